This is an optimization exercise on Yosys and OpenROAD, whose aim is small area, a short achievable clock period and few clock cycles per item, not a production implementation.
In this exercise RTL edits were held to simulation tests only and were not proved equivalent to the original.
Runs are listed by start time; runs that overlapped did not see each other's results, and the first one shown may already differ from the original design.
Some runs may be left out. An edit can pass the tests and still lose a function that they never use.
Power figures rest on the tool's default switching activity, not on a simulated workload.

## config.mk

```make
export PLATFORM = sky130hd
export DESIGN_NAME = lbp_pixel_unit
export DESIGN_NICKNAME = lbp_pixel_unit
export VERILOG_FILES = /design/flow/design.v
export SDC_FILE = /design/flow/constraint.sdc
export NUM_CORES = 4
export LEC_CHECK = 0
export CAP_MARGIN = 20
export CORE_MARGIN = 2
export CORE_UTILIZATION = 40
export SLEW_MARGIN = 20
```

## constraint.sdc

```tcl
create_clock -name core_clock -period 20.0 [get_ports {clk}]
set_input_delay 4.0000 -clock core_clock [delete_from_list [all_inputs] [get_ports {clk}]]
set_output_delay 4.0000 -clock core_clock [all_outputs]
set_load 0.01 [all_outputs]
```

## design.v

```verilog
module lbp_pixel_unit (
    input  wire         clk,
    input  wire         rst,
    input  wire         in_valid,
    output wire         in_ready,
    input  wire [7:0]   in_cen,       
    input  wire [511:0] in_samples,   
    input  wire [7:0]   in_p,         
    input  wire [63:0]  in_band,      
    input  wire         in_rule,      
    input  wire         in_order,     
    input  wire [1:0]   in_post,      
    output wire         out_valid,
    input  wire         out_ready,
    output wire [7:0]   out_code,
    output wire [3:0]   out_ecode
);
    reg  [1:0] ph;          
    reg        ov;          
    wire       slot = ~ov | out_ready;
    wire       last = (ph == 2'd2) | ((ph == 2'd0) & ~in_rule);
    assign in_ready = slot & last;
    wire       take = in_valid & in_ready;
    always @(posedge clk) begin
        if (rst) begin
            ph <= 2'd0;
            ov <= 1'b0;
        end else begin
            if (!in_valid)           ph <= 2'd0;
            else if (ph == 2'd0)     ph <= in_rule ? 2'd1 : 2'd0;
            else if (ph == 2'd1)     ph <= 2'd2;
            else if (slot)           ph <= 2'd0;
            if (take)                ov <= 1'b1;
            else if (out_ready)      ov <= 1'b0;
        end
    end
    wire b_illegal = (in_band[63] & (in_band[62:0] != 63'd0)) | (in_band[62:52] == 11'h7ff);
    wire [2:0] ecode_n = (in_post == 2'd3)            ? 3'd4 :
                         (in_p == 8'd0)               ? 3'd1 :
                         (in_rule & b_illegal)        ? 3'd1 :
                         (in_p > 8'd8)                ? 3'd2 : 3'd0;
    reg [2:0] ck_n;
    integer j;
    always @* begin
        ck_n = 3'd0;
        for (j = 1; j < 8; j = j + 1)
            if (in_cen[j]) ck_n = j[2:0];
    end
    wire [7:0]  cn_n  = in_cen << (3'd7 - ck_n);
    wire        cz_n  = (in_cen == 8'd0);
    wire [62:0] cenf  = cz_n ? 63'd0 : {11'd1023 + {8'd0, ck_n}, cn_n[6:0], 45'd0};
    reg  [7:0]  cn_r;
    reg  [2:0]  ck_r;
    reg         cz_r;
    always @(posedge clk) begin
        cn_r <= cn_n;
        ck_r <= ck_n;
        cz_r <= cz_n;
    end
    wire [63:0] m_n;
    lbp_one_pm_b u_add (.b(in_band), .sub(ph == 2'd0), .y(m_n));
    reg  [63:0] m_r;
    always @(posedge clk) m_r <= m_n;
    wire [62:0] bound;      
    lbp_cen_mul u_mul (.cn(cn_r), .ck(ck_r), .cz(cz_r), .m(m_r), .y(bound));
    wire        bz   = (bound == 63'd0);
    wire        lneg = m_r[63] & ~bz;        
    wire [62:0] xv   = (ph == 2'd0) ? cenf : bound;
    wire        xz   = (ph == 2'd0) ? cz_n : bz;
    wire [1:0]  mode = (ph == 2'd2) ? 2'd2 : ((ph == 2'd1) & lneg) ? 2'd1 : 2'd0;
    wire        cin  = (mode == 2'd0);
    wire [7:0] bits;
    genvar g;
    generate
        for (g = 0; g < 8; g = g + 1) begin : smp
            wire [63:0] s    = in_samples[64*g +: 64];
            wire        n    = s[63];
            wire        mz   = (s[51:0] == 52'd0);
            wire        nan  = (s[62:52] == 11'h7ff) & ~mz;
            wire        zero = (s[62:52] == 11'd0) & mz;
            wire [63:0] sum  = {1'b0, s[62:0]} + {1'b0, ~xv} + {63'd0, cin};
            wire        c    = sum[63];
            assign bits[g] = ~nan & ((mode == 2'd0) ? ((~n & c) | (n & zero & xz)) :
                                     (mode == 2'd1) ? (~n | ~c) :
                                                      (n | ~c));
        end
    endgenerate
    reg  [7:0] lo_r;
    always @(posedge clk)
        if (ph == 2'd1) lo_r <= bits;
    wire [7:0] bits_f = (ph == 2'd2) ? (bits & lo_r) : bits;
    reg  [7:0] r_bits;
    reg  [2:0] r_ecode;
    reg  [3:0] r_p;
    reg        r_order;
    reg  [1:0] r_post;
    wire [7:0] pmask = 8'hff >> (4'd8 - in_p[3:0]);
    always @(posedge clk) begin
        if (take) begin
            r_bits  <= bits_f & pmask;
            r_ecode <= ecode_n;
            r_p     <= in_p[3:0];
            r_order <= in_order;
            r_post  <= in_post;
        end
    end
    wire [7:0] rev = {r_bits[0], r_bits[1], r_bits[2], r_bits[3],
                      r_bits[4], r_bits[5], r_bits[6], r_bits[7]};
    wire [7:0] v   = r_order ? r_bits : (rev >> (4'd8 - r_p));
    wire [7:0] ri_code;
    wire [7:0] u_code;
    lbp_rimin8 u_rimin (.v(v), .p(r_p), .y(ri_code));
    lbp_ucls8  u_ucls  (.v(v), .p(r_p), .y(u_code));
    assign out_valid = ov;
    assign out_ecode = {1'b0, r_ecode};
    assign out_code  = (r_ecode != 3'd0) ? 8'd0 :
                       (r_post == 2'd1)  ? ri_code :
                       (r_post == 2'd2)  ? u_code : v;
endmodule
module lbp_rimin8 (
    input  wire [7:0] v,
    input  wire [3:0] p,
    output reg  [7:0] y
);
    reg [7:0] r;
    integer k;
    always @* begin
        y = v;
        for (k = 1; k < 8; k = k + 1) begin
            r = (v << k) | (v >> (8 - k));
            if (k < p && r < y)
                y = r;
        end
    end
endmodule
module lbp_ucls8 (
    input  wire [7:0] v,
    input  wire [3:0] p,
    output wire [7:0] y
);
    wire [6:0] t = v[6:0] ^ v[7:1];
    wire [2:0] n = t[0] + t[1] + t[2] + t[3] + t[4] + t[5] + t[6];
    assign y = (n <= 3'd2) ? v : {4'd0, p} + 8'd1;
endmodule
module lbp_one_pm_b (
    input  wire [63:0] b,
    input  wire        sub,
    output reg  [63:0] y
);
    wire [63:0] a      = 64'h3ff0_0000_0000_0000;
    wire        sb_eff = b[63] ^ sub;
    wire        swap   = (a[62:0] < b[62:0]);
    wire        sx = swap ? sb_eff : a[63];
    wire        sy = swap ? a[63]  : sb_eff;
    wire [10:0] ex_raw = swap ? b[62:52] : a[62:52];
    wire [10:0] ey_raw = swap ? a[62:52] : b[62:52];
    wire [51:0] fx = swap ? b[51:0] : a[51:0];
    wire [51:0] fy = swap ? a[51:0] : b[51:0];
    wire [10:0] ex = (ex_raw == 11'd0) ? 11'd1 : ex_raw;
    wire [10:0] ey = (ey_raw == 11'd0) ? 11'd1 : ey_raw;
    wire [52:0] mx = {ex_raw != 11'd0, fx};
    wire [52:0] my = {ey_raw != 11'd0, fy};
    wire        eff_sub = sx ^ sy;
    wire [10:0] d       = ex - ey;
    wire [6:0]  dd      = (d > 11'd56) ? 7'd56 : d[6:0];
    wire [111:0] shifted = {my, 3'b000, 56'd0} >> dd;
    wire [55:0]  al      = {shifted[111:57], shifted[56] | (|shifted[55:0])};
    wire [55:0]  bigm    = {mx, 3'b000};
    wire [56:0]  sum     = eff_sub ? ({1'b0, bigm} - {1'b0, al})
                                   : ({1'b0, bigm} + {1'b0, al});
    reg  [6:0]  lz;
    reg  [6:0]  sh;
    reg  [55:0] norm;
    reg  [11:0] e;
    reg  [10:0] efield;
    reg         up;
    reg  [62:0] pk;
    integer i;
    always @* begin
        lz = 7'd56;
        for (i = 0; i < 56; i = i + 1)
            if (sum[i]) lz = 7'd55 - i[6:0];
        if (sum[56]) begin
            norm = {sum[56:2], sum[1] | sum[0]};
            e    = {1'b0, ex} + 12'd1;
            sh   = 7'd0;
        end else begin
            sh   = ({4'd0, lz} < {1'b0, ex}) ? lz : (ex[6:0] - 7'd1);
            norm = sum[55:0] << sh;
            e    = {1'b0, ex} - {5'd0, sh};
        end
        efield = norm[55] ? e[10:0] : 11'd0;
        up     = norm[2] & (norm[1] | norm[0] | norm[3]);
        pk = {efield, norm[54:3]} + {62'd0, up};
        if (sum == 57'd0)
            y = {eff_sub ? 1'b0 : sx, 63'd0};
        else if (e >= 12'd2047)
            y = {sx, 11'h7ff, 52'd0};
        else
            y = {sx, pk};
    end
endmodule
module lbp_cen_mul (
    input  wire [7:0]  cn,
    input  wire [2:0]  ck,
    input  wire        cz,
    input  wire [63:0] m,
    output reg  [62:0] y
);
    wire [10:0] em   = m[62:52];
    wire [60:0] prod = cn * {1'b1, m[51:0]};
    reg  [51:0] mant;
    reg         g;
    reg         st;
    reg  [11:0] e;
    reg         up;
    always @* begin
        if (prod[60]) begin
            mant = prod[59:8];
            g    = prod[7];
            st   = |prod[6:0];
            e    = {1'b0, em} + {9'd0, ck} + 12'd1;
        end else begin
            mant = prod[58:7];
            g    = prod[6];
            st   = |prod[5:0];
            e    = {1'b0, em} + {9'd0, ck};
        end
        up = g & (st | mant[0]);
        if (cz || em == 11'd0)
            y = 63'd0;
        else if (e >= 12'd2047)
            y = {11'h7ff, 52'd0};
        else
            y = {e[10:0], mant} + {62'd0, up};
    end
endmodule
```

## run.sh

```bash
#!/bin/bash
# synth_recipe.tcl (not shown) runs the flow's synth.tcl, then flattens the netlist and writes it again
# the make line also repeats each setting of config.mk as NAME=value (left out here)
make -C /OpenROAD-flow-scripts/flow DESIGN_CONFIG=/design/flow/config.mk WORK_HOME=/design/flow/orfs CLKGATE_MAP_FILE= SYNTH_SCRIPT=/design/flow/synth_recipe.tcl finish
```

==> results of run 1 <==
power groups by stage:
stage	clock, W	combinational (W)	sequential [W]
detailed placement	0	0.0109	0.000412
floorplan	0	0.00726	0.000340
global route	0.000216	0.0122	0.000420
CTS	0.000212	0.0110	0.000407
global placement	0	0.0108	0.000413
finish	0.000206	0.0113	0.000411
critical path, delay by kind of cell:
family | cells | cell delay [ps]
buffers and inverters | 15 | 3230
AO/OA/AOI/OAI | 22 | 6770
adder cells (fa/ha/maj) | 2 | 650
AND/OR/NAND/NOR | 19 | 3340
multiplexers | 3 | 1230
XOR/XNOR | 2 | 240
worst paths after layout:
kind,from,endpoint,slack (ps),cells past startpoint
hold reg to reg,ph[1],ph[0],660,2
hold / removal,ph[1],ph[0],660,2
setup reg to reg,cn_r[3],r_bits[5],2130,58
setup / recovery,in_band[27],m_r[42],780,63
synth_stat cells (40+ instances only):
| cell type | instances | area share |
|---|---|---|
| a211oi_1 | 124 | 0.016 |
| a21o_1 | 209 | 0.026 |
| a21oi_1 | 614 | 0.052 |
| a22oi_1 | 40 | 0.0051 |
| a31oi_1 | 85 | 0.0090 |
| and2_1 | 283 | 0.030 |
| and3_1 | 81 | 0.0085 |
| buf_1 | 41 | 0.0026 |
| buf_2 | 46 | 0.0039 |
| clkbuf_1 | 256 | 0.016 |
| dfxtp_1 | 79 | 0.027 |
| fa_1 | 313 | 0.11 |
| ha_1 | 782 | 0.16 |
| inv_1 | 473 | 0.030 |
| mux2_2 | 77 | 0.015 |
| mux2i_1 | 141 | 0.024 |
| nand2_1 | 877 | 0.055 |
| nand2b_1 | 156 | 0.016 |
| nand3_1 | 242 | 0.020 |
| nand4_1 | 239 | 0.025 |
| nor2_1 | 616 | 0.039 |
| nor2b_1 | 158 | 0.017 |
| nor3_1 | 194 | 0.016 |
| nor4_1 | 237 | 0.025 |
| o211ai_1 | 132 | 0.017 |
| o21a_1 | 63 | 0.0080 |
| o21ai_0 | 422 | 0.036 |
| o22ai_1 | 63 | 0.0066 |
| o31ai_1 | 42 | 0.0053 |
| or3_1 | 70 | 0.0074 |
| xnor2_1 | 141 | 0.021 |
| xor2_1 | 102 | 0.015 |
layer usage:
layer / track usage / vias to the layer above
met5: 0 / -
met4: 0.3204 / 16
met3: 0.09094 / 1197
met2: 0.6810 / 4372
met1: 0.5079 / 34930
li1: - / 32680
through the flow:
stage | setup WS, ps | total power (W)
2_1_floorplan | 1324 | 0.007601
3_3_place_gp | 786.6 | 0.01124
3_5_place_dp | 916.0 | 0.01136
4_1_cts | 447.7 | 0.01162
5_1_grt | -15.78 | 0.01287
6_report | 782.6 | 0.01189
timing repair:
item                                    CTS  global route
hold endpoints to repair                  0             0
gates resized for setup                   0             8
hold buffers                              0             0
endpoints found under the setup margin    0            22
setup buffers                             0             4
cells by family after synthesis:
group | synth area share
buffers and inverters | 0.05665
other | 0.0001265
muxes | 0.04033
and+or+nand+nor | 0.2907
xor gates and xnor gates | 0.03586
AOI/OAI and AO/OA | 0.2661
adders and majority gates | 0.2704
DFF | 0.03980
cell type report:
cell class,instances,share of cell area
diodes,49,0.001681
clock buffers,10,0.003191
clock inverters,6,0.0008749
inverters,479,0.02470
multi-input cells,7278,0.7381
flip-flops and latches,105,0.03249
well taps,1930,0.03311
repair buffers,1372,0.1658
sequential cells by signal, indices dropped and copies added (netlist names):
register and flops:
cz_r 1, r_order 1, r_bits 8, ph 2, lo_r 8, r_p 4
r_post 2, r_ecode 3, ov 1, m_r 64, ck_r 3, cn_r 8
==> impl_summary.txt, run 1 <==
----------------------------------------------------
[Status]
  Status ... finished clean

[Logic synthesis]
  Number of register bits inferred by synthesis ... 105
  Post-synthesis instance area ... 0.05935 mm^2
  EDFF count, synth ... 26
  Number of instances in the synthesized netlist ... 8,229
  FFs w/ async S/R, synth ... 0
  Synthesized area per cell ... 7.212 um^2
  Sequential-to-total area share from yosys stat ... 0.03980
  Yosys synthesis warning count ... 4
  Dominant synthesized flop cell ... dfxtp_1
  Yosys cell types ... 129

[Clock tree]
  CTS Buffer Depth ... 2
  Clock-pin slew on the worst setup and hold paths ... 70 ps
  Library cell used as clock root buffer ... clkbuf_16
  Cts bufs inserted ... 9
  TritonCTS clock tree ... built
  H-tree depth ... 3
  Clock latency (worst-skew pair) ... 430 ps
  Total number of clock tree sinks ... 105

[Global route]
  Global-route wire length before repair ... 484.9 mm
  Overflow left after global routing ... 0
  Pin count of the biggest net entering global routing ... 100
  Number of antenna violations at the first check in global routing ... 56
  GRT Overall Usage ... 0.4285
  Number of global-route vias before repair ... 70,500

[Timing]
  Fin crit share ... 0.9609
  Max Transition Viols Final ... 0
  Rel. slew slack ... 0.1548
  Number of endpoints failing setup at the final stage ... 0
  Highest attainable clock frequency ... 0.05204 GHz
  Endpoints failing hold ... 0
  Clock skew after layout ... 29.83 ps
  Post-Route Hold Slack ... 661.5 ps
  Setup total negative slack ... 0 ps
  Slew at the pin closest to its max-slew limit ... 1256 ps
  Final worst path period need ... 19,220 ps

[Power]
  Total net switching power ... 0.007283 W
  Leakage power of the design ... 31.61 nW
  Clock group share of total power ... 0.017
  Internal cell power ... 0.004603 W
  Switch share ... 0.6127
  Worst voltage drop across the vdd grid ... 0.1957 mV
  Part of the total power dissipated in sequential elements ... 0.035
  Combinational share of power ... 0.948
  Power density over the cells ... 163.0 mW/mm^2

[Routing]
  Top layer used by detailed routing ... met5
  Detailed-route vias per instance ... 6.518
  DR iter-0 viols ... 8,117
  Wire length on met2 ... 148.4 mm
  Post-DRT Antenna Nets ... 0
  Count of TritonRoute iterations in the first routing pass ... 8
  Detailed-routed wire length on met3 ... 32.24 mm
  WL met1 ... 127.7 mm
  Wirelength per Cell ... 30.12 um
  Vias post-DR ... 73,190
  Number of remaining DRC errors ... 0
  Aggregate routed wire length ... 338.3 mm

[Place]
  Placed cell count ... 11,160
  Port Buffers ... 612
  Detailed-placement wirelength estimate ... 282.3 mm
  Post-detailed-placement cell area ... 0.07243 mm^2
  Global placer's final weighted congestion ... 1.068

[Floorplanning]
  Row Count ... 141
  Die area ... 0.1515 mm^2
  Die Y ... 389.2 um
  Total I/O pin count ... 614
  Placeable core region ... 0.1475 mm^2
  Horizontal die dimension ... 389.2 um
  Initial cell density of the core ... 0.4024

[Job]
  Number of maximum-capacitance constraint violations ... 0

[Layout]
  Fill cell total of the finished layout ... 14,980
  Most common cell after layout, fill and taps aside ... nand2_1
  Synth-to-Final Area Change ... 22.89%
  Area occupied by multi-input gates ... 0.05384 mm^2
  NumNets Final ... 10,940
  Footprint of the flip-flops and latches ... 0.002370 mm^2
  Share of final-layout standard cells stronger than drive strength 1 ... 0.1122
  Top library cells by usage in the layout, fill and taps aside ... nand2_1 (874), ha_1 (780), buf_4 (737)
  Cell area after layout ... 0.07294 mm^2
  Layout Utilization ... 0.4945
  Fin cells ... 11,230

[Critical path]
  Slowest library cell on the worst path ... o31ai_1
  Crit Path Class ... input pin to flop
  Worst path required time ... 20,300 ps
  Kind of end point of the critical path ... flop
  Cell occurring most often along the worst timing path ... buf_4
  WP data arrival ... 19,520 ps
  Max FO, Critical Path ... 15
  Worst stage delay on the critical path ... 850 ps
  Startpoint types ... input pin

[Min path]
  Type of the most critical hold path ... flop to flop

----------------------------------------------------
Testbench counts, summed over its fixed seeds: cycles 24,086, items 16,000.
==> run 2: changes to the inputs <==
==> design.v (replaced) <==
module lbp_pixel_unit (
    input  wire         clk,
    input  wire         rst,
    input  wire         in_valid,
    output wire         in_ready,
    input  wire [7:0]   in_cen,       
    input  wire [511:0] in_samples,   
    input  wire [7:0]   in_p,         
    input  wire [63:0]  in_band,      
    input  wire         in_rule,      
    input  wire         in_order,     
    input  wire [1:0]   in_post,      
    output wire         out_valid,
    input  wire         out_ready,
    output wire [7:0]   out_code,
    output wire [3:0]   out_ecode
);
    reg  [1:0] ph;          
    reg        rv;          
    reg        ov;          
    wire       oslot = ~ov | out_ready;
    wire       slot  = ~rv | oslot;
    wire       last = (ph == 2'd2) | ((ph == 2'd0) & ~in_rule);
    assign in_ready = slot & last;
    wire       take = in_valid & in_ready;
    reg         m_s;
    reg  [10:0] m_e;
    reg  [53:0] m_sig;
    reg         m_up;
    reg         m_z;
    wire        a_s, a_up, a_z;
    wire [10:0] a_e;
    wire [53:0] a_sig;
    lbp_one_pm_b u_add (.b(in_band[62:0]), .sub(ph == 2'd0),
                        .s(a_s), .e(a_e), .sig(a_sig), .up(a_up), .z(a_z));
    wire        m_shift = (ph == 2'd1) & ~m_sig[53] & ~m_z;
    always @(posedge clk) begin
        if (rst) begin
            ph <= 2'd0;
            rv <= 1'b0;
            ov <= 1'b0;
        end else begin
            if (!in_valid)           ph <= 2'd0;
            else if (ph == 2'd0)     ph <= in_rule ? 2'd1 : 2'd0;
            else if (ph == 2'd1)     ph <= m_shift ? 2'd1 : 2'd2;
            else if (slot)           ph <= 2'd0;
            if (take)                rv <= 1'b1;
            else if (oslot)          rv <= 1'b0;
            if (rv & oslot)          ov <= 1'b1;
            else if (out_ready)      ov <= 1'b0;
        end
    end
    always @(posedge clk) begin
        if (m_shift) begin
            m_sig <= {m_sig[52:0], 1'b0};
            m_e   <= m_e - 11'd1;
        end else begin
            m_s   <= a_s;
            m_e   <= a_e;
            m_sig <= a_sig;
            m_up  <= a_up;
            m_z   <= a_z;
        end
    end
    wire b_illegal = (in_band[63] & (in_band[62:0] != 63'd0)) | (in_band[62:52] == 11'h7ff);
    wire [2:0] ecode_n = (in_post == 2'd3)            ? 3'd4 :
                         (in_p == 8'd0)               ? 3'd1 :
                         (in_rule & b_illegal)        ? 3'd1 :
                         (in_p > 8'd8)                ? 3'd2 : 3'd0;
    reg [2:0] ck_n;
    integer j;
    always @* begin
        ck_n = 3'd0;
        for (j = 1; j < 8; j = j + 1)
            if (in_cen[j]) ck_n = j[2:0];
    end
    wire [7:0]  cn_n  = in_cen << (3'd7 - ck_n);
    wire        cz_n  = (in_cen == 8'd0);
    wire [62:0] cenf  = cz_n ? 63'd0 : {11'd1023 + {8'd0, ck_n}, cn_n[6:0], 45'd0};
    reg  [6:0]  cn_r;
    reg  [2:0]  ck_r;
    reg         cz_r;
    always @(posedge clk) begin
        cn_r <= cn_n[6:0];
        ck_r <= ck_n;
        cz_r <= cz_n;
    end
    wire [62:0] bound;      
    lbp_cen_mul u_mul (.cn(cn_r), .ck(ck_r), .z(cz_r | m_z),
                       .e(m_e), .t(m_sig[53:1]), .up(m_up), .y(bound));
    wire        bz   = cz_r | m_z;
    wire        lneg = m_s & ~bz;           
    wire [62:0] xv   = (ph == 2'd0) ? cenf : bound;
    wire        xz   = (ph == 2'd0) ? cz_n : bz;
    wire [1:0]  mode = (ph == 2'd2) ? 2'd2 : ((ph == 2'd1) & lneg) ? 2'd1 : 2'd0;
    wire        cin  = (mode == 2'd0);
    wire [7:0] bits;
    genvar g;
    generate
        for (g = 0; g < 8; g = g + 1) begin : smp
            wire [63:0] s    = in_samples[64*g +: 64];
            wire        n    = s[63];
            wire        mz   = (s[51:0] == 52'd0);
            wire        nan  = (s[62:52] == 11'h7ff) & ~mz;
            wire        zero = (s[62:52] == 11'd0) & mz;
            wire [63:0] sum  = {1'b0, s[62:0]} + {1'b0, ~xv} + {63'd0, cin};
            wire        c    = sum[63];
            assign bits[g] = ~nan & ((mode == 2'd0) ? ((~n & c) | (n & zero & xz)) :
                                     (mode == 2'd1) ? (~n | ~c) :
                                                      (n | ~c));
        end
    endgenerate
    reg  [7:0] lo_r;
    always @(posedge clk)
        if (ph == 2'd1) lo_r <= bits;
    wire [7:0] bits_f = (ph == 2'd2) ? (bits & lo_r) : bits;
    reg  [7:0] r_bits;
    reg  [2:0] r_ecode;
    reg  [3:0] r_p;
    reg        r_order;
    reg  [1:0] r_post;
    wire [7:0] pmask = 8'hff >> (4'd8 - in_p[3:0]);
    always @(posedge clk) begin
        if (take) begin
            r_bits  <= bits_f & pmask;
            r_ecode <= ecode_n;
            r_p     <= in_p[3:0];
            r_order <= in_order;
            r_post  <= in_post;
        end
    end
    wire [7:0] rev = {r_bits[0], r_bits[1], r_bits[2], r_bits[3],
                      r_bits[4], r_bits[5], r_bits[6], r_bits[7]};
    wire [7:0] v   = r_order ? r_bits : (rev >> (4'd8 - r_p));
    wire [7:0] ri_code;
    wire [7:0] u_code;
    lbp_rimin8 u_rimin (.v(v), .p(r_p), .y(ri_code));
    lbp_ucls8  u_ucls  (.v(v), .p(r_p), .y(u_code));
    wire [7:0] code_n = (r_ecode != 3'd0) ? 8'd0 :
                        (r_post == 2'd1)  ? ri_code :
                        (r_post == 2'd2)  ? u_code : v;
    reg  [7:0] o_code;
    reg  [2:0] o_ecode;
    always @(posedge clk)
        if (rv & oslot) begin
            o_code  <= code_n;
            o_ecode <= r_ecode;
        end
    assign out_valid = ov;
    assign out_ecode = {1'b0, o_ecode};
    assign out_code  = o_code;
endmodule
module lbp_rimin8 (
    input  wire [7:0] v,
    input  wire [3:0] p,
    output wire [7:0] y
);
    wire [7:0] r [0:7];
    genvar k;
    generate
        for (k = 0; k < 8; k = k + 1) begin : rot
            if (k == 0) begin : r0
                assign r[k] = v;
            end else begin : rk
                assign r[k] = (k < p) ? ((v << k) | (v >> (8 - k))) : v;
            end
        end
    endgenerate
    wire [7:0] a0 = (r[1] < r[0]) ? r[1] : r[0];
    wire [7:0] a1 = (r[3] < r[2]) ? r[3] : r[2];
    wire [7:0] a2 = (r[5] < r[4]) ? r[5] : r[4];
    wire [7:0] a3 = (r[7] < r[6]) ? r[7] : r[6];
    wire [7:0] b0 = (a1 < a0) ? a1 : a0;
    wire [7:0] b1 = (a3 < a2) ? a3 : a2;
    assign y = (b1 < b0) ? b1 : b0;
endmodule
module lbp_ucls8 (
    input  wire [7:0] v,
    input  wire [3:0] p,
    output wire [7:0] y
);
    wire [6:0] t = v[6:0] ^ v[7:1];
    wire [2:0] n = t[0] + t[1] + t[2] + t[3] + t[4] + t[5] + t[6];
    assign y = (n <= 3'd2) ? v : {4'd0, p} + 8'd1;
endmodule
module lbp_one_pm_b (
    input  wire [62:0] b,
    input  wire        sub,
    output wire        s,
    output reg  [10:0] e,
    output reg  [53:0] sig,
    output reg         up,
    output wire        z
);
    wire [10:0] eb  = b[62:52];
    wire [51:0] f   = b[51:0];
    wire        big = (eb >= 11'd1023);             
    wire [10:0] ds  = 11'd1023 - eb;
    wire [5:0]  dsh = (ds > 11'd56) ? 6'd63 : ds[5:0];
    reg  [55:0] v;
    reg         st;
    integer k;
    always @* begin
        v  = {eb != 11'd0, f, 3'b000};
        st = 1'b0;
        for (k = 0; k < 6; k = k + 1)
            if (dsh[k]) begin
                st = st | ((v & ((56'd1 << (1 << k)) - 56'd1)) != 56'd0);
                v  = v >> (1 << k);
            end
        v[0] = v[0] | st;
    end
    wire [10:0] db  = eb - 11'd1023;
    wire [55:0] oh  = (db >= 11'd55) ? 56'd1 : (56'h80_0000_0000_0000 >> db[5:0]);
    wire [55:0] x   = big ? {1'b1, f, 3'b000} : {1'b1, 55'd0};
    wire [55:0] y   = big ? oh : v;
    wire [56:0] r   = {1'b0, x} + ({1'b0, y} ^ {57{sub}}) + {56'd0, sub};
    wire [10:0] ex  = big ? eb : 11'd1023;
    assign z = (r == 57'd0);
    assign s = sub & big & ~z;
    reg [55:0] n;
    always @* begin
        if (r[56]) begin
            n = {r[56:2], r[1] | r[0]};
            e = ex + 11'd1;
        end else if (r[55]) begin
            n = r[55:0];
            e = ex;
        end else if (r[54]) begin
            n = {r[54:0], 1'b0};
            e = ex - 11'd1;
        end else begin
            n = r[55:0];
            e = ex;
        end
        if (r[56] | r[55] | r[54]) begin
            sig = {n[55:3], 1'b0};
            up  = n[2] & (n[1] | n[0] | n[3]);
        end else begin
            sig = r[55:2];
            up  = 1'b0;
        end
    end
endmodule
module lbp_cen_mul (
    input  wire [6:0]  cn,
    input  wire [2:0]  ck,
    input  wire        z,
    input  wire [10:0] e,
    input  wire [52:0] t,
    input  wire        up,
    output reg  [62:0] y
);
    wire [60:0] prod;
    lbp_mul8x53 u_p (.c(cn), .t(t), .up(up), .y(prod));
    reg  [51:0] mant;
    reg         g;
    reg         st;
    reg  [11:0] ey;
    reg         rup;
    always @* begin
        if (prod[60]) begin
            mant = prod[59:8];
            g    = prod[7];
            st   = |prod[6:0];
            ey   = {1'b0, e} + {9'd0, ck} + 12'd1;
        end else begin
            mant = prod[58:7];
            g    = prod[6];
            st   = |prod[5:0];
            ey   = {1'b0, e} + {9'd0, ck};
        end
        rup = g & (st | mant[0]);
        if (z)
            y = 63'd0;
        else if (ey >= 12'd2047)
            y = {11'h7ff, 52'd0};
        else
            y = {ey[10:0], mant} + {62'd0, rup};
    end
endmodule
module lbp_mul8x53 (
    input  wire [6:0]  c,
    input  wire [52:0] t,
    input  wire        up,
    output wire [60:0] y
);
    function [54:0] brow;
        input        hi, mid, lo;
        input [52:0] tv;
        reg          one, two;
        reg   [54:0] ts;
        reg   [53:0] pp;
        integer      i;
        begin
            one = mid ^ lo;
            two = hi ? (~mid & ~lo) : (mid & lo);
            ts  = {1'b0, tv, 1'b0};
            for (i = 0; i < 54; i = i + 1)
                pp[i] = ((one & ts[i+1]) | (two & ts[i])) ^ hi;
            brow = {hi, pp};
        end
    endfunction
    localparam [60:0] K = 61'h1fff_ffff_ffff_ffff - (61'd1 << 54) - (61'd1 << 56) - (61'd1 << 58) + 61'd1;
    wire [54:0] r0 = brow(c[1], c[0], 1'b0, t);
    wire [54:0] r1 = brow(c[3], c[2], c[1], t);
    wire [54:0] r2 = brow(c[5], c[4], c[3], t);
    wire [54:0] r3 = brow(1'b0, c[6], c[5], t);
    wire [60:0] a0 = {6'd0, ~r0[54], r0[53:0]};
    wire [60:0] a1 = {4'd0, ~r1[54], r1[53:0], 1'b0, r0[54]};
    wire [60:0] a2 = {2'd0, ~r2[54], r2[53:0], 1'b0, r1[54], 2'd0};
    wire [60:0] a3 = {1'd0, r3[53:0], 1'b0, r2[54], 4'd0};
    wire [60:0] a4 = {1'b0, t, 7'd0};
    wire [60:0] a5 = K | (up ? {53'd0, 1'b1, c} : 61'd0);
    wire [60:0] s1 = a0 ^ a1 ^ a2;
    wire [60:0] c1 = ((a0 & a1) | (a0 & a2) | (a1 & a2)) << 1;
    wire [60:0] s2 = a3 ^ a4 ^ a5;
    wire [60:0] c2 = ((a3 & a4) | (a3 & a5) | (a4 & a5)) << 1;
    wire [60:0] s3 = s1 ^ c1 ^ s2;
    wire [60:0] c3 = ((s1 & c1) | (s1 & s2) | (c1 & s2)) << 1;
    wire [60:0] s4 = s3 ^ c3 ^ c2;
    wire [60:0] c4 = ((s3 & c3) | (s3 & c2) | (c3 & c2)) << 1;
    assign y = s4 + c4;
endmodule
==> impl_summary.txt, run 2 <==
----------------------------------------------------
[Timing]
  Rel. slew slack ... 0.1538 (was 0.1548)
  Fin crit share ... 0.7657 (was 0.9609)
  Slew at the pin closest to its max-slew limit ... 1261 ps (was 1256 ps)
  Max Transition Viols Final ... 0 (unchanged)
  Final worst path period need ... 15,310 ps (was 19,220 ps)
  Number of endpoints failing setup at the final stage ... 0 (unchanged)
  RSZ-0062 raised after global routing ... false
  Endpoints failing hold ... 0 (unchanged)
  Clock skew after layout ... 23.49 ps (was 29.83 ps)
  Highest attainable clock frequency ... 0.06530 GHz (was 0.05204 GHz)
  Setup total negative slack ... 0 ps (unchanged)

[Routing]
  Detailed-route vias per instance ... 6.373 (was 6.518)
  Aggregate routed wire length ... 240.9 mm (was 338.3 mm)
  DR iter-0 viols ... 5,769 (was 8,117)
  Number of remaining DRC errors ... 0 (unchanged)
  Count of TritonRoute iterations in the first routing pass ... 6 (was 8)
  Vias post-DR ... 54,880 (was 73,190)
  Wirelength per Cell ... 27.97 um (was 30.12 um)
  Post-DRT Antenna Nets ... 0 (unchanged)

[Clock tree]
  TritonCTS clock tree ... built (unchanged)
  Library cell used as clock root buffer ... clkbuf_16 (unchanged)
  Clock-pin slew on the worst setup and hold paths ... 80 ps (was 70 ps)
  H-tree depth ... 4 (was 3)
  Hold buffer count at CTS ... 0 (unchanged)
  CTS Buffer Depth ... 2 (unchanged)
  Number of gates resized after cts ... 0 (unchanged)
  Total number of clock tree sinks ... 120 (was 105)
  Total setup buffers inserted after CTS ... 0 (unchanged)
  Cts bufs inserted ... 17 (was 9)
  Clock latency (worst-skew pair) ... 510 ps (was 430 ps)

[Floorplanning]
  Die Y ... 352.1 um (was 389.2 um)
  Initial cell density of the core ... 0.4035 (was 0.4024)
  Placeable core region ... 0.1201 mm^2 (was 0.1475 mm^2)
  Horizontal die dimension ... 352.1 um (was 389.2 um)
  Row Count ... 127 (was 141)
  Die area ... 0.1240 mm^2 (was 0.1515 mm^2)
  Total I/O pin count ... 614 (unchanged)

[Logic synthesis]
  Number of register bits inferred by synthesis ... 120 (was 105)
  Most repeated cell in the gate-level netlist after synthesis ... ha_1 (was nand2_1)
  EDFF count, synth ... 40 (was 26)
  Yosys cell types ... 114 (was 129)
  Cell types occupying the most area after synthesis ... ha_1 (20%), fa_1 (6.9%), xnor2_1 (5.7%), a21oi_1 (5.3%), nand2_1 (4.6%) (was ha_1 (16%), fa_1 (11%), nand2_1 (5.5%), a21oi_1 (5.2%), nor2_1 (3.9%))
  Dominant synthesized flop cell ... dfxtp_1 (unchanged)
  FFs w/ async S/R, synth ... 0 (unchanged)
  Yosys synthesis warning count ... 5 (was 4)
  Post-synthesis instance area ... 0.04847 mm^2 (was 0.05935 mm^2)
  Area share of the largest cell type after synthesis ... 0.1962 (was 0.1649)
  Sequential-to-total area share from yosys stat ... 0.05782 (was 0.03980)
  Number of instances in the synthesized netlist ... 6,609 (was 8,229)
  Cell taking the most area after synthesis ... ha_1 (unchanged)
  Synthesized area per cell ... 7.334 um^2 (was 7.212 um^2)
  Synth top cells by count ... ha_1 (760), nand2_1 (589), a21oi_1 (510) (was nand2_1 (877), ha_1 (782), nor2_1 (616))

[Critical path]
  Worst path required time ... 20,350 ps (was 20,300 ps)
  Worst stage delay on the critical path ... 890 ps (was 850 ps)
  WP data arrival ... 15,670 ps (was 19,520 ps)
  Cell occurring most often along the worst timing path ... buf_4 (unchanged)
  Setup slack, reg-to-reg ... 4690 ps (was 2130 ps)
  Max FO, Critical Path ... 74 (was 15)
  Crit Path Class ... flop to flop (was input pin to flop)
  Startpoint types ... flop (was input pin)
  Capture point of the worst reg-to-reg path ... r_bits[7] (was r_bits[5])
  Cells on worst reg2reg path ... 46 (was 58)
  Slowest library cell on the worst path ... a32oi_1 (was o31ai_1)
  Kind of end point of the critical path ... flop (unchanged)
  Source of the worst register-to-register timing path ... cn_r[1] (was cn_r[3])

[Global route]
  Number of antenna violations at the first check in global routing ... 69 (was 56)
  Number of global-route vias before repair ... 51,690 (was 70,500)
  Global-route wire length before repair ... 351.7 mm (was 484.9 mm)
  GRT Overall Usage ... 0.3722 (was 0.4285)
  Overflow left after global routing ... 0 (unchanged)
  Pin count of the biggest net entering global routing ... 86 (was 100)

[Job]
  Number of maximum-capacitance constraint violations ... 0 (unchanged)

[Layout]
  Number of flip-flops in the largest register ... 54 (was 64)
  Top library cells by usage in the layout, fill and taps aside ... ha_1 (759), clkdlybuf4s50_1 (610), nand2_1 (587) (was nand2_1 (874), ha_1 (780), buf_4 (737))
  Synth-to-Final Area Change ... 16.85% (was 22.89%)
  Most common cell after layout, fill and taps aside ... ha_1 (was nand2_1)
  Share of final-layout standard cells stronger than drive strength 1 ... 0.04149 (was 0.1122)
  NumNets Final ... 8,456 (was 10,940)
  Register name with the most flops ... m_sig (was m_r)
  Leading registers by flop count ... m_sig x54, m_e x11
  Fill cell total of the finished layout ... 12,220 (was 14,980)

[Place]
  Port Buffers ... 612 (unchanged)
  Detailed-placement wirelength estimate ... 196.9 mm (was 282.3 mm)
  Global placer's final weighted congestion ... 1.055 (was 1.068)

[Status]
  Status ... finished clean (unchanged)

[Min path]
  Type of the most critical hold path ... flop to flop (unchanged)
  Hold-critical path depth ... 2 (unchanged)
  End point of the worst hold path ... m_sig[1] (was ph[0])
  Launch instance of the worst min-delay path ... m_sig[0] (was ph[1])

----------------------------------------------------
run 2: worst max-delay path: cells and delay by family, from the launching register on:
family	cells	cell delay (ps)
flops	1	710
xor+xnor	1	210
buf+inv	9	2960
simple gates	8	1520
mux	1	220
compound gates	21	6720
fa+ha+maj	6	2600
run 2: how the worst max path moves through the flow:
stage                     end  slack [ps]  cells past startpoint  startpoint
floorplan           r_bits[0]        7640                     52     cn_r[1]
global placement    r_bits[7]        4940                     46     cn_r[1]
detailed placement  r_bits[7]        5020                     46     cn_r[1]
CTS                 r_bits[7]        4920                     46     cn_r[1]
global route        r_bits[7]        4140                     46     cn_r[1]
finish              r_bits[7]        4690                     46     cn_r[1]
run 2: kinds of logic (layout without fill, tap and decap cells):
| kind of cell | after synthesis | in the layout | synth area share |
|---|---|---|---|
| flops | 120 | 120 | 0.05782 |
| other cells | 1 | 59 | 0.00007737 |
| simple gates | 2185 | 2185 | 0.2325 |
| buf+inv | 843 | 1176 | 0.06760 |
| fa+ha+maj | 927 | 927 | 0.2652 |
| xor+xnor | 390 | 390 | 0.07047 |
| mux | 203 | 203 | 0.04543 |
| compound gates | 1940 | 1940 | 0.2609 |
run 2: final cells by class:
class	instances	area (um^2)	area share
multi-input cells	5646	42590	0.7520
repair buffers	711	6859	0.1211
flip-flops and latches	120	2814	0.04968
well taps	1612	2017	0.03561
inverters	433	1625	0.02870
clock buffers	17	425.4	0.007511
clock inverters	15	158.9	0.002806
diodes	58	145.1	0.002563
run 2: metrics by stage:
stage	instance area, um^2	std cells	hold slack, ps	util	worst slack (ps)
after floorplan	48470	6609	408.8	-	7639
final	56640	8612	447.0	0.4715	4686
after global placement	55880	8522	432.0	0.4651	4941
after global routing	56610	8603	470.7	0.4713	4144
after detailed placement	55880	8522	435.9	0.4652	5018
after CTS	56470	8554	449.7	0.4700	4915
run 2: layer usage:
layer / GRT usage / part of all wire
met5: 0 / 0.00033
met4: 0.2378 / 0.072
met3: 0.05878 / 0.081
met2: 0.5955 / 0.44
met1: 0.4653 / 0.40
Testbench counts for the RTL of run 2, summed over its fixed seeds: cycles 25,534, items 16,000.
Power of run 2 is left out: the tool's default activity adds up to more than one toggle a clock period on the data nets, which glitch-free logic cannot reach.
==> run 3: changes to the inputs <==
--- a/design.v
+++ b/design.v
@@ -77,16 +77,37 @@
     wire [7:0]  cn_n  = in_cen << (3'd7 - ck_n);
     wire        cz_n  = (in_cen == 8'd0);
     wire [62:0] cenf  = cz_n ? 63'd0 : {11'd1023 + {8'd0, ck_n}, cn_n[6:0], 45'd0};
+    wire [7:0]  cb = {cn_n[6:0], 1'b0};
+    wire [3:0]  bo_n, bt_n;
+    wire [2:0]  bn_n;
+    genvar q;
+    generate
+        for (q = 0; q < 4; q = q + 1) begin : benc
+            wire hi  = (q == 3) ? 1'b0 : cb[2*q+2];
+            wire mid = cb[2*q+1];
+            wire lo  = cb[2*q];
+            assign bo_n[q] = mid ^ lo;
+            assign bt_n[q] = hi ? (~mid & ~lo) : (mid & lo);
+            if (q < 3) begin : neg
+                assign bn_n[q] = hi;
+            end
+        end
+    endgenerate
     reg  [6:0]  cn_r;
+    reg  [3:0]  bo_r, bt_r;
+    reg  [2:0]  bn_r;
     reg  [2:0]  ck_r;
     reg         cz_r;
     always @(posedge clk) begin
         cn_r <= cn_n[6:0];
+        bo_r <= bo_n;
+        bt_r <= bt_n;
+        bn_r <= bn_n;
         ck_r <= ck_n;
         cz_r <= cz_n;
     end
     wire [62:0] bound;      
-    lbp_cen_mul u_mul (.cn(cn_r), .ck(ck_r), .z(cz_r | m_z),
+    lbp_cen_mul u_mul (.cn(cn_r), .bo(bo_r), .bt(bt_r), .bn(bn_r), .ck(ck_r), .z(cz_r | m_z),
                        .e(m_e), .t(m_sig[53:1]), .up(m_up), .y(bound));
     wire        bz   = cz_r | m_z;
     wire        lneg = m_s & ~bz;           
@@ -216,7 +237,7 @@
     wire [55:0] y   = big ? oh : v;
     wire [56:0] r   = {1'b0, x} + ({1'b0, y} ^ {57{sub}}) + {56'd0, sub};
     wire [10:0] ex  = big ? eb : 11'd1023;
-    assign z = (r == 57'd0);
+    assign z = sub & (b == 63'h3ff0_0000_0000_0000);      
     assign s = sub & big & ~z;
     reg [55:0] n;
     always @* begin
@@ -244,68 +265,53 @@
 endmodule
 module lbp_cen_mul (
     input  wire [6:0]  cn,
+    input  wire [3:0]  bo,
+    input  wire [3:0]  bt,
+    input  wire [2:0]  bn,
     input  wire [2:0]  ck,
     input  wire        z,
     input  wire [10:0] e,
     input  wire [52:0] t,
     input  wire        up,
-    output reg  [62:0] y
+    output wire [62:0] y
 );
-    wire [60:0] prod;
-    lbp_mul8x53 u_p (.c(cn), .t(t), .up(up), .y(prod));
-    reg  [51:0] mant;
-    reg         g;
-    reg         st;
-    reg  [11:0] ey;
-    reg         rup;
-    always @* begin
-        if (prod[60]) begin
-            mant = prod[59:8];
-            g    = prod[7];
-            st   = |prod[6:0];
-            ey   = {1'b0, e} + {9'd0, ck} + 12'd1;
-        end else begin
-            mant = prod[58:7];
-            g    = prod[6];
-            st   = |prod[5:0];
-            ey   = {1'b0, e} + {9'd0, ck};
-        end
-        rup = g & (st | mant[0]);
-        if (z)
-            y = 63'd0;
-        else if (ey >= 12'd2047)
-            y = {11'h7ff, 52'd0};
-        else
-            y = {ey[10:0], mant} + {62'd0, rup};
-    end
+    wire [60:0] p;
+    lbp_mul8x53 u_p (.c(cn), .bo(bo), .bt(bt), .bn(bn), .t(t), .up(up), .y(p));
+    wire [11:0] e0   = {1'b0, e} + {9'd0, ck};
+    wire [11:0] e1   = e0 + 12'd1;
+    wire        rup0 = p[6] & ((|p[5:0]) | p[7]);
+    wire        rup1 = p[7] & ((|p[6:0]) | p[8]);
+    wire [62:0] y0   = (e0 >= 12'd2047) ? {11'h7ff, 52'd0} : ({e0[10:0], p[58:7]} + {62'd0, rup0});
+    wire [62:0] y1   = (e1 >= 12'd2047) ? {11'h7ff, 52'd0} : ({e1[10:0], p[59:8]} + {62'd0, rup1});
+    assign y = z ? 63'd0 : (p[60] ? y1 : y0);
 endmodule
 module lbp_mul8x53 (
     input  wire [6:0]  c,
+    input  wire [3:0]  bo,
+    input  wire [3:0]  bt,
+    input  wire [2:0]  bn,
     input  wire [52:0] t,
     input  wire        up,
     output wire [60:0] y
 );
     function [54:0] brow;
-        input        hi, mid, lo;
+        input        one, two, neg;
         input [52:0] tv;
-        reg          one, two;
         reg   [54:0] ts;
         reg   [53:0] pp;
         integer      i;
         begin
-            one = mid ^ lo;
-            two = hi ? (~mid & ~lo) : (mid & lo);
             ts  = {1'b0, tv, 1'b0};
             for (i = 0; i < 54; i = i + 1)
-                pp[i] = ((one & ts[i+1]) | (two & ts[i])) ^ hi;
-            brow = {hi, pp};
+                pp[i] = ((one & ts[i+1]) | (two & ts[i])) ^ neg;
+            brow = {neg, pp};
         end
     endfunction
     localparam [60:0] K = 61'h1fff_ffff_ffff_ffff - (61'd1 << 54) - (61'd1 << 56) - (61'd1 << 58) + 61'd1;
-    wire [54:0] r0 = brow(c[1], c[0], 1'b0, t);
-    wire [54:0] r1 = brow(c[3], c[2], c[1], t);
-    wire [54:0] r2 = brow(c[5], c[4], c[3], t);
-    wire [54:0] r3 = brow(1'b0, c[6], c[5], t);
+    wire [54:0] r0 = brow(bo[0], bt[0], bn[0], t);
+    wire [54:0] r1 = brow(bo[1], bt[1], bn[1], t);
+    wire [54:0] r2 = brow(bo[2], bt[2], bn[2], t);
+    wire [54:0] r3 = brow(bo[3], bt[3], 1'b0, t);
     wire [60:0] a0 = {6'd0, ~r0[54], r0[53:0]};
     wire [60:0] a1 = {4'd0, ~r1[54], r1[53:0], 1'b0, r0[54]};
     wire [60:0] a2 = {2'd0, ~r2[54], r2[53:0], 1'b0, r1[54], 2'd0};
==> impl_summary.txt, run 3 <==
----------------------------------------------------
[Layout]
  Share of final-layout standard cells stronger than drive strength 1 ... 0.04092 (was 0.04149)
  Most common cell after layout, fill and taps aside ... ha_1 (unchanged)
  Area occupied by multi-input gates ... 0.04288 mm^2 (was 0.04259 mm^2)
  Register name with the most flops ... m_sig (unchanged)
  Number of flip-flops in the largest register ... 54 (unchanged)
  Synth-to-Final Area Change ... 17.14% (was 16.85%)
  Footprint of the flip-flops and latches ... 0.002957 mm^2 (was 0.002814 mm^2)
  Fill cell total of the finished layout ... 12,190 (was 12,220)
  Leading registers by flop count ... m_sig x54, m_e x11 (unchanged)
  Top library cells by usage in the layout, fill and taps aside ... ha_1 (754), clkdlybuf4s50_1 (610), nand2_1 (550) (was ha_1 (759), clkdlybuf4s50_1 (610), nand2_1 (587))
  NumNets Final ... 8,473 (was 8,456)

[Critical path]
  Worst stage delay on the critical path ... 760 ps (was 890 ps)
  First element of the critical path ... in_band[53] (was cn_r[1])
  WP data arrival ... 13,520 ps (was 15,670 ps)
  Crit Path Class ... input pin to flop (was flop to flop)
  Kind of end point of the critical path ... flop (unchanged)
  Max FO, Critical Path ... 43 (was 74)
  Source of the worst register-to-register timing path ... bn_r[1] (was cn_r[1])
  Worst path required time ... 20,400 ps (was 20,350 ps)
  Startpoint types ... input pin (was flop)
  Slowest library cell on the worst path ... nor3_1 (was a32oi_1)

[Clock tree]
  TritonCTS clock tree ... built (unchanged)
  Library cell used as clock root buffer ... clkbuf_16 (unchanged)
  Clock latency (worst-skew pair) ... 490 ps (was 510 ps)
  H-tree depth ... 4 (unchanged)
  Clock-pin slew on the worst setup and hold paths ... 70 ps (was 80 ps)
  Cts bufs inserted ... 17 (unchanged)
  Hold buffer count at CTS ... 0 (unchanged)
  Number of gates resized after cts ... 0 (unchanged)
  Total number of clock tree sinks ... 127 (was 120)
  Total setup buffers inserted after CTS ... 0 (unchanged)
  CTS Buffer Depth ... 2 (unchanged)

[Logic synthesis]
  Synth top cells by count ... ha_1 (754), nand2_1 (550), inv_1 (467) (was ha_1 (760), nand2_1 (589), a21oi_1 (510))
  Area share of the largest cell type after synthesis ... 0.1926 (was 0.1962)
  FFs w/ async S/R, synth ... 0 (unchanged)
  Most repeated cell in the gate-level netlist after synthesis ... ha_1 (unchanged)
  Yosys cell types ... 110 (was 114)
  Dominant synthesized flop cell ... dfxtp_1 (unchanged)
  Yosys synthesis warning count ... 4 (was 5)
  Post-synthesis instance area ... 0.04897 mm^2 (was 0.04847 mm^2)
  Cell taking the most area after synthesis ... ha_1 (unchanged)
  Sequential-to-total area share from yosys stat ... 0.06009 (was 0.05782)
  Number of instances in the synthesized netlist ... 6,567 (was 6,609)
  EDFF count, synth ... 40 (unchanged)
  Synthesized area per cell ... 7.457 um^2 (was 7.334 um^2)
  Number of register bits inferred by synthesis ... 127 (was 120)
  Cell types occupying the most area after synthesis ... ha_1 (19%), xnor2_1 (6.9%), fa_1 (6.8%), mux2i_1 (4.5%), a21oi_1 (4.5%) (was ha_1 (20%), fa_1 (6.9%), xnor2_1 (5.7%), a21oi_1 (5.3%), nand2_1 (4.6%))

[Routing]
  Post-DRT Antenna Nets ... 0 (unchanged)
  Number of remaining DRC errors ... 0 (unchanged)
  Vias post-DR ... 55,290 (was 54,880)
  Detailed-route vias per instance ... 6.410 (was 6.373)
  Wirelength per Cell ... 28.92 um (was 27.97 um)
  Aggregate routed wire length ... 249.5 mm (was 240.9 mm)
  Count of TritonRoute iterations in the first routing pass ... 7 (was 6)
  DR iter-0 viols ... 5,488 (was 5,769)

[Status]
  Status ... finished clean (unchanged)

[Timing]
  Setup total negative slack ... 0 ps (unchanged)
  Clock skew after layout ... 16.12 ps (was 23.49 ps)
  Fin crit share ... 0.6562 (was 0.7657)
  Number of endpoints failing setup at the final stage ... 0 (unchanged)
  Worst setup slack after layout ... 6875 ps (was 4686 ps)
  Highest attainable clock frequency ... 0.07619 GHz (was 0.06530 GHz)
  Final worst path period need ... 13,120 ps (was 15,310 ps)
  RSZ-0062 raised after global routing ... false (unchanged)
  Endpoints failing hold ... 0 (unchanged)
  Slew at the pin closest to its max-slew limit ... 1187 ps (was 1261 ps)
  Rel. slew slack ... 0.2067 (was 0.1538)
  Max Transition Viols Final ... 0 (unchanged)

[Floorplanning]
  Die Y ... 353.9 um (was 352.1 um)
  Horizontal die dimension ... 353.9 um (was 352.1 um)
  Row Count ... 128 (was 127)
  Total I/O pin count ... 614 (unchanged)
  Die area ... 0.1252 mm^2 (was 0.1240 mm^2)
  Placeable core region ... 0.1216 mm^2 (was 0.1201 mm^2)
  Initial cell density of the core ... 0.4029 (was 0.4035)

[Min path]
  Type of the most critical hold path ... flop to flop (unchanged)
  Launch instance of the worst min-delay path ... m_sig[0] (unchanged)

[Job]
  Number of maximum-capacitance constraint violations ... 0 (unchanged)

[Global route]
  Number of antenna violations at the first check in global routing ... 40 (was 69)
  Overflow left after global routing ... 0 (unchanged)
  Pin count of the biggest net entering global routing ... 74 (was 86)
  GRT Overall Usage ... 0.3829 (was 0.3722)
  Number of global-route vias before repair ... 53,100 (was 51,690)
  Global-route wire length before repair ... 361.1 mm (was 351.7 mm)

[Place]
  Port Buffers ... 612 (unchanged)
  Detailed-placement wirelength estimate ... 203.1 mm (was 196.9 mm)
  Global placer's final weighted congestion ... 1.055 (about the same)
  Worst slack at placement ... 6711 ps (was 5018 ps)

----------------------------------------------------
==> run 3: cell types whose count changed after synthesis, sizes merged, moves of 30 or more <==
cell    previous run  this run
a21oi            513       438
clkbuf           316       246
xnor2            315       385
a22oi            121       189
a21o             233       289
o21ai            375       321
nand2b           103        51
mux2i            169       219
nor2b            107        67
inv              430       469
nand2            589       550
buf               94       124
nor4             192       222
==> run 3: area by class of cell <==
| type | count | area share |
|---|---|---|
| Multi-Input combinational cell | 5595 | 0.7476 |
| Sequential cell | 127 | 0.05154 |
| Clock inverter | 15 | 0.002574 |
| Clock buffer | 17 | 0.007416 |
| Antenna cell | 36 | 0.001570 |
| Timing Repair Buffer | 736 | 0.1228 |
| Tap cell | 1625 | 0.03544 |
| Inverter | 475 | 0.03108 |
==> run 3: path summary, 6_finish.rpt <==
kind / end / slack [ps] / depth (start not counted)
setup / recovery: m_e[6] / 6880 / 31
hold / removal: m_sig[1] / 430 / 2
setup reg to reg: r_bits[1] / 7080 / 34
hold reg to reg: m_sig[1] / 430 / 2
==> run 3: critical path, delay by kind of cell <==
kind | cells | cell delay [ps]
compound gates | 11 | 2530
xor+xnor | 2 | 300
fa+ha+maj | 3 | 960
buf+inv | 4 | 1190
simple gates | 11 | 4510
==> run 3: logic make-up (layout without fill, tap and decap cells) <==
| kind of cell | after synthesis | in the layout | synth area share |
|---|---|---|---|
| DFF | 127 | 127 | 0.06009 |
| other | 1 | 37 | 0.00007658 |
| xor gates and xnor gates | 463 | 463 | 0.08296 |
| muxes | 244 | 244 | 0.05350 |
| buffers and inverters | 845 | 1243 | 0.06753 |
| AOI/OAI and AO/OA | 1907 | 1907 | 0.2605 |
| and+or+nand+nor | 2059 | 2059 | 0.2144 |
| adders and majority gates | 921 | 921 | 0.2609 |
==> run 3: per-stage QoR <==
| stage | hold slack [ps] | area, um^2 | instances | util |
|---|---|---|---|---|
| after floorplan | 408.8 | 48970 | 6567 | - |
| after global placement | 416.2 | 56660 | 8556 | 0.4661 |
| after detailed placement | 419.9 | 56670 | 8557 | 0.4662 |
| after CTS | 436.9 | 57250 | 8589 | 0.4710 |
| after global routing | 473.7 | 57350 | 8621 | 0.4718 |
| final | 434.5 | 57360 | 8626 | 0.4719 |
==> run 3: routing by layer <==
layer	routed length, um	vias to the layer above	part of all wire	track usage
met1	97760	26560	0.39	0.4588
li1	-	25190	-	-
met3	19580	709	0.078	0.06366
met5	68	-	0.00027	0
met4	19390	10	0.078	0.2616
met2	112700	2817	0.45	0.6273
Testbench counts for the RTL of run 3, summed over its fixed seeds: cycles 25,534, items 16,000.
Power of run 3 is left out for the same reason.
==> run 4: changes to the inputs <==
==> flow/run.sh (new file) <==
#!/bin/bash
# The standard layout (standard.sh, unchanged synthesis and steps),
# with the port buffers made of sky130_fd_sc_hd__buf_2 instead of the
# default delay buffer: every input and output port still gets its buffer.
set -o pipefail
cd "$(dirname "$0")/.."
export BUFFER_PORTS_ARGS="-buffer_cell sky130_fd_sc_hd__buf_2"
bash standard.sh > standard.log 2>&1
==> standard.sh (new file) <==
#!/bin/bash
# synth_recipe.tcl (not shown) runs the flow's synth.tcl, then flattens the netlist and writes it again
# the make line also repeats each setting of config.mk as NAME=value (left out here)
make -C /OpenROAD-flow-scripts/flow DESIGN_CONFIG=/design/flow/config.mk WORK_HOME=/design/flow/orfs CLKGATE_MAP_FILE= SYNTH_SCRIPT=/design/flow/synth_recipe.tcl "${@:-finish}"
removed: run.sh
==> impl_summary.txt, run 4 <==
----------------------------------------------------
[Status]
  Status ... finished clean (unchanged)

[Min path]
  Hold-critical path depth ... 0 (was 2)
  End point of the worst hold path ... o_ecode[1] (was m_sig[1])
  Type of the most critical hold path ... flop to flop (unchanged)
  Launch instance of the worst min-delay path ... r_ecode[1] (was m_sig[0])

[Critical path]
  Cell occurring most often along the worst timing path ... a21o_1
  Largest delay contributor family on the critical path ... compound AO/OA/AOI/OAI gates (was simple AND/OR/NAND/NOR gates)
  Cells on worst reg2reg path ... 37 (was 34)
  Source of the worst register-to-register timing path ... bn_r[0] (was bn_r[1])
  Setup slack, reg-to-reg ... 7100 ps (was 7080 ps)
  Stages on worst setup path ... 37 (was 31)
  Number of buffer and inverter instances along the worst setup path ... 4 (unchanged)
  Crit Path Class ... flop to flop (was input pin to flop)
  Capture point of the worst reg-to-reg path ... r_bits[7] (was r_bits[1])
  Slowest library cell on the worst path ... a211oi_1 (was nor3_1)
  Max FO, Critical Path ... 44 (was 43)
  Worst stage delay on the critical path ... 960 ps (was 760 ps)
  Worst path required time ... 20,240 ps (was 20,400 ps)
  Kind of end point of the critical path ... flop (unchanged)
  WP data arrival ... 13,140 ps (was 13,520 ps)
  Startpoint types ... flop (was input pin)

[Clock tree]
  Library cell used as clock root buffer ... clkbuf_16 (unchanged)
  TritonCTS clock tree ... built (unchanged)
  Number of gates resized after cts ... 0 (unchanged)
  Total number of clock tree sinks ... 127 (unchanged)
  CTS Buffer Depth ... 2 (unchanged)
  Clock latency (worst-skew pair) ... 520 ps (was 490 ps)
  Total setup buffers inserted after CTS ... 0 (unchanged)
  Cts bufs inserted ... 17 (unchanged)
  Hold buffer count at CTS ... 0 (unchanged)
  Clock-pin slew on the worst setup and hold paths ... 60 ps (was 70 ps)
  H-tree depth ... 4 (unchanged)

[Layout]
  Synth-to-Final Area Change ... 10.98% (was 17.14%)
  Most common cell after layout, fill and taps aside ... ha_1 (unchanged)
  Fin cells ... 8,638 (was 8,626)
  Share of final-layout standard cells stronger than drive strength 1 ... 0.1289 (was 0.04092)
  Cell area after layout ... 0.05435 mm^2 (was 0.05736 mm^2)
  Register name with the most flops ... m_sig (unchanged)
  NumNets Final ... 8,480 (was 8,473)
  Top library cells by usage in the layout, fill and taps aside ... ha_1 (754), buf_2 (613), nand2_1 (550) (was ha_1 (754), clkdlybuf4s50_1 (610), nand2_1 (550))
  Number of flip-flops in the largest register ... 54 (unchanged)
  Leading registers by flop count ... m_sig x54, m_e x11 (unchanged)

[Place]
  Detailed-placement wirelength estimate ... 198.8 mm (was 203.1 mm)
  Post-detailed-placement cell area ... 0.05365 mm^2 (was 0.05667 mm^2)
  Port Buffers ... 612 (unchanged)
  Placed cell count ... 8,563 (was 8,557)
  Global placer's final weighted congestion ... 1.058 (was 1.055)

[Timing]
  Rel. slew slack ... 0.1879 (was 0.2067)
  Slew at the pin closest to its max-slew limit ... 1211 ps (was 1187 ps)
  Fin crit share ... 0.6452 (was 0.6562)
  RSZ-0062 raised after global routing ... false (unchanged)
  Clock skew after layout ... 34.40 ps (was 16.12 ps)
  Setup total negative slack ... 0 ps (unchanged)
  Number of endpoints failing setup at the final stage ... 0 (unchanged)
  Final worst path period need ... 12,900 ps (was 13,120 ps)
  Endpoints failing hold ... 0 (unchanged)
  Highest attainable clock frequency ... 0.07750 GHz (was 0.07619 GHz)
  Max Transition Viols Final ... 0 (unchanged)

[Routing]
  Wirelength per Cell ... 28.31 um (was 28.92 um)
  Aggregate routed wire length ... 244.5 mm (was 249.5 mm)
  Wire length on met2 ... 109.5 mm (was 112.7 mm)
  Vias post-DR ... 55,570 (was 55,290)
  WL met1 ... 95.01 mm (was 97.76 mm)
  DR iter-0 viols ... 5,741 (was 5,488)
  Count of TritonRoute iterations in the first routing pass ... 8 (was 7)
  Detailed-routed wire length on met3 ... 19.67 mm (was 19.58 mm)
  Detailed-route vias per instance ... 6.433 (was 6.410)
  Number of remaining DRC errors ... 0 (unchanged)
  Top layer used by detailed routing ... met5 (unchanged)
  Post-DRT Antenna Nets ... 0 (unchanged)

[Logic synthesis]
  Cell types occupying the most area after synthesis ... ha_1 (19%), xnor2_1 (6.9%), fa_1 (6.8%), mux2i_1 (4.5%), a21oi_1 (4.5%) (unchanged)
  Post-synthesis instance area ... 0.04897 mm^2 (unchanged)
  Sequential-to-total area share from yosys stat ... 0.06009 (unchanged)
  Synthesized area per cell ... 7.457 um^2 (unchanged)
  Yosys synthesis warning count ... 4 (unchanged)
  Yosys cell types ... 110 (unchanged)
  Number of register bits inferred by synthesis ... 127 (unchanged)
  Most repeated cell in the gate-level netlist after synthesis ... ha_1 (unchanged)
  Dominant synthesized flop cell ... dfxtp_1 (unchanged)
  Synth top cells by count ... ha_1 (754), nand2_1 (550), inv_1 (467) (unchanged)
  Cell taking the most area after synthesis ... ha_1 (unchanged)
  EDFF count, synth ... 40 (unchanged)
  FFs w/ async S/R, synth ... 0 (unchanged)
  Number of instances in the synthesized netlist ... 6,567 (unchanged)
  Area share of the largest cell type after synthesis ... 0.1926 (unchanged)

[Global route]
  Number of global-route vias before repair ... 53,210 (was 53,100)
  Overflow left after global routing ... 0 (unchanged)
  Number of antenna violations at the first check in global routing ... 48 (was 40)
  Pin count of the biggest net entering global routing ... 74 (unchanged)
  Global-route wire length before repair ... 355.8 mm (was 361.1 mm)
  GRT Overall Usage ... 0.3755 (was 0.3829)

[Floorplanning]
  Total I/O pin count ... 614 (unchanged)
  Horizontal die dimension ... 353.9 um (unchanged)
  Initial cell density of the core ... 0.4029 (unchanged)
  Die Y ... 353.9 um (unchanged)
  Placeable core region ... 0.1216 mm^2 (unchanged)
  Row Count ... 128 (unchanged)
  Die area ... 0.1252 mm^2 (unchanged)

[Job]
  Number of maximum-capacitance constraint violations ... 0 (unchanged)

----------------------------------------------------
[run 4: cell counts after synthesis]
No cell type changed its count.
[run 4: per-layer routing]
metal  vias up  global-route usage
met1     26590              0.4526
met2      3006              0.6061
met3       738             0.05918
met5         -                   0
li1      25230                   -
met4         6              0.2742
[run 4: how the worst max path moves through the flow]
stage / startpoint / endpoint / slack (ps)
6_report: bn_r[0] / r_bits[7] / 7100
3_3_place_gp: in_band[52] / m_e[6] / 7220
3_5_place_dp: in_band[52] / m_e[6] / 7060
5_1_grt: cn_r[5] / r_bits[3] / 6720
4_1_cts: in_band[52] / m_e[6] / 7570
2_1_floorplan: in_band[52] / m_e[6] / 8770
[run 4: worst reg2reg max path: cells and delay by family (launching register included)]
family                   cells  cell delay [ps]
buffers and inverters        4              970
AND/OR/NAND/NOR              8             2750
XOR/XNOR                     2              490
flip-flops                   1              470
AO/OA/AOI/OAI               18             5320
adder cells (fa/ha/maj)      5             2660
[run 4: logic make-up after synthesis]
kind of cell | synth area share
AOI/OAI and AO/OA | 0.2605
DFF | 0.06009
other | 0.00007658
and+or+nand+nor | 0.2144
adders and majority gates | 0.2609
muxes | 0.05350
buffers and inverters | 0.06753
xor gates and xnor gates | 0.08296
[run 4: final cells by class]
class / count / area, um^2
fill: 12650 / 67210
tap: 1625 / 2033
antenna: 41 / 102.6
clock buffer: 19 / 454.2
sequential: 127 / 2957
multi-input combinational: 5595 / 42870
clock inverter: 13 / 100.1
timing repair buffer: 743 / 4044
inverter: 475 / 1783
[run 4: through the flow]
step | hold WS (ps) | setup slack, ps | utilization
2_1_floorplan | 408.8 | 8772 | -
3_3_place_gp | 420.3 | 7215 | 0.4414
3_5_place_dp | 439.3 | 7063 | 0.4414
4_1_cts | 454.9 | 7570 | 0.4460
5_1_grt | 467.8 | 6719 | 0.4470
6_report | 452.0 | 7097 | 0.4471
Power of run 4 is left out for the same reason.
==> run 5: changes to the inputs <==
--- a/design.v
+++ b/design.v
@@ -216,50 +216,96 @@
     wire [10:0] eb  = b[62:52];
     wire [51:0] f   = b[51:0];
     wire        big = (eb >= 11'd1023);             
+    wire        bz  = (b == 63'd0);                 
+    assign z = sub & (b == 63'h3ff0_0000_0000_0000);      
+    assign s = sub & big & ~z;
     wire [10:0] ds  = 11'd1023 - eb;
     wire [5:0]  dsh = (ds > 11'd56) ? 6'd63 : ds[5:0];
-    reg  [55:0] v;
+    wire        ds1 = (eb == 11'd1022) & (f != 52'd0);    
+    reg  [55:0] y;
     reg         st;
     integer k;
     always @* begin
-        v  = {eb != 11'd0, f, 3'b000};
+        y  = {eb != 11'd0, f, 3'b000};
         st = 1'b0;
         for (k = 0; k < 6; k = k + 1)
             if (dsh[k]) begin
-                st = st | ((v & ((56'd1 << (1 << k)) - 56'd1)) != 56'd0);
-                v  = v >> (1 << k);
+                st = st | ((y & ((56'd1 << (1 << k)) - 56'd1)) != 56'd0);
+                y  = y >> (1 << k);
             end
-        v[0] = v[0] | st;
+        y[0] = y[0] | st;
     end
+    function [56:0] pre_or;
+        input [56:0] v;
+        integer d, i;
+        begin
+            for (d = 1; d < 57; d = d * 2)
+                for (i = 0; i < 57; i = i + 1)
+                    if (i & d)
+                        v[i] = v[i] | v[(i & ~(d - 1)) - 1];
+            pre_or = v;
+        end
+    endfunction
+    function [56:0] pre_and;
+        input [56:0] v;
+        integer d, i;
+        begin
+            for (d = 1; d < 57; d = d * 2)
+                for (i = 0; i < 57; i = i + 1)
+                    if (i & d)
+                        v[i] = v[i] & v[(i & ~(d - 1)) - 1];
+            pre_and = v;
+        end
+    endfunction
+    wire [56:0] yo  = pre_or({1'b0, y});
+    wire [55:0] ylo = {yo[54:0], 1'b0};        
+    wire [55:0] yn = y ^ ylo;                       
     wire [10:0] db  = eb - 11'd1023;
     wire [55:0] oh  = (db >= 11'd55) ? 56'd1 : (56'h80_0000_0000_0000 >> db[5:0]);
-    wire [55:0] x   = big ? {1'b1, f, 3'b000} : {1'b1, 55'd0};
-    wire [55:0] y   = big ? oh : v;
-    wire [56:0] r   = {1'b0, x} + ({1'b0, y} ^ {57{sub}}) + {56'd0, sub};
-    wire [10:0] ex  = big ? eb : 11'd1023;
-    assign z = sub & (b == 63'h3ff0_0000_0000_0000);      
-    assign s = sub & big & ~z;
-    reg [55:0] n;
+    wire [55:0] x   = {1'b1, f, 3'b000};
+    wire [56:0] hmo = pre_or({1'b0, oh});
+    wire [55:0] hm  = hmo[55:0];               
+    wire [56:0] cya = pre_and({1'b1, ~hm | (x ^ {56{sub}})});
+    wire [56:0] cy  = {cya[55:0], 1'b1};       
+    wire [55:0] rb  = x ^ (oh | (hm & ~oh & cy[55:0]));
+    wire        co  = ~sub & cy[56];                
     always @* begin
-        if (r[56]) begin
-            n = {r[56:2], r[1] | r[0]};
-            e = ex + 11'd1;
-        end else if (r[55]) begin
-            n = r[55:0];
-            e = ex;
-        end else if (r[54]) begin
-            n = {r[54:0], 1'b0};
-            e = ex - 11'd1;
-        end else begin
-            n = r[55:0];
-            e = ex;
-        end
-        if (r[56] | r[55] | r[54]) begin
-            sig = {n[55:3], 1'b0};
-            up  = n[2] & (n[1] | n[0] | n[3]);
+        if (!big) begin
+            if (!sub) begin
+                sig = {1'b1, y[54:3], 1'b0};
+                up  = y[2] & (y[1] | y[0] | y[3]);
+                e   = 11'd1023;
+            end else if (bz) begin
+                sig = {1'b1, 53'd0};
+                up  = 1'b0;
+                e   = 11'd1023;
+            end else if (ds1) begin
+                sig = {1'b0, yn[54:2]};
+                up  = 1'b0;
+                e   = 11'd1023;
+            end else begin
+                sig = {yn[54:2], 1'b0};
+                up  = yn[1] & (yn[0] | yn[2]);
+                e   = 11'd1022;
+            end
         end else begin
-            sig = r[55:2];
-            up  = 1'b0;
+            if (co) begin
+                sig = {1'b1, rb[55:4], 1'b0};
+                up  = rb[3] & (rb[2] | rb[1] | rb[0] | rb[4]);
+                e   = eb + 11'd1;
+            end else if (rb[55]) begin
+                sig = {rb[55:3], 1'b0};
+                up  = rb[2] & (rb[1] | rb[0] | rb[3]);
+                e   = eb;
+            end else if (rb[54]) begin
+                sig = {rb[54:2], 1'b0};
+                up  = rb[1] & (rb[0] | rb[2]);
+                e   = eb - 11'd1;
+            end else begin
+                sig = rb[55:2];
+                up  = 1'b0;
+                e   = eb;
+            end
         end
     end
 endmodule
==> impl_summary.txt, run 5 <==
----------------------------------------------------
[Global route]
  Global-route wire length before repair ... 377.4 mm (was 355.8 mm)
  Number of global-route vias before repair ... 54,710 (was 53,210)
  GRT Overall Usage ... 0.3839 (was 0.3755)
  Overflow left after global routing ... 0 (unchanged)
  Number of antenna violations at the first check in global routing ... 51 (was 48)
  Pin count of the biggest net entering global routing ... 71 (was 74)

[Layout]
  Fill cell total of the finished layout ... 13,000 (was 12,650)
  Most common cell after layout, fill and taps aside ... ha_1 (unchanged)
  Fin cells ... 8,879 (was 8,638)
  NumNets Final ... 8,653 (was 8,480)
  Register name with the most flops ... m_sig (unchanged)
  Top library cells by usage in the layout, fill and taps aside ... ha_1 (705), buf_2 (611), nand2_1 (521) (was ha_1 (754), buf_2 (613), nand2_1 (550))
  Share of final-layout standard cells stronger than drive strength 1 ... 0.1319 (was 0.1289)
  Synth-to-Final Area Change ... 9.612% (was 10.98%)
  Number of flip-flops in the largest register ... 54 (unchanged)
  Leading registers by flop count ... m_sig x54, m_e x11 (unchanged)

[Critical path]
  Setup slack, reg-to-reg ... 7230 ps (was 7100 ps)
  Source of the worst register-to-register timing path ... bn_r[0] (unchanged)
  First element of the critical path ... bn_r[0] (unchanged)
  Cells on worst reg2reg path ... 36 (was 37)
  Capture point of the worst reg-to-reg path ... r_bits[6] (was r_bits[7])
  Worst stage delay on the critical path ... 1020 ps (was 960 ps)
  Kind of end point of the critical path ... flop (unchanged)
  Max FO, Critical Path ... 53 (was 44)
  Crit Path Class ... flop to flop (unchanged)
  WP data arrival ... 13,030 ps (was 13,140 ps)
  Slowest library cell on the worst path ... a221oi_1 (was a211oi_1)
  End point of the critical path ... r_bits[6] (was r_bits[7])
  Worst path required time ... 20,260 ps (was 20,240 ps)
  Startpoint types ... flop (unchanged)

[Routing]
  Vias post-DR ... 58,810 (was 55,570)
  DR iter-0 viols ... 8,012 (was 5,741)
  Wirelength per Cell ... 29.42 um (was 28.31 um)
  Post-DRT Antenna Nets ... 0 (unchanged)
  Number of remaining DRC errors ... 0 (unchanged)
  Aggregate routed wire length ... 261.2 mm (was 244.5 mm)
  Count of TritonRoute iterations in the first routing pass ... 6 (was 8)
  Detailed-route vias per instance ... 6.623 (was 6.433)

[Logic synthesis]
  Synth top cells by count ... ha_1 (705), nand2_1 (522), nor2_1 (486) (was ha_1 (754), nand2_1 (550), inv_1 (467))
  Most repeated cell in the gate-level netlist after synthesis ... ha_1 (unchanged)
  Area share of the largest cell type after synthesis ... 0.1740 (was 0.1926)
  Post-synthesis instance area ... 0.05070 mm^2 (was 0.04897 mm^2)
  Post-synthesis share of cell area spent on xor and xnor gates ... 0.08336 (was 0.08296)
  Sequential-to-total area share from yosys stat ... 0.05804 (was 0.06009)
  Yosys cell types ... 126 (was 110)
  Area fraction in compound gates after synthesis ... 0.2778 (was 0.2605)
  Number of register bits inferred by synthesis ... 127 (unchanged)
  Cell taking the most area after synthesis ... ha_1 (unchanged)
  Simple-gate share of the synthesized area ... 0.2247 (was 0.2144)
  Synthesized-area fraction occupied by adder cells ... 0.2408 (was 0.2609)
  Number of instances in the synthesized netlist ... 6,903 (was 6,567)
  Cell types occupying the most area after synthesis ... ha_1 (17%), fa_1 (6.6%), xnor2_1 (6.5%), a21oi_1 (4.5%), nand2_1 (3.9%) (was ha_1 (19%), xnor2_1 (6.9%), fa_1 (6.8%), mux2i_1 (4.5%), a21oi_1 (4.5%))
  Dominant synthesized flop cell ... dfxtp_1 (unchanged)
  Yosys synthesis warning count ... 4 (unchanged)
  Largest family of logic cells by synthesized area ... compound AO/OA/AOI/OAI gates (was adder cells)
  Synthesized area per cell ... 7.345 um^2 (was 7.457 um^2)
  Mux cell area share after synthesis ... 0.04235 (was 0.05350)
  EDFF count, synth ... 40 (unchanged)
  FFs w/ async S/R, synth ... 0 (unchanged)

[Place]
  Port Buffers ... 612 (unchanged)
  Detailed-placement wirelength estimate ... 210.8 mm (was 198.8 mm)
  Placed cell count ... 8,812 (was 8,563)
  Global placer's final weighted congestion ... 1.048 (was 1.058)

[Floorplanning]
  Initial cell density of the core ... 0.4033 (was 0.4029)
  Die Y ... 360.0 um (was 353.9 um)
  Total I/O pin count ... 614 (unchanged)
  Horizontal die dimension ... 360.0 um (was 353.9 um)
  Placeable core region ... 0.1257 mm^2 (was 0.1216 mm^2)
  Die area ... 0.1296 mm^2 (was 0.1252 mm^2)
  Row Count ... 130 (was 128)

[Timing]
  Fin crit share ... 0.6387 (was 0.6452)
  Slew at the pin closest to its max-slew limit ... 1288 ps (was 1211 ps)
  Final worst path period need ... 12,770 ps (was 12,900 ps)
  Highest attainable clock frequency ... 0.07829 GHz (was 0.07750 GHz)
  Setup total negative slack ... 0 ps (unchanged)
  Rel. slew slack ... 0.1339 (was 0.1879)
  RSZ-0062 raised after global routing ... false (unchanged)
  Number of endpoints failing setup at the final stage ... 0 (unchanged)
  Endpoints failing hold ... 0 (unchanged)
  Post-Route Hold Slack ... 531.2 ps (was 452.0 ps)
  Clock skew after layout ... 21.91 ps (was 34.40 ps)
  Max Transition Viols Final ... 0 (unchanged)

[Clock tree]
  Number of gates resized after cts ... 0 (unchanged)
  Total setup buffers inserted after CTS ... 0 (unchanged)
  TritonCTS clock tree ... built (unchanged)
  Library cell used as clock root buffer ... clkbuf_16 (unchanged)
  Hold buffer count at CTS ... 0 (unchanged)
  Clock-pin slew on the worst setup and hold paths ... 70 ps (was 60 ps)
  H-tree depth ... 4 (unchanged)
  Clock latency (worst-skew pair) ... 460 ps (was 520 ps)
  Cts bufs inserted ... 17 (unchanged)
  CTS Buffer Depth ... 2 (unchanged)
  Total number of clock tree sinks ... 127 (unchanged)

[Job]
  Number of maximum-capacitance constraint violations ... 0 (unchanged)

[Status]
  Status ... finished clean (unchanged)

[Min path]
  Type of the most critical hold path ... flop to flop (unchanged)
  Hold-critical path depth ... 0 (unchanged)

----------------------------------------------------
==> run 5: critical path, delay by kind of cell (launching register included) <==
kind | cells | cell delay, ps
flip-flops | 1 | 310
AO/OA/AOI/OAI | 16 | 5420
adder cells (fa/ha/maj) | 5 | 2520
buffers and inverters | 3 | 800
AND/OR/NAND/NOR | 10 | 2910
XOR/XNOR | 2 | 480
==> run 5: area by class of cell <==
class,instances,area [um^2],area share
Inverter,454,1704,0.03066
Timing Repair Buffer,727,3929,0.07069
Multi-Input combinational cell,5854,44190,0.7951
Clock buffer,17,425.4,0.007655
Antenna cell,35,87.58,0.001576
Sequential cell,127,2957,0.05320
Clock inverter,15,222.7,0.004007
Tap cell,1650,2064,0.03715
==> run 5: metrics by stage <==
stage / setup slack, ps / utilization / cell area [um^2]
finish: 7227 / 0.4420 / 55580
global route: 6859 / 0.4418 / 55540
CTS: 7639 / 0.4411 / 55460
detailed placement: 7213 / 0.4360 / 54820
global placement: 7292 / 0.4358 / 54790
floorplan: 9548 / - / 50700
==> run 5: kinds of logic after synthesis <==
kind of cell / after synthesis
DFF: 127
and+or+nand+nor: 2220
muxes: 206
buffers and inverters: 922
other: 1
AOI/OAI and AO/OA: 2070
xor gates and xnor gates: 481
adders and majority gates: 876
==> run 5: routing by layer <==
metal / GRT usage / part of all wire / routed length (um) / vias up
met1: 0.5008 / 0.40 / 105700 / 28080
met2: 0.5741 / 0.42 / 109300 / 3648
li1: - / - / - / 26350
met5: 0 / 0.0010 / 271 / -
met4: 0.2169 / 0.067 / 17500 / 40
met3: 0.09503 / 0.11 / 28420 / 689
==> run 5: worst min path at each step <==
stage	from	to	slack [ps]
4_1_cts	r_ecode[2]	o_ecode[2]	530
5_1_grt	r_ecode[0]	o_ecode[0]	540
6_report	r_ecode[2]	o_ecode[2]	530
3_3_place_gp	m_e[0]	m_e[0]	500
2_1_floorplan	r_ecode[2]	o_ecode[2]	430
3_5_place_dp	r_ecode[2]	o_ecode[2]	510
Testbench counts for the RTL of run 5, summed over its fixed seeds: cycles 25,534, items 16,000.
Power of run 5 is left out for the same reason.
==> run 6: changes to the inputs <==
==> flow/run.sh (replaced) <==
#!/bin/bash
# The standard layout (standard.sh, unchanged synthesis and steps),
# with the port buffers made of sky130_fd_sc_hd__buf_2 instead of the
# default delay buffer (every input and output port still gets its buffer),
# and timing repair asked to leave 9 ns of setup slack at the design's
# clock period, so that it works on the paths that set the achieved period.
set -o pipefail
cd "$(dirname "$0")/.."
export BUFFER_PORTS_ARGS="-buffer_cell sky130_fd_sc_hd__buf_2"
bash standard.sh SETUP_SLACK_MARGIN=9 finish > standard.log 2>&1
==> impl_summary.txt, run 6 <==
----------------------------------------------------
[Logic synthesis]
  Number of register bits inferred by synthesis ... 127 (unchanged)
  Area share of the largest cell type after synthesis ... 0.1740 (unchanged)
  Cell taking the most area after synthesis ... ha_1 (unchanged)
  Synth top cells by count ... ha_1 (705), nand2_1 (522), nor2_1 (486) (unchanged)
  Sequential-to-total area share from yosys stat ... 0.05804 (unchanged)
  Most repeated cell in the gate-level netlist after synthesis ... ha_1 (unchanged)
  Synthesized area per cell ... 7.345 um^2 (unchanged)
  Yosys synthesis warning count ... 4 (unchanged)
  Number of instances in the synthesized netlist ... 6,903 (unchanged)
  EDFF count, synth ... 40 (unchanged)
  FFs w/ async S/R, synth ... 0 (unchanged)
  Yosys cell types ... 126 (unchanged)
  Dominant synthesized flop cell ... dfxtp_1 (unchanged)
  Cell types occupying the most area after synthesis ... ha_1 (17%), fa_1 (6.6%), xnor2_1 (6.5%), a21oi_1 (4.5%), nand2_1 (3.9%) (unchanged)
  Post-synthesis instance area ... 0.05070 mm^2 (unchanged)

[Layout]
  Fill cell total of the finished layout ... 12,930 (was 13,000)
  Register name with the most flops ... m_sig (unchanged)
  Number of flip-flops in the largest register ... 54 (unchanged)
  NumNets Final ... 8,680 (was 8,653)
  Most common cell after layout, fill and taps aside ... ha_1 (unchanged)
  Leading registers by flop count ... m_sig x54, m_e x11 (unchanged)
  Synth-to-Final Area Change ... 11.30% (was 9.612%)
  Top library cells by usage in the layout, fill and taps aside ... ha_1 (703), buf_2 (610), nand2_1 (510) (was ha_1 (705), buf_2 (611), nand2_1 (521))
  Area occupied by multi-input gates ... 0.04468 mm^2 (was 0.04419 mm^2)
  Share of final-layout standard cells stronger than drive strength 1 ... 0.1467 (was 0.1319)
  Footprint of the flip-flops and latches ... 0.002977 mm^2 (was 0.002957 mm^2)

[Critical path]
  Cell-by-cell trace of the critical path ... buf_6 -> clkbuf_8 -> clkinv_1 -> ha_1 -> buf_4 -> nor2_1 -> nand2_1 -> a211oi_1 -> o2111a_1 -> and3_1 -> o41ai_1 -> buf_4 -> a221oi_1 -> and4b_1 -> nand4_2 -> o21a_1 -> a211oi_4 -> buf_12 -> mux2_2 -> mux2i_1 -> or2_1 -> a221oi_1
  Slowest library cell on the worst path ... a221oi_1 (unchanged)
  Largest delay contributor family on the critical path ... compound AO/OA/AOI/OAI gates (unchanged)
  Max FO, Critical Path ... 70 (was 53)
  Number of buffer and inverter instances along the worst setup path ... 6 (was 3)
  Worst stage delay on the critical path ... 560 ps (was 1020 ps)
  Kind of end point of the critical path ... flop (unchanged)
  Crit Path Class ... input pin to flop (was flop to flop)
  Startpoint types ... input pin (was flop)
  Worst path required time ... 20,320 ps (was 20,260 ps)
  WP data arrival ... 11,200 ps (was 13,030 ps)

[Clock tree]
  Library cell used as clock root buffer ... clkbuf_16 (unchanged)
  Cts bufs inserted ... 17 (unchanged)
  Hold buffer count at CTS ... 0 (unchanged)
  Clock-pin slew on the worst setup and hold paths ... 70 ps (about the same)
  Clock latency (worst-skew pair) ... 460 ps (about the same)
  H-tree depth ... 4 (unchanged)
  Total number of clock tree sinks ... 127 (unchanged)
  TritonCTS clock tree ... built (unchanged)
  CTS Buffer Depth ... 2 (unchanged)

[Floorplanning]
  Die Y ... 360.0 um (unchanged)
  Total I/O pin count ... 614 (unchanged)
  Placeable core region ... 0.1257 mm^2 (unchanged)
  Die area ... 0.1296 mm^2 (unchanged)
  Initial cell density of the core ... 0.4033 (unchanged)
  Row Count ... 130 (unchanged)
  Horizontal die dimension ... 360.0 um (unchanged)

[Routing]
  Detailed-route vias per instance ... 6.679 (was 6.623)
  Post-DRT Antenna Nets ... 0 (unchanged)
  Detailed-routed wire length on met3 ... 28.60 mm (was 28.42 mm)
  Top layer used by detailed routing ... met5 (unchanged)
  Wire length on met2 ... 110.3 mm (was 109.3 mm)
  Count of TritonRoute iterations in the first routing pass ... 9 (was 6)
  Vias post-DR ... 59,510 (was 58,810)
  WL met1 ... 106.3 mm (was 105.7 mm)
  Number of remaining DRC errors ... 0 (unchanged)
  Wirelength per Cell ... 29.53 um (was 29.42 um)
  Aggregate routed wire length ... 263.1 mm (was 261.2 mm)
  DR iter-0 viols ... 8,661 (was 8,012)

[Global route]
  Number of global-route vias before repair ... 54,820 (was 54,710)
  Number of antenna violations at the first check in global routing ... 57 (was 51)
  Pin count of the biggest net entering global routing ... 71 (unchanged)
  Overflow left after global routing ... 0 (unchanged)
  Global-route wire length before repair ... 378.5 mm (was 377.4 mm)
  GRT Overall Usage ... 0.3848 (was 0.3839)

[Place]
  Port Buffers ... 612 (unchanged)
  Detailed-placement wirelength estimate ... 210.8 mm (unchanged)
  Global placer's final weighted congestion ... 1.048 (unchanged)

[Timing]
  Clock skew after layout ... 20.87 ps (was 21.91 ps)
  RSZ-0062 raised after global routing ... false (unchanged)
  Fin crit share ... 0.5441 (was 0.6387)
  Max Transition Viols Final ... 0 (unchanged)
  Number of endpoints failing setup at the final stage ... 0 (unchanged)
  Setup total negative slack ... 0 ps (unchanged)
  Endpoints failing hold ... 0 (unchanged)
  Highest attainable clock frequency ... 0.09190 GHz (was 0.07829 GHz)
  Rel. slew slack ... 0.1728 (was 0.1339)
  Slew at the pin closest to its max-slew limit ... 1231 ps (was 1288 ps)
  Final worst path period need ... 10,880 ps (was 12,770 ps)

[Job]
  Number of maximum-capacitance constraint violations ... 0 (unchanged)

[Status]
  Status ... finished clean (unchanged)

[Min path]
  Type of the most critical hold path ... flop to flop (unchanged)

----------------------------------------------------
-- run 6: cell counts after synthesis --
Identical to the previous run, type by type.
-- run 6: cell type report --
type	instances	area share
repair buffers	751	0.07556
multi-input cells	5857	0.7917
well taps	1650	0.03658
inverters	454	0.03026
diodes	38	0.001685
clock buffers	17	0.007538
clock inverters	15	0.003947
flip-flops and latches	127	0.05275
-- run 6: worst paths after layout --
| check | start | endpoint | slack, ps | depth (start not counted) |
|---|---|---|---|---|
| worst min-delay path | m_e[0] | m_e[0] | 530 | 1 |
| worst max-delay path | in_band[52] | m_sig[23] | 9120 | 22 |
| worst max register to register | m_sig[7] | r_bits[2] | 9270 | 36 |
| worst min register to register | m_e[0] | m_e[0] | 530 | 1 |
-- run 6: layer usage --
layer,track usage,vias up
li1,-,26400
met1,0.5034,28540
met2,0.5787,3794
met3,0.09195,741
met4,0.2125,38
met5,0,-
-- run 6: repair_timing --
item	CTS	global route
pin swaps	6	7
setup endpoints to repair	63	58
gates cloned	2	1
gates resized for setup	54	105
setup buffers	6	18
-- run 6: kinds of logic (layout without fill, tap and decap cells) --
family,Yosys count,in the layout,share of synthesized area
simple gates,2220,2223,0.2247
fa+ha+maj,876,876,0.2408
xor+xnor,481,481,0.08336
other cells,1,39,0.00007396
flops,127,127,0.05804
buf+inv,922,1237,0.07297
compound gates,2070,2070,0.2778
mux,206,206,0.04235
-- run 6: per-stage QoR --
step | hold WS, ps | setup slack (ps) | cell area [um^2] | util | cells
floorplan | 427.4 | 9548 | 50700 | - | 6903
global placement | 498.8 | 7292 | 54790 | 0.4358 | 8810
detailed placement | 512.0 | 7213 | 54820 | 0.4360 | 8812
CTS | 526.9 | 9051 | 55760 | 0.4435 | 8852
global route | 540.1 | 8936 | 56400 | 0.4486 | 8897
finish | 529.4 | 9119 | 56430 | 0.4488 | 8909
Power of run 6 is left out for the same reason.
==> run 7: changes to the inputs <==
==> flow/run.sh (replaced) <==
#!/bin/bash
# The standard layout (standard.sh, unchanged synthesis and steps),
# with the port buffers made of sky130_fd_sc_hd__buf_2 instead of the
# default delay buffer (every input and output port still gets its buffer),
# and timing repair asked to leave 11 ns of setup slack at the design's
# clock period, so that it works on the paths that set the achieved period.
set -o pipefail
cd "$(dirname "$0")/.."
export BUFFER_PORTS_ARGS="-buffer_cell sky130_fd_sc_hd__buf_2"
bash standard.sh SETUP_SLACK_MARGIN=11 finish > standard.log 2>&1
--- a/config.mk
+++ b/config.mk
@@ -5,6 +5,7 @@
 export SDC_FILE = /design/flow/constraint.sdc
 export NUM_CORES = 4
 export LEC_CHECK = 0
+export ABC_AREA = 1
 export CAP_MARGIN = 20
 export CORE_MARGIN = 2
 export CORE_UTILIZATION = 40
==> impl_summary.txt, run 7 <==
----------------------------------------------------
[Timing]
  Max Transition Viols Final ... 0 (unchanged)
  Final worst path period need ... 8994 ps (was 10,880 ps)
  Clock skew after layout ... 18.15 ps (was 20.87 ps)
  Slew at the pin closest to its max-slew limit ... 1247 ps (was 1231 ps)
  Setup total negative slack ... 0 ps (unchanged)
  Rel. slew slack ... 0.1612 (was 0.1728)
  Highest attainable clock frequency ... 0.1112 GHz (was 0.09190 GHz)
  Fin crit share ... 0.4497 (was 0.5441)
  RSZ-0062 raised after global routing ... true (was false)
  Number of endpoints failing setup at the final stage ... 0 (unchanged)
  Endpoints failing hold ... 0 (unchanged)

[Layout]
  Register name with the most flops ... m_sig (unchanged)
  Synth-to-Final Area Change ... 24.35% (was 11.30%)
  Top library cells by usage in the layout, fill and taps aside ... nand2_1 (1,908), inv_1 (1,136), ha_1 (638) (was ha_1 (703), buf_2 (610), nand2_1 (510))
  Fill cell total of the finished layout ... 12,820 (was 12,930)
  Area occupied by multi-input gates ... 0.04491 mm^2 (was 0.04468 mm^2)
  NumNets Final ... 10,440 (was 8,680)
  Share of final-layout standard cells stronger than drive strength 1 ... 0.1951 (was 0.1467)
  Leading registers by flop count ... m_sig x54, m_e x11 (unchanged)
  Most common cell after layout, fill and taps aside ... nand2_1 (was ha_1)
  Number of flip-flops in the largest register ... 54 (unchanged)
  Footprint of the flip-flops and latches ... 0.002974 mm^2 (was 0.002977 mm^2)
  Layout Utilization ... 0.5031 (was 0.4488)

[Critical path]
  First element of the critical path ... in_rule (was in_band[52])
  Worst path required time ... 16,000 ps (was 20,320 ps)
  Cells on worst reg2reg path ... 51 (was 36)
  Kind of end point of the critical path ... output port (was flop)
  Cell occurring most often along the worst timing path ... buf_2
  Setup slack, reg-to-reg ... 11,120 ps (was 9270 ps)
  Crit Path Class ... input pin to output port (was input pin to flop)
  Cell-by-cell trace of the critical path ... buf_2 -> o21ai_4 -> o21ai_0 -> inv_1 -> buf_2 (was buf_6 -> clkbuf_8 -> clkinv_1 -> ha_1 -> buf_4 -> nor2_1 -> nand2_1 -> a211oi_1 -> o2111a_1 -> and3_1 -> o41ai_1 -> buf_4 -> a221oi_1 -> and4b_1 -> nand4_2 -> o21a_1 -> a211oi_4 -> buf_12 -> mux2_2 -> mux2i_1 -> or2_1 -> a221oi_1)
  Capture point of the worst reg-to-reg path ... r_bits[0] (was r_bits[2])
  WP data arrival ... 4990 ps (was 11,200 ps)
  Startpoint types ... input pin (unchanged)
  Slowest library cell on the worst path ... o21ai_4 (was a221oi_1)
  Worst stage delay on the critical path ... 340 ps (was 560 ps)
  Source of the worst register-to-register timing path ... bt_r[0] (was m_sig[7])
  Max FO, Critical Path ... 3 (was 70)

[Logic synthesis]
  Area fraction in compound gates after synthesis ... 0.1778 (was 0.2778)
  Sequential-to-total area share from yosys stat ... 0.05953 (was 0.05804)
  Cell types occupying the most area after synthesis ... ha_1 (18%), nand2_1 (15%), inv_1 (8.9%), fa_1 (6.8%), o21ai_0 (6.2%) (was ha_1 (17%), fa_1 (6.6%), xnor2_1 (6.5%), a21oi_1 (4.5%), nand2_1 (3.9%))
  Most repeated cell in the gate-level netlist after synthesis ... nand2_1 (was ha_1)
  Dominant synthesized flop cell ... dfxtp_1 (unchanged)
  Synthesized area per cell ... 5.971 um^2 (was 7.345 um^2)
  EDFF count, synth ... 40 (unchanged)
  Number of instances in the synthesized netlist ... 8,279 (was 6,903)
  Yosys synthesis warning count ... 4 (unchanged)
  Area share of the largest cell type after synthesis ... 0.1784 (was 0.1740)
  Post-synthesis instance area ... 0.04944 mm^2 (was 0.05070 mm^2)
  Simple-gate share of the synthesized area ... 0.3341 (was 0.2247)
  Synthesized-area fraction occupied by adder cells ... 0.2461 (was 0.2408)
  Synth top cells by count ... nand2_1 (2,041), inv_1 (1,178), nor2_1 (714) (was ha_1 (705), nand2_1 (522), nor2_1 (486))
  Post-synthesis share of cell area spent on xor and xnor gates ... 0.06342 (was 0.08336)
  Mux cell area share after synthesis ... 0.003265 (was 0.04235)
  Largest family of logic cells by synthesized area ... simple AND/OR/NAND/NOR gates (was compound AO/OA/AOI/OAI gates)
  FFs w/ async S/R, synth ... 0 (unchanged)
  Yosys cell types ... 79 (was 126)
  Number of register bits inferred by synthesis ... 127 (unchanged)
  Cell taking the most area after synthesis ... ha_1 (unchanged)

[Floorplanning]
  Placeable core region ... 0.1222 mm^2 (was 0.1257 mm^2)
  Horizontal die dimension ... 355.6 um (was 360.0 um)
  Die Y ... 355.6 um (was 360.0 um)
  Initial cell density of the core ... 0.4046 (was 0.4033)
  Row Count ... 128 (was 130)
  Total I/O pin count ... 614 (unchanged)
  Die area ... 0.1264 mm^2 (was 0.1296 mm^2)

[Min path]
  End point of the worst hold path ... o_ecode[0] (was m_e[0])
  Type of the most critical hold path ... flop to flop (unchanged)
  Hold-critical path depth ... 0 (was 1)
  Launch instance of the worst min-delay path ... r_ecode[0] (was m_e[0])

[Routing]
  Post-DRT Antenna Nets ... 0 (unchanged)
  Detailed-routed wire length on met3 ... 23.48 mm (was 28.60 mm)
  Wire length on met2 ... 115.0 mm (was 110.3 mm)
  WL met1 ... 105.0 mm (was 106.3 mm)
  Number of remaining DRC errors ... 0 (unchanged)
  Top layer used by detailed routing ... met5 (unchanged)
  Count of TritonRoute iterations in the first routing pass ... 6 (was 9)
  Wirelength per Cell ... 24.52 um (was 29.53 um)
  DR iter-0 viols ... 6,674 (was 8,661)
  Detailed-route vias per instance ... 5.873 (was 6.679)
  Aggregate routed wire length ... 260.5 mm (was 263.1 mm)
  Vias post-DR ... 62,380 (was 59,510)

[Place]
  Port Buffers ... 612 (unchanged)
  Detailed-placement wirelength estimate ... 211.4 mm (was 210.8 mm)
  Global placer's final weighted congestion ... 1.086 (was 1.048)

[Clock tree]
  Clock-pin slew on the worst setup and hold paths ... 60 ps (was 70 ps)
  TritonCTS clock tree ... built (unchanged)
  Library cell used as clock root buffer ... clkbuf_16 (unchanged)
  Total number of clock tree sinks ... 127 (unchanged)
  CTS Buffer Depth ... 2 (unchanged)
  H-tree depth ... 4 (unchanged)
  Clock latency (worst-skew pair) ... 490 ps (was 460 ps)
  Hold buffer count at CTS ... 0 (unchanged)
  Cts bufs inserted ... 17 (unchanged)

[Job]
  Number of maximum-capacitance constraint violations ... 0 (unchanged)

[Status]
  Status ... finished clean (unchanged)

[Global route]
  GRT Overall Usage ... 0.3833 (was 0.3848)
  Number of global-route vias before repair ... 56,540 (was 54,820)
  Pin count of the biggest net entering global routing ... 84 (was 71)
  Number of antenna violations at the first check in global routing ... 28 (was 57)
  Global-route wire length before repair ... 366.1 mm (was 378.5 mm)
  Overflow left after global routing ... 0 (unchanged)

----------------------------------------------------
run 7: cell count changes after synthesis, moves of 110 or more:
cell	before	now
nand2_1	522	2041
inv_1	448	1178
xnor2_1	379	21
nand3_1	164	516
o21ai_0	338	608
xor2_1	101	332
nor2_1	486	714
a22oi_1	219	9
a21o_1	177	6
mux2i_1	167	15
clkbuf_1	327	182
o22ai_1	117	227
run 7: metal layers:
metal / vias up / track usage
met1: 29150 / 0.4887
li1: 29170 / -
met5: - / 0
met2: 3284 / 0.6114
met4: 18 / 0.2008
met3: 767 / 0.07391
run 7: critical path: cells and delay by family:
kind                   cells  cell delay (ps)
buffers and inverters      3              430
AO/OA/AOI/OAI              2              540
run 7: worst max-delay path by stage:
stage | end | slack, ps | depth (start not counted)
5_1_grt | r_bits[6] | 10800 | 51
3_5_place_dp | r_bits[7] | 8490 | 48
3_3_place_gp | r_bits[7] | 8800 | 50
2_1_floorplan | m_sig[30] | 11400 | 37
4_1_cts | r_bits[3] | 10980 | 50
6_report | in_ready | 11010 | 5
run 7: timing repair:
| action | in CTS | in global routing |
|---|---|---|
| endpoints found under the setup margin | 82 | 82 |
| cloned | 14 | 11 |
| pin swaps | 38 | 151 |
| gates resized for setup | 439 | 771 |
| setup buffers | 74 | 161 |
run 7: area by class of cell:
class	count	area share
Timing Repair inverter	5	0.0004885
Timing Repair Buffer	925	0.1009
Sequential cell	127	0.04838
Tap cell	1625	0.03307
Multi-Input combinational cell	6675	0.7305
Clock inverter	13	0.002544
Inverter	1221	0.07665
Antenna cell	12	0.0004885
Clock buffer	19	0.007042
run 7: cells by family (layout without fill, tap and decap cells):
| group | after synthesis | after routing |
|---|---|---|
| and+or+nand+nor | 3846 | 3851 |
| xor gates and xnor gates | 355 | 355 |
| other | 1 | 13 |
| AOI/OAI and AO/OA | 1580 | 1580 |
| adders and majority gates | 872 | 872 |
| buffers and inverters | 1482 | 2183 |
| muxes | 16 | 16 |
| DFF | 127 | 127 |
run 7: per-stage QoR:
step | instance area (um^2) | worst slack, ps | instances | hold slack, ps
floorplan | 49440 | 11400 | 8279 | 417.4
global route | 61480 | 10800 | 10620 | 453.6
detailed placement | 53990 | 8489 | 10320 | 424.3
finish | 61480 | 11010 | 10620 | 441.6
global placement | 53960 | 8804 | 10320 | 425.8
CTS | 57030 | 10980 | 10440 | 443.4
Power of run 7 is left out for the same reason.
==> run 8: changes to the inputs <==
==> design.v: back to that of run 3 <==
==> impl_summary.txt, run 8 <==
----------------------------------------------------
[Timing]
  Highest attainable clock frequency ... 0.1123 GHz (was 0.1112 GHz)
  Setup total negative slack ... 0 ps (unchanged)
  Endpoints failing hold ... 0 (unchanged)
  RSZ-0062 raised after global routing ... true (unchanged)
  Final worst path period need ... 8907 ps (was 8994 ps)
  Fin crit share ... 0.4453 (was 0.4497)
  Rel. slew slack ... 0.2409 (was 0.1612)
  Slew at the pin closest to its max-slew limit ... 1128 ps (was 1247 ps)
  Max Transition Viols Final ... 0 (unchanged)
  Clock skew after layout ... 24.90 ps (was 18.15 ps)
  Number of endpoints failing setup at the final stage ... 0 (unchanged)

[Floorplanning]
  Die Y ... 353.3 um (was 355.6 um)
  Total I/O pin count ... 614 (unchanged)
  Horizontal die dimension ... 353.3 um (was 355.6 um)
  Row Count ... 128 (unchanged)
  Initial cell density of the core ... 0.4019 (was 0.4046)
  Placeable core region ... 0.1214 mm^2 (was 0.1222 mm^2)
  Die area ... 0.1248 mm^2 (was 0.1264 mm^2)

[Place]
  Port Buffers ... 612 (unchanged)
  Global placer's final weighted congestion ... 1.071 (was 1.086)
  Placed cell count ... 10,090 (was 10,320)
  Detailed-placement wirelength estimate ... 219.5 mm (was 211.4 mm)

[Layout]
  Register name with the most flops ... m_sig (unchanged)
  Most common cell after layout, fill and taps aside ... nand2_1 (unchanged)
  Leading registers by flop count ... m_sig x54, m_e x11 (unchanged)
  Top library cells by usage in the layout, fill and taps aside ... nand2_1 (1,748), inv_1 (1,160), ha_1 (668) (was nand2_1 (1,908), inv_1 (1,136), ha_1 (638))
  Share of final-layout standard cells stronger than drive strength 1 ... 0.2350 (was 0.1951)
  Number of flip-flops in the largest register ... 54 (unchanged)
  Fin cells ... 10,470 (was 10,620)
  NumNets Final ... 10,330 (was 10,440)
  Synth-to-Final Area Change ... 30.17% (was 24.35%)

[Min path]
  Type of the most critical hold path ... flop to flop (unchanged)
  Hold-critical path depth ... 0 (unchanged)
  Launch instance of the worst min-delay path ... r_ecode[2] (was r_ecode[0])
  End point of the worst hold path ... o_ecode[2] (was o_ecode[0])

[Logic synthesis]
  Cell taking the most area after synthesis ... ha_1 (unchanged)
  Post-synthesis instance area ... 0.04879 mm^2 (was 0.04944 mm^2)
  Synthesized area per cell ... 6.101 um^2 (was 5.971 um^2)
  Number of instances in the synthesized netlist ... 7,997 (was 8,279)
  Yosys synthesis warning count ... 4 (unchanged)
  Dominant synthesized flop cell ... dfxtp_1 (unchanged)
  Number of register bits inferred by synthesis ... 127 (unchanged)
  Most repeated cell in the gate-level netlist after synthesis ... nand2_1 (unchanged)
  Area share of the largest cell type after synthesis ... 0.1934 (was 0.1784)
  EDFF count, synth ... 40 (unchanged)
  Synth top cells by count ... nand2_1 (1,905), inv_1 (1,220), ha_1 (754) (was nand2_1 (2,041), inv_1 (1,178), nor2_1 (714))
  FFs w/ async S/R, synth ... 0 (unchanged)
  Simple-gate share of the synthesized area ... 0.3081 (was 0.3341)
  Sequential-to-total area share from yosys stat ... 0.06032 (was 0.05953)
  Cell types occupying the most area after synthesis ... ha_1 (19%), nand2_1 (15%), inv_1 (9.4%), fa_1 (6.9%), xor2_1 (5.7%) (was ha_1 (18%), nand2_1 (15%), inv_1 (8.9%), fa_1 (6.8%), o21ai_0 (6.2%))
  Synthesized-area fraction occupied by adder cells ... 0.2619 (was 0.2461)
  Yosys cell types ... 70 (was 79)
  Largest family of logic cells by synthesized area ... simple AND/OR/NAND/NOR gates (unchanged)
  Post-synthesis share of cell area spent on xor and xnor gates ... 0.06639 (was 0.06342)
  Area fraction in compound gates after synthesis ... 0.1841 (was 0.1778)
  Mux cell area share after synthesis ... 0.002282 (was 0.003265)

[Global route]
  GRT Overall Usage ... 0.4165 (was 0.3833)
  Global-route wire length before repair ... 387.8 mm (was 366.1 mm)
  Number of antenna violations at the first check in global routing ... 40 (was 28)
  Number of global-route vias before repair ... 57,770 (was 56,540)
  Pin count of the biggest net entering global routing ... 68 (was 84)
  Overflow left after global routing ... 0 (unchanged)

[Routing]
  Count of TritonRoute iterations in the first routing pass ... 7 (was 6)
  Detailed-route vias per instance ... 5.984 (was 5.873)
  Number of remaining DRC errors ... 0 (unchanged)
  Aggregate routed wire length ... 279.1 mm (was 260.5 mm)
  DR iter-0 viols ... 6,957 (was 6,674)
  Vias post-DR ... 62,670 (was 62,380)
  Wirelength per Cell ... 26.65 um (was 24.52 um)
  Post-DRT Antenna Nets ... 0 (unchanged)

[Critical path]
  Kind of end point of the critical path ... flop (was output port)
  Max FO, Critical Path ... 12 (was 3)
  Slowest library cell on the worst path ... a2111oi_1 (was o21ai_4)
  WP data arrival ... 9330 ps (was 4990 ps)
  Capture point of the worst reg-to-reg path ... r_bits[2] (was r_bits[0])
  Crit Path Class ... input pin to flop (was input pin to output port)
  Worst path required time ... 20,420 ps (was 16,000 ps)
  Largest delay contributor family on the critical path ... simple AND/OR/NAND/NOR gates (was compound AO/OA/AOI/OAI gates)
  Source of the worst register-to-register timing path ... bt_r[0] (unchanged)
  Setup slack, reg-to-reg ... 11,100 ps (was 11,120 ps)
  Cell occurring most often along the worst timing path ... nand2_1 (was buf_2)
  Cells on worst reg2reg path ... 55 (was 51)
  Worst stage delay on the critical path ... 380 ps (was 340 ps)
  Number of buffer and inverter instances along the worst setup path ... 8 (was 3)
  Startpoint types ... input pin (unchanged)

[Clock tree]
  Total number of clock tree sinks ... 127 (unchanged)
  TritonCTS clock tree ... built (unchanged)
  Clock-pin slew on the worst setup and hold paths ... 70 ps (was 60 ps)
  Cts bufs inserted ... 17 (unchanged)
  H-tree depth ... 4 (unchanged)
  Clock latency (worst-skew pair) ... 500 ps (was 490 ps)
  CTS Buffer Depth ... 2 (unchanged)
  Library cell used as clock root buffer ... clkbuf_16 (unchanged)

[Job]
  Number of maximum-capacitance constraint violations ... 0 (unchanged)

[Status]
  Status ... finished clean (unchanged)

----------------------------------------------------
==> run 8: final cells by class <==
class,instances,area [um^2]
repair buffers,995,7183
fillers,12480,57890
diodes,24,60.06
clock buffers,17,425.4
repair inverters,9,112.6
clock inverters,15,167.7
multi-input cells,6403,45640
well taps,1625,2033
flip-flops and latches,127,2993
inverters,1258,4893
==> run 8: what timing repair did <==
action | 4_1_cts | 5_1_grt
pin swaps | 85 | 242
gates cloned | 25 | 14
resized for setup | 578 | 971
hold buffers | 0 | 0
setup endpoints to repair | 82 | 90
setup buffers | 108 | 182
==> run 8: how the worst max path moves through the flow <==
| stage | to | slack [ps] | cells after the start | from |
|---|---|---|---|---|
| after floorplan | m_sig[36] | 11390 | 37 | in_band[52] |
| after global placement | m_sig[51] | 8140 | 28 | in_band[52] |
| after detailed placement | m_sig[12] | 8290 | 28 | in_band[52] |
| after CTS | m_up | 11000 | 35 | in_band[52] |
| after global routing | r_bits[0] | 10800 | 55 | bo_r[1] |
| final | m_sig[35] | 11090 | 35 | in_band[53] |
==> run 8: cells by family (layout without fill, tap and decap cells) <==
| logic type | count (synthesis) | in the layout |
|---|---|---|
| compound gates | 1585 | 1585 |
| xor+xnor | 369 | 369 |
| fa+ha+maj | 921 | 921 |
| buf+inv | 1479 | 2294 |
| flops | 127 | 127 |
| mux | 11 | 11 |
| other cells | 1 | 25 |
| simple gates | 3504 | 3516 |
==> run 8: metal layers <==
layer | GRT usage | wire length (um)
met4 | 0.1944 | 17140
met1 | 0.5337 | 110700
met2 | 0.6575 | 121900
met5 | 0 | 131
met3 | 0.09995 | 29150
==> run 8: stage by stage <==
stage	setup slack (ps)	util	hold WS, ps	area, um^2
4_1_cts	11000	0.4768	442.4	57880
2_1_floorplan	11390	-	403.1	48790
3_5_place_dp	8291	0.4411	425.7	53550
5_1_grt	10800	0.5229	464.9	63480
3_3_place_gp	8138	0.4407	426.6	53500
6_report	11090	0.5231	441.3	63510
Testbench counts for the RTL of run 8, summed over its fixed seeds: cycles 25,534, items 16,000.
Power of run 8 is left out for the same reason.
==> run 9: changes to the inputs <==
==> design.v: back to that of run 5 <==
==> flow/run.sh (replaced) <==
#!/bin/bash
# The standard layout (standard.sh, unchanged synthesis and steps),
# with the port buffers made of sky130_fd_sc_hd__buf_2 instead of the
# default delay buffer (every input and output port still gets its buffer),
# and timing repair asked to leave 10.5 ns of setup slack at the design's
# clock period, so that it works on the paths that set the achieved period.
set -o pipefail
cd "$(dirname "$0")/.."
export BUFFER_PORTS_ARGS="-buffer_cell sky130_fd_sc_hd__buf_2"
bash standard.sh SETUP_SLACK_MARGIN=10.5 finish > standard.log 2>&1
==> impl_summary.txt, run 9 <==
----------------------------------------------------
[Status]
  Status ... finished clean (unchanged)

[Logic synthesis]
  Most repeated cell in the gate-level netlist after synthesis ... nand2_1 (unchanged)
  EDFF count, synth ... 40 (unchanged)
  Number of register bits inferred by synthesis ... 127 (unchanged)
  Cell taking the most area after synthesis ... ha_1 (unchanged)
  FFs w/ async S/R, synth ... 0 (unchanged)
  Post-synthesis instance area ... 0.04944 mm^2 (was 0.04879 mm^2)
  Synthesized-area fraction occupied by adder cells ... 0.2461 (was 0.2619)
  Yosys cell types ... 79 (was 70)
  Yosys synthesis warning count ... 4 (unchanged)
  Cell types occupying the most area after synthesis ... ha_1 (18%), nand2_1 (15%), inv_1 (8.9%), fa_1 (6.8%), o21ai_0 (6.2%) (was ha_1 (19%), nand2_1 (15%), inv_1 (9.4%), fa_1 (6.9%), xor2_1 (5.7%))
  Post-synthesis share of cell area spent on xor and xnor gates ... 0.06342 (was 0.06639)
  Simple-gate share of the synthesized area ... 0.3341 (was 0.3081)
  Largest family of logic cells by synthesized area ... simple AND/OR/NAND/NOR gates (unchanged)
  Sequential-to-total area share from yosys stat ... 0.05953 (was 0.06032)
  Area share of the largest cell type after synthesis ... 0.1784 (was 0.1934)
  Mux cell area share after synthesis ... 0.003265 (was 0.002282)
  Synth top cells by count ... nand2_1 (2,041), inv_1 (1,178), nor2_1 (714) (was nand2_1 (1,905), inv_1 (1,220), ha_1 (754))
  Dominant synthesized flop cell ... dfxtp_1 (unchanged)
  Synthesized area per cell ... 5.971 um^2 (was 6.101 um^2)
  Area fraction in compound gates after synthesis ... 0.1778 (was 0.1841)
  Number of instances in the synthesized netlist ... 8,279 (was 7,997)

[Timing]
  Highest attainable clock frequency ... 0.1069 GHz (was 0.1123 GHz)
  Endpoints failing hold ... 0 (unchanged)
  Fin crit share ... 0.4678 (was 0.4453)
  Max Transition Viols Final ... 0 (unchanged)
  Slew at the pin closest to its max-slew limit ... 1166 ps (was 1128 ps)
  Clock skew after layout ... 20.44 ps (was 24.90 ps)
  Final worst path period need ... 9355 ps (was 8907 ps)
  Rel. slew slack ... 0.2182 (was 0.2409)
  RSZ-0062 raised after global routing ... false (was true)
  Worst setup slack after layout ... 10,640 ps (was 11,090 ps)
  Setup total negative slack ... 0 ps (unchanged)
  Number of endpoints failing setup at the final stage ... 0 (unchanged)

[Layout]
  Top library cells by usage in the layout, fill and taps aside ... nand2_1 (1,968), inv_1 (1,167), ha_1 (672) (was nand2_1 (1,748), inv_1 (1,160), ha_1 (668))
  Share of final-layout standard cells stronger than drive strength 1 ... 0.1461 (was 0.2350)
  Register name with the most flops ... m_sig (unchanged)
  Number of flip-flops in the largest register ... 54 (unchanged)
  NumNets Final ... 10,320 (was 10,330)
  Most common cell after layout, fill and taps aside ... nand2_1 (unchanged)
  Synth-to-Final Area Change ... 17.13% (was 30.17%)
  Leading registers by flop count ... m_sig x54, m_e x11 (unchanged)
  Fin cells ... 10,500 (was 10,470)

[Routing]
  Post-DRT Antenna Nets ... 0 (unchanged)
  Wirelength per Cell ... 24.32 um (was 26.65 um)
  Count of TritonRoute iterations in the first routing pass ... 7 (unchanged)
  DR iter-0 viols ... 6,635 (was 6,957)
  Detailed-route vias per instance ... 5.849 (was 5.984)
  Vias post-DR ... 61,400 (was 62,670)
  Aggregate routed wire length ... 255.3 mm (was 279.1 mm)
  Number of remaining DRC errors ... 0 (unchanged)

[Critical path]
  Max FO, Critical Path ... 3 (was 12)
  Kind of end point of the critical path ... output port (was flop)
  Startpoint types ... input pin (unchanged)
  Crit Path Class ... input pin to output port (was input pin to flop)
  Setup slack, reg-to-reg ... 10,860 ps (was 11,100 ps)
  WP data arrival ... 5360 ps (was 9330 ps)
  Worst path required time ... 16,000 ps (was 20,420 ps)

[Clock tree]
  Clock latency (worst-skew pair) ... 490 ps (was 500 ps)
  TritonCTS clock tree ... built (unchanged)
  Total number of clock tree sinks ... 127 (unchanged)
  Cts bufs inserted ... 17 (unchanged)
  H-tree depth ... 4 (unchanged)
  Library cell used as clock root buffer ... clkbuf_16 (unchanged)
  CTS Buffer Depth ... 2 (unchanged)
  Clock-pin slew on the worst setup and hold paths ... 60 ps (was 70 ps)

[Floorplanning]
  Placeable core region ... 0.1222 mm^2 (was 0.1214 mm^2)
  Total I/O pin count ... 614 (unchanged)
  Horizontal die dimension ... 355.6 um (was 353.3 um)
  Initial cell density of the core ... 0.4046 (was 0.4019)
  Die area ... 0.1264 mm^2 (was 0.1248 mm^2)
  Row Count ... 128 (unchanged)
  Die Y ... 355.6 um (was 353.3 um)

[Place]
  Worst slack at placement ... 8489 ps (was 8291 ps)
  Port Buffers ... 612 (unchanged)
  Placed cell count ... 10,320 (was 10,090)
  Detailed-placement wirelength estimate ... 211.4 mm (was 219.5 mm)
  Global placer's final weighted congestion ... 1.086 (was 1.071)

[Global route]
  Pin count of the biggest net entering global routing ... 84 (was 68)
  Overflow left after global routing ... 0 (unchanged)
  Global-route wire length before repair ... 361.6 mm (was 387.8 mm)
  Number of antenna violations at the first check in global routing ... 27 (was 40)
  Number of global-route vias before repair ... 55,870 (was 57,770)
  GRT Overall Usage ... 0.3790 (was 0.4165)

[Min path]
  Type of the most critical hold path ... flop to flop (unchanged)

[Job]
  Number of maximum-capacitance constraint violations ... 0 (unchanged)

----------------------------------------------------
run 9: worst max-delay path: stages:
cell and delay, ps:
buf_2 190, o21ai_1 630, o21ai_0 260, inv_1 110, buf_2 150
run 9: what timing repair did:
action / in CTS / in global routing
endpoints found under the setup margin: 79 / 81
hold buffers: 0 / 0
setup buffers: 24 / 89
cloned: 9 / 10
pin swaps: 8 / 45
resized for setup: 142 / 457
run 9: layout make-up:
class | instances | area (um^2)
flip-flops and latches | 127 | 2968
well taps | 1625 | 2033
clock buffers | 19 | 432.9
diodes | 15 | 37.54
repair buffers | 797 | 4913
fillers | 13240 | 64290
multi-input cells | 6675 | 42660
inverters | 1221 | 4676
clock inverters | 13 | 156.4
repair inverters | 5 | 28.78
run 9: routing by layer:
| layer | part of all wire | track usage |
|---|---|---|
| met5 | 0.00044 | 0 |
| met4 | 0.061 | 0.1913 |
| met3 | 0.086 | 0.06540 |
| met2 | 0.44 | 0.6057 |
| met1 | 0.41 | 0.4895 |
run 9: logic make-up (layout without fill, tap and decap cells):
kind of cell / count (synthesis) / after routing
other: 1 / 16
and+or+nand+nor: 3846 / 3851
AOI/OAI and AO/OA: 1580 / 1580
buffers and inverters: 1482 / 2055
xor gates and xnor gates: 355 / 355
DFF: 127 / 127
adders and majority gates: 872 / 872
muxes: 16 / 16
run 9: per-stage QoR:
stage                     hold WS, ps    util  cell area, um^2
after floorplan                 417.4       -            49440
after global placement          425.8  0.4416            53960
after detailed placement        424.3  0.4418            53990
after CTS                       443.4  0.4539            55470
after global routing            453.6  0.4738            57900
final                           441.6  0.4739            57910
run 9: worst paths after layout:
kind / start / to / cells after the start
max: in_rule / in_ready / 5
max reg2reg: bo_r[0] / r_bits[2] / 49
min reg2reg: r_ecode[0] / o_ecode[0] / 0
min: r_ecode[0] / o_ecode[0] / 0
Testbench counts for the RTL of run 9, summed over its fixed seeds: cycles 25,534, items 16,000.
Power of run 9 is left out for the same reason.
==> run 10: changes to the inputs <==
==> flow/run.sh (replaced) <==
#!/bin/bash
# The standard layout (standard.sh, unchanged synthesis and steps),
# with the port buffers made of sky130_fd_sc_hd__buf_2 instead of the
# default delay buffer (every input and output port still gets its buffer),
# and timing repair asked to leave 10 ns of setup slack at the design's
# clock period, so that it works on the paths that set the achieved period.
set -o pipefail
cd "$(dirname "$0")/.."
export BUFFER_PORTS_ARGS="-buffer_cell sky130_fd_sc_hd__buf_2"
bash standard.sh SETUP_SLACK_MARGIN=10 finish > standard.log 2>&1
==> impl_summary.txt, run 10 <==
----------------------------------------------------
[Clock tree]
  Clock-pin slew on the worst setup and hold paths ... 60 ps (about the same)
  Clock latency (worst-skew pair) ... 490 ps (about the same)
  Library cell used as clock root buffer ... clkbuf_16 (unchanged)
  TritonCTS clock tree ... built (unchanged)
  H-tree depth ... 4 (unchanged)
  CTS Buffer Depth ... 2 (unchanged)
  Total number of clock tree sinks ... 127 (unchanged)
  Cts bufs inserted ... 17 (unchanged)
  Hold buffer count at CTS ... 0 (unchanged)

[Floorplanning]
  Horizontal die dimension ... 355.6 um (unchanged)
  Total I/O pin count ... 614 (unchanged)
  Placeable core region ... 0.1222 mm^2 (unchanged)
  Die Y ... 355.6 um (unchanged)
  Initial cell density of the core ... 0.4046 (unchanged)
  Die area ... 0.1264 mm^2 (unchanged)
  Row Count ... 128 (unchanged)

[Status]
  Status ... finished clean (unchanged)

[Timing]
  Rel. slew slack ... 0.1905 (was 0.2182)
  Clock skew after layout ... 20.04 ps (was 20.44 ps)
  Number of endpoints failing setup at the final stage ... 0 (unchanged)
  Endpoints failing hold ... 0 (unchanged)
  Setup total negative slack ... 0 ps (unchanged)
  Final worst path period need ... 9755 ps (was 9355 ps)
  Highest attainable clock frequency ... 0.1025 GHz (was 0.1069 GHz)
  RSZ-0062 raised after global routing ... true (was false)
  Max Transition Viols Final ... 0 (unchanged)
  Slew at the pin closest to its max-slew limit ... 1208 ps (was 1166 ps)
  Fin crit share ... 0.4877 (was 0.4678)

[Min path]
  Type of the most critical hold path ... flop to flop (unchanged)
  Hold-critical path depth ... 0 (unchanged)

[Layout]
  Synth-to-Final Area Change ... 12.78% (was 17.13%)
  Register name with the most flops ... m_sig (unchanged)
  Footprint of the flip-flops and latches ... 0.002954 mm^2 (was 0.002968 mm^2)
  Top library cells by usage in the layout, fill and taps aside ... nand2_1 (2,023), inv_1 (1,175), ha_1 (702) (was nand2_1 (1,968), inv_1 (1,167), ha_1 (672))
  Cell area after layout ... 0.05576 mm^2 (was 0.05791 mm^2)
  Most common cell after layout, fill and taps aside ... nand2_1 (unchanged)
  Number of flip-flops in the largest register ... 54 (unchanged)
  Share of final-layout standard cells stronger than drive strength 1 ... 0.1100 (was 0.1461)
  Leading registers by flop count ... m_sig x54, m_e x11 (unchanged)
  Area occupied by multi-input gates ... 0.04152 mm^2 (was 0.04266 mm^2)
  NumNets Final ... 10,210 (was 10,320)
  Fill cell total of the finished layout ... 13,410 (was 13,240)

[Critical path]
  Cell occurring most often along the worst timing path ... nand2_1 (was buf_2)
  Kind of end point of the critical path ... flop (was output port)
  Startpoint types ... input pin (unchanged)
  Number of buffer and inverter instances along the worst setup path ... 8 (was 3)
  Worst stage delay on the critical path ... 370 ps (was 630 ps)
  Slowest library cell on the worst path ... o21ai_1 (unchanged)
  Max FO, Critical Path ... 26 (was 3)
  Worst path required time ... 20,420 ps (was 16,000 ps)
  Crit Path Class ... input pin to flop (was input pin to output port)
  Stages on worst setup path ... 31 (was 5)
  Largest delay contributor family on the critical path ... simple AND/OR/NAND/NOR gates (was compound AO/OA/AOI/OAI gates)
  Cells on worst reg2reg path ... 52 (was 49)
  WP data arrival ... 10,170 ps (was 5360 ps)

[Routing]
  Detailed-route vias per instance ... 5.843 (was 5.849)
  Number of remaining DRC errors ... 0 (unchanged)
  Aggregate routed wire length ... 251.4 mm (was 255.3 mm)
  Post-DRT Antenna Nets ... 0 (unchanged)
  Wirelength per Cell ... 24.18 um (was 24.32 um)
  DR iter-0 viols ... 6,876 (was 6,635)
  Count of TritonRoute iterations in the first routing pass ... 14 (was 7)
  Vias post-DR ... 60,750 (was 61,400)

[Logic synthesis]
  Synth top cells by count ... nand2_1 (2,041), inv_1 (1,178), nor2_1 (714) (unchanged)
  Synthesized area per cell ... 5.971 um^2 (unchanged)
  Area share of the largest cell type after synthesis ... 0.1784 (unchanged)
  FFs w/ async S/R, synth ... 0 (unchanged)
  Number of instances in the synthesized netlist ... 8,279 (unchanged)
  Most repeated cell in the gate-level netlist after synthesis ... nand2_1 (unchanged)
  Cell types occupying the most area after synthesis ... ha_1 (18%), nand2_1 (15%), inv_1 (8.9%), fa_1 (6.8%), o21ai_0 (6.2%) (unchanged)
  Sequential-to-total area share from yosys stat ... 0.05953 (unchanged)
  EDFF count, synth ... 40 (unchanged)
  Yosys synthesis warning count ... 4 (unchanged)
  Post-synthesis instance area ... 0.04944 mm^2 (unchanged)
  Yosys cell types ... 79 (unchanged)
  Number of register bits inferred by synthesis ... 127 (unchanged)
  Dominant synthesized flop cell ... dfxtp_1 (unchanged)
  Cell taking the most area after synthesis ... ha_1 (unchanged)

[Place]
  Global placer's final weighted congestion ... 1.086 (unchanged)
  Detailed-placement wirelength estimate ... 211.4 mm (unchanged)
  Port Buffers ... 612 (unchanged)
  Post-detailed-placement cell area ... 0.05399 mm^2 (unchanged)

[Global route]
  Pin count of the biggest net entering global routing ... 84 (unchanged)
  Number of global-route vias before repair ... 55,360 (was 55,870)
  Global-route wire length before repair ... 358.0 mm (was 361.6 mm)
  GRT Overall Usage ... 0.3749 (was 0.3790)
  Number of antenna violations at the first check in global routing ... 27 (unchanged)
  Overflow left after global routing ... 0 (unchanged)

[Job]
  Number of maximum-capacitance constraint violations ... 0 (unchanged)

----------------------------------------------------
run 10: cell counts after synthesis:
Identical to the previous run, type by type.
run 10: path summary, 6_finish.rpt:
path	from	end	slack [ps]
setup / recovery	in_band[52]	m_sig[21]	10250
hold / removal	r_ecode[0]	o_ecode[0]	440
setup reg to reg	bo_r[0]	r_bits[2]	10350
hold reg to reg	r_ecode[0]	o_ecode[0]	440
run 10: metal layers:
metal / global-route usage / up-vias / wire [um]
met1: 0.4848 / 28390 / 103500
met4: 0.1807 / 22 / 14770
met5: 0 / - / 123
li1: - / 28680 / -
met3: 0.06935 / 631 / 22200
met2: 0.5988 / 3015 / 110800
run 10: cell families (layout without fill, tap and decap cells):
logic type | count (synthesis) | after routing | synth area share
AND/OR/NAND/NOR | 3846 | 3849 | 0.3341
AO/OA/AOI/OAI | 1580 | 1580 | 0.1778
buffers and inverters | 1482 | 1954 | 0.1158
adder cells (fa/ha/maj) | 872 | 872 | 0.2461
XOR/XNOR | 355 | 355 | 0.06342
flip-flops | 127 | 127 | 0.05953
multiplexers | 16 | 16 | 0.003265
other | 1 | 18 | 0.00007585
run 10: what timing repair did:
item | 4_1_cts | 5_1_grt
resized for setup | 40 | 194
endpoints found under the setup margin | 71 | 77
cloned | 3 | 4
pin swaps | 1 | 14
setup buffers | 2 | 20
run 10: per-stage QoR:
stage | utilization | hold slack (ps) | instances | worst slack [ps]
2_1_floorplan | - | 417.4 | 8279 | 11400
3_3_place_gp | 0.4416 | 425.8 | 10320 | 8804
3_5_place_dp | 0.4418 | 424.3 | 10320 | 8489
4_1_cts | 0.4483 | 443.4 | 10360 | 9937
5_1_grt | 0.4562 | 453.6 | 10390 | 9895
6_report | 0.4563 | 441.6 | 10400 | 10250
run 10: final cells by class:
type / instances / area share
Tap cell: 1625 / 0.03647
Sequential cell: 127 / 0.05298
Clock inverter: 13 / 0.002805
Timing Repair inverter: 1 / 0.0001346
Multi-Input combinational cell: 6673 / 0.7448
Clock buffer: 19 / 0.007764
Antenna cell: 17 / 0.0007630
Timing Repair Buffer: 700 / 0.07089
Inverter: 1221 / 0.08343
Power of run 10 is left out for the same reason.
==> run 11: changes to the inputs <==
==> flow/run.sh (replaced) <==
#!/bin/bash
# The standard layout (standard.sh, unchanged synthesis and steps),
# with the port buffers made of sky130_fd_sc_hd__buf_2 instead of the
# default delay buffer (every input and output port still gets its buffer),
# and timing repair asked to leave 9.5 ns of setup slack at the design's
# clock period, so that it works on the paths that set the achieved period.
set -o pipefail
cd "$(dirname "$0")/.."
export BUFFER_PORTS_ARGS="-buffer_cell sky130_fd_sc_hd__buf_2"
bash standard.sh SETUP_SLACK_MARGIN=9.5 finish > standard.log 2>&1
==> impl_summary.txt, run 11 <==
----------------------------------------------------
[Status]
  Status ... finished clean (unchanged)

[Global route]
  M1 GR Usage ... 0.4823 (was 0.4848)
  Number of antenna violations at the first check in global routing ... 27 (unchanged)
  Global-route wire length before repair ... 356.6 mm (was 358.0 mm)
  Met3 Track Usage GR ... 0.07196 (was 0.06935)
  Number of global-route vias before repair ... 55,270 (was 55,360)
  Routing usage on met2 ... 0.5954 (was 0.5988)
  Pin count of the biggest net entering global routing ... 84 (unchanged)
  Overflow left after global routing ... 0 (unchanged)
  GRT Overall Usage ... 0.3732 (was 0.3749)
  Gr busiest metal ... met2 (unchanged)

[Critical path]
  Number of buffer and inverter instances along the worst setup path ... 6 (was 8)
  Max FO, Critical Path ... 42 (was 26)
  Largest delay contributor family on the critical path ... simple AND/OR/NAND/NOR gates (unchanged)
  Crit Path Class ... flop to flop (was input pin to flop)
  Worst path required time ... 20,230 ps (was 20,420 ps)
  Cell occurring most often along the worst timing path ... nand2_1 (unchanged)
  Worst stage delay on the critical path ... 610 ps (was 370 ps)
  Kind of end point of the critical path ... flop (unchanged)
  WP data arrival ... 10,340 ps (was 10,170 ps)
  Slowest library cell on the worst path ... dfxtp_2 (was o21ai_1)
  Startpoint types ... flop (was input pin)

[Timing]
  Slew at the pin closest to its max-slew limit ... 1212 ps (was 1208 ps)
  Endpoints failing hold ... 0 (unchanged)
  Rel. slew slack ... 0.1876 (was 0.1905)
  Final worst path period need ... 10,100 ps (was 9755 ps)
  Max Transition Viols Final ... 0 (unchanged)
  RSZ-0062 raised after global routing ... true (unchanged)
  Highest attainable clock frequency ... 0.09896 GHz (was 0.1025 GHz)
  Worst setup slack after layout ... 9895 ps (was 10,250 ps)
  Number of endpoints failing setup at the final stage ... 0 (unchanged)
  Setup total negative slack ... 0 ps (unchanged)
  Clock skew after layout ... 18.80 ps (was 20.04 ps)
  Fin crit share ... 0.5052 (was 0.4877)

[Logic synthesis]
  EDFF count, synth ... 40 (unchanged)
  Cell taking the most area after synthesis ... ha_1 (unchanged)
  Sequential-to-total area share from yosys stat ... 0.05953 (unchanged)
  Cell types occupying the most area after synthesis ... ha_1 (18%), nand2_1 (15%), inv_1 (8.9%), fa_1 (6.8%), o21ai_0 (6.2%) (unchanged)
  Dominant synthesized flop cell ... dfxtp_1 (unchanged)
  Yosys synthesis warning count ... 4 (unchanged)
  Post-synthesis instance area ... 0.04944 mm^2 (unchanged)
  Yosys cell types ... 79 (unchanged)
  Number of register bits inferred by synthesis ... 127 (unchanged)
  Synthesized area per cell ... 5.971 um^2 (unchanged)
  FFs w/ async S/R, synth ... 0 (unchanged)
  Synth top cells by count ... nand2_1 (2,041), inv_1 (1,178), nor2_1 (714) (unchanged)
  Most repeated cell in the gate-level netlist after synthesis ... nand2_1 (unchanged)
  Area share of the largest cell type after synthesis ... 0.1784 (unchanged)
  Number of instances in the synthesized netlist ... 8,279 (unchanged)

[Job]
  Number of maximum-capacitance constraint violations ... 0 (unchanged)

[Floorplanning]
  Row Count ... 128 (unchanged)
  Initial cell density of the core ... 0.4046 (unchanged)
  Placeable core region ... 0.1222 mm^2 (unchanged)
  Die Y ... 355.6 um (unchanged)
  Total I/O pin count ... 614 (unchanged)
  Die area ... 0.1264 mm^2 (unchanged)
  Horizontal die dimension ... 355.6 um (unchanged)

[Routing]
  Vias post-DR ... 60,350 (was 60,750)
  Aggregate routed wire length ... 249.1 mm (was 251.4 mm)
  Detailed-route vias per instance ... 5.816 (was 5.843)
  Wirelength per Cell ... 24.01 um (was 24.18 um)
  Number of remaining DRC errors ... 0 (unchanged)
  Post-DRT Antenna Nets ... 0 (unchanged)
  DR iter-0 viols ... 6,778 (was 6,876)
  Count of TritonRoute iterations in the first routing pass ... 7 (was 14)

[Clock tree]
  Library cell used as clock root buffer ... clkbuf_16 (unchanged)
  TritonCTS clock tree ... built (unchanged)
  H-tree depth ... 4 (unchanged)
  Clock-pin slew on the worst setup and hold paths ... 70 ps (was 60 ps)
  Cts bufs inserted ... 17 (unchanged)
  CTS Buffer Depth ... 2 (unchanged)
  Clock latency (worst-skew pair) ... 490 ps (about the same)
  Total number of clock tree sinks ... 127 (unchanged)

[Min path]
  Type of the most critical hold path ... flop to flop (unchanged)

[Place]
  Port Buffers ... 612 (unchanged)
  Detailed-placement wirelength estimate ... 211.4 mm (unchanged)
  Worst slack at placement ... 8489 ps (unchanged)
  Global placer's final weighted congestion ... 1.086 (unchanged)

[Layout]
  Register name with the most flops ... m_sig (unchanged)
  NumNets Final ... 10,190 (was 10,210)
  Most common cell after layout, fill and taps aside ... nand2_1 (unchanged)
  Number of flip-flops in the largest register ... 54 (unchanged)
  Top library cells by usage in the layout, fill and taps aside ... nand2_1 (2,033), inv_1 (1,175), ha_1 (705) (was nand2_1 (2,023), inv_1 (1,175), ha_1 (702))
  Synth-to-Final Area Change ... 11.26% (was 12.78%)
  Leading registers by flop count ... m_sig x54, m_e x11 (unchanged)
  Share of final-layout standard cells stronger than drive strength 1 ... 0.09916 (was 0.1100)

----------------------------------------------------
run 11: logic make-up after synthesis:
group	count (synthesis)	share of synthesized area
AOI/OAI and AO/OA	1580	0.1778
muxes	16	0.003265
buffers and inverters	1482	0.1158
xor gates and xnor gates	355	0.06342
adders and majority gates	872	0.2461
other	1	0.00007585
and+or+nand+nor	3846	0.3341
DFF	127	0.05953
run 11: path summary, 6_finish.rpt:
kind | startpoint | end | slack [ps] | cells after the start
worst min register to register | r_ecode[0] | o_ecode[0] | 440 | 0
worst max register to register | cn_r[5] | r_bits[2] | 9900 | 49
worst min-delay path | r_ecode[0] | o_ecode[0] | 440 | 0
worst max-delay path | cn_r[5] | r_bits[2] | 9900 | 49
run 11: layer usage:
layer  wire length [um]  part of all wire
met5                124           0.00050
met3              22630             0.091
met2             109800              0.44
met1             102400              0.41
met4              14240             0.057
run 11: cell type report:
class	instances	area, um^2
Antenna cell	18	45.04
Clock buffer	19	432.9
Clock inverter	13	156.4
Fill cell	13480	67190
Inverter	1221	4629
Multi-Input combinational cell	6672	41100
Sequential cell	127	2947
Tap cell	1625	2033
Timing Repair Buffer	679	3655
Timing Repair inverter	2	12.51
run 11: repair_timing:
action | CTS | global route
hold endpoints to repair | 0 | 0
pin swaps | 0 | 1
gates resized for setup | 11 | 75
hold buffers | 0 | 0
endpoints found under the setup margin | 16 | 77
gates cloned | 0 | 4
setup buffers | 0 | 4
run 11: through the flow:
stage                     cell area, um^2  cells    util  hold slack, ps
final                               55010  10380  0.4501           441.5
after global routing                54990  10370  0.4500           453.6
after CTS                           54620  10350  0.4470           443.4
after detailed placement            53990  10320  0.4418           424.3
after global placement              53960  10320  0.4416           425.8
after floorplan                     49440   8279       -           417.4
Power of run 11 is left out for the same reason.

afterwards: timing with drivers on the ports:
The results above use ideal ports. As a check the final layouts listed here were re-extracted and re-timed, cells and wires unchanged. Step 1, drivers: a clkbuf_16 drives clk and a buf_2 each remaining input, both assumed. Step 2 moves the port delays by t, midway between the first and last clock arrival at a register: inputs arrive t later, outputs are due t later. That takes back most of the time a late clock gives input paths. Slacks: no drivers / after step 1 / after step 2; pairs: no drivers / after step 1.
run	shift t [ns]	setup WS [ns]	pins driven straight from the clock port
run 1	0.475	0.783 / 0.819 / 0.344	1
run 2	0.567	4.686 / 4.686 / 4.686	1
run 3	0.554	6.875 / 6.926 / 6.371	1
run 4	0.575	7.097 / 7.097 / 6.873	1
run 5	0.523	7.227 / 7.227 / 6.841	1
run 6	0.530	9.119 / 9.154 / 8.624	1
run 7	0.541	11.006 / 10.986 / 10.599	1
run 8	0.546	11.093 / 11.082 / 10.536	1
run 9	0.537	10.645 / 10.624 / 10.201	1
run 10	0.540	10.245 / 10.272 / 9.733	1
run 11	0.541	9.895 / 9.895 / 9.441	1
After both steps every run listed still meets setup and hold. For run 8, which loses most, drivers alone change the setup slack by -0.011 ns; drivers and shift together by -0.557 ns.
